This design comes from an exercise in tuning for small area, a short achievable clock period and few clock cycles on the open sky130 flow, not from production work. At most, simulation tests tie the RTL to the original design; equivalence was not proved. Runs are listed by start time; runs that overlapped did not see each other's results, and the first one shown may already differ from the original design. Some runs may be left out. An edit can pass the tests and still lose a function that they never use. For runs 2 and 3, only the layout was checked, not whether the RTL still works. Power and IR drop assume default switching activity.

<file path="design.v">
module eete #(
    parameter [31:0] BUSY_TIMEOUT_MS = 32'd10,
    parameter [1:0]  SPI_MODE        = 2'd0,
    parameter        BOUNDS_CHECK    = 1'b0
) (
    input  wire        clk,
    input  wire        rst,
    input  wire        cmd_valid,
    output wire        cmd_ready,
    input  wire [63:0] cmd_word,
    output wire        resp_valid,
    output wire [63:0] resp_word,
    input  wire        pin_valid,
    output wire        pin_ready,
    input  wire [7:0]  pin_data,
    output wire        pout_valid,
    input  wire        pout_ready,
    output wire [7:0]  pout_data,
    output wire        cs_n,
    output wire        cs_oe,
    output wire [7:0]  cs_line,
    output reg         spi_req,
    output reg         spi_w16,
    output reg  [15:0] spi_mosi,
    input  wire        spi_ack,
    input  wire [15:0] spi_miso,
    output wire        spi_cfg,
    output wire [31:0] spi_hz,
    output wire [1:0]  spi_mode,
    output wire        spi_msb_first,
    input  wire [31:0] now_ms
);
    localparam [3:0] OP_BEGIN       = 4'h1;
    localparam [3:0] OP_WRITE_BYTE  = 4'h2;
    localparam [3:0] OP_READ_BYTE   = 4'h3;
    localparam [3:0] OP_WRITE_ARRAY = 4'h4;
    localparam [3:0] OP_READ_ARRAY  = 4'h5;
    localparam [3:0] OP_WAIT_READY  = 4'h6;
    localparam [7:0] INS_WREN  = 8'h06;
    localparam [7:0] INS_RDSR  = 8'h05;
    localparam [7:0] INS_READ  = 8'h03;
    localparam [7:0] INS_WRITE = 8'h02;
    localparam [7:0] DUMMY     = 8'h00;
    localparam [3:0] RES_OK           = 4'h0;
    localparam [3:0] RES_BUSY         = 4'h1;
    localparam [3:0] RES_OUT_OF_RANGE = 4'h2;
    localparam [3:0] RES_ILLEGAL      = 4'h8;
    localparam [3:0] RES_NOT_INIT     = 4'h9;
    localparam [3:0] RES_ALREADY_INIT = 4'hA;
    localparam [24:0] CAPACITY = 25'd524288;
    localparam [4:0] S_IDLE     = 5'd0;
    localparam [4:0] S_ACCEPT   = 5'd1;
    localparam [4:0] S_B_CSCFG  = 5'd2;
    localparam [4:0] S_B_CSH    = 5'd3;
    localparam [4:0] S_B_SPICFG = 5'd4;
    localparam [4:0] S_P_T0     = 5'd5;
    localparam [4:0] S_P_CSL    = 5'd6;
    localparam [4:0] S_P_CMD    = 5'd7;
    localparam [4:0] S_P_SR     = 5'd8;
    localparam [4:0] S_P_TIME   = 5'd9;
    localparam [4:0] S_P_CSH    = 5'd10;
    localparam [4:0] S_E_CSL    = 5'd11;
    localparam [4:0] S_E_CMD    = 5'd12;
    localparam [4:0] S_E_CSH    = 5'd13;
    localparam [4:0] S_F_CSL    = 5'd14;
    localparam [4:0] S_F_W1     = 5'd15;
    localparam [4:0] S_F_W2     = 5'd16;
    localparam [4:0] S_D_POP    = 5'd17;
    localparam [4:0] S_D_TX     = 5'd18;
    localparam [4:0] S_D_RX     = 5'd19;
    localparam [4:0] S_D_PUSH   = 5'd20;
    localparam [4:0] S_F_CSH    = 5'd21;
    localparam [4:0] S_A_NEXT   = 5'd22;
    localparam [4:0] S_RESP     = 5'd23;
    reg        init;
    reg [7:0]  cs_id;
    reg [31:0] clk_hz;
    reg [63:0] cw;
    reg [24:0] cur;
    reg [23:0] rem;
    reg [9:0]  nb;
    reg [23:0] cnt;
    reg [7:0]  sr;
    reg [31:0] t0;
    reg [31:0] el;
    reg [7:0]  rdata;
    reg [63:0] resp;
    reg        resp_valid_r;
    reg        cs_n_r;
    reg        cs_oe_r;
    reg [4:0]  seq;
    reg [7:0]  b;        
    reg [3:0]  res;      
    wire [3:0]  op   = cw[3:0];
    wire [23:0] addr = cw[31:8];
    wire [23:0] arg  = cw[55:32];
    reg legal;
    always @(*) begin
        case (op)
            OP_BEGIN:       legal = (cw[7:4] == 4'd0) && (cw[31:16] == 16'd0);
            OP_WRITE_BYTE:  legal = (cw[7:4] == 4'd0) && (cw[55:40] == 16'd0) && (cw[63:56] == 8'd0);
            OP_READ_BYTE:   legal = (cw[7:4] == 4'd0) && (cw[55:32] == 24'd0) && (cw[63:56] == 8'd0);
            OP_WRITE_ARRAY: legal = (cw[7:4] == 4'd0) && (cw[63:56] == 8'd0);
            OP_READ_ARRAY:  legal = (cw[7:4] == 4'd0) && (cw[63:56] == 8'd0);
            OP_WAIT_READY:  legal = (cw[63:4] == 60'd0);
            default:        legal = 1'b0;
        endcase
    end
    wire [24:0] addr25 = {1'b0, addr};
    wire [24:0] end25  = addr25 + {1'b0, arg};
    reg out_of_bounds;
    always @(*) begin
        case (op)
            OP_WRITE_BYTE, OP_READ_BYTE: out_of_bounds = (addr25 >= CAPACITY);
            OP_READ_ARRAY:               out_of_bounds = (addr25 >= CAPACITY) || (end25 > CAPACITY);
            default:                     out_of_bounds = 1'b0;
        endcase
    end
    wire [31:0] el_now   = now_ms - t0;                    
    wire        is_write = (op == OP_WRITE_BYTE) || (op == OP_WRITE_ARRAY);
    wire [23:0] faddr    = (op == OP_WRITE_ARRAY) ? cur[23:0] : addr;
    wire [7:0]  fcmd     = is_write ? INS_WRITE : INS_READ;
    wire [9:0]  page_left = 10'd512 - {1'b0, cur[8:0]};
    wire [9:0]  nb_first  = ({14'd0, page_left} < rem) ? page_left : rem[9:0];
    assign cmd_ready     = (seq == S_IDLE);
    assign resp_valid    = resp_valid_r;
    assign resp_word     = resp;
    assign pin_ready     = (seq == S_D_POP);
    assign pout_valid    = (seq == S_D_PUSH);
    assign pout_data     = b;
    assign cs_n          = cs_n_r;
    assign cs_oe         = cs_oe_r;
    assign cs_line       = cs_id;
    assign spi_cfg       = (seq == S_B_SPICFG);
    assign spi_hz        = clk_hz;
    assign spi_mode      = SPI_MODE;
    assign spi_msb_first = 1'b1;
    always @(*) begin
        spi_req  = 1'b0;
        spi_w16  = 1'b0;
        spi_mosi = 16'd0;
        case (seq)
            S_P_CMD: begin spi_req = 1'b1; spi_mosi = {8'd0, INS_RDSR}; end
            S_P_SR:  begin spi_req = 1'b1; spi_mosi = {8'd0, DUMMY}; end
            S_E_CMD: begin spi_req = 1'b1; spi_mosi = {8'd0, INS_WREN}; end
            S_F_W1:  begin spi_req = 1'b1; spi_w16 = 1'b1; spi_mosi = {fcmd, faddr[23:16]}; end
            S_F_W2:  begin spi_req = 1'b1; spi_w16 = 1'b1; spi_mosi = faddr[15:0]; end
            S_D_TX:  begin spi_req = 1'b1; spi_mosi = {8'd0, b}; end
            S_D_RX:  begin spi_req = 1'b1; spi_mosi = {8'd0, DUMMY}; end
            default: ;
        endcase
    end
    always @(posedge clk) begin
        if (rst) begin
            init         <= 1'b0;
            cs_id        <= 8'd0;
            clk_hz       <= 32'd0;
            cw           <= 64'd0;
            cur          <= 25'd0;
            rem          <= 24'd0;
            nb           <= 10'd0;
            cnt          <= 24'd0;
            sr           <= 8'd0;
            t0           <= 32'd0;
            el           <= 32'd0;
            rdata        <= 8'd0;
            resp         <= 64'd0;
            resp_valid_r <= 1'b0;
            cs_n_r       <= 1'b1;
            cs_oe_r      <= 1'b0;
            seq          <= S_IDLE;
            b            <= 8'd0;
            res          <= RES_OK;
        end else begin
            case (seq)
                S_IDLE: begin
                    if (cmd_valid) begin
                        cw           <= cmd_word;
                        cnt          <= 24'd0;
                        sr           <= 8'd0;
                        el           <= 32'd0;
                        rdata        <= 8'd0;
                        resp_valid_r <= 1'b0;
                        seq          <= S_ACCEPT;
                    end
                end
                S_ACCEPT: begin
                    if (!legal) begin
                        res <= RES_ILLEGAL;
                        seq <= S_RESP;
                    end else if (op == OP_BEGIN && cw[63:32] == 32'd0) begin
                        res <= RES_ILLEGAL;
                        seq <= S_RESP;
                    end else if (op == OP_BEGIN && init) begin
                        res <= RES_ALREADY_INIT;
                        seq <= S_RESP;
                    end else if (op != OP_BEGIN && !init) begin
                        res <= RES_NOT_INIT;
                        seq <= S_RESP;
                    end else if (BOUNDS_CHECK && out_of_bounds) begin
                        res <= RES_OUT_OF_RANGE;
                        seq <= S_RESP;
                    end else begin
                        case (op)
                            OP_BEGIN: seq <= S_B_CSCFG;
                            OP_WRITE_ARRAY: begin
                                cur <= addr25;
                                rem <= arg;
                                seq <= S_A_NEXT;
                            end
                            OP_READ_ARRAY: begin
                                rem <= arg;
                                seq <= S_P_T0;
                            end
                            default: seq <= S_P_T0;
                        endcase
                    end
                end
                S_B_CSCFG: begin
                    cs_id   <= cw[15:8];
                    clk_hz  <= cw[63:32];
                    cs_oe_r <= 1'b1;
                    seq     <= S_B_CSH;
                end
                S_B_CSH: begin
                    cs_n_r <= 1'b1;
                    seq    <= S_B_SPICFG;
                end
                S_B_SPICFG: begin
                    init <= 1'b1;
                    res  <= RES_OK;
                    seq  <= S_RESP;
                end
                S_P_T0: begin
                    t0  <= now_ms;
                    seq <= S_P_CSL;
                end
                S_P_CSL: begin
                    cs_n_r <= 1'b0;
                    seq    <= S_P_CMD;
                end
                S_P_CMD: begin
                    if (spi_ack) seq <= S_P_SR;
                end
                S_P_SR: begin
                    if (spi_ack) begin
                        sr  <= spi_miso[7:0];
                        seq <= S_P_TIME;
                    end
                end
                S_P_TIME: begin
                    el <= el_now;
                    if (sr[0] && (el_now < BUSY_TIMEOUT_MS))
                        seq <= S_P_SR;
                    else
                        seq <= S_P_CSH;
                end
                S_P_CSH: begin
                    cs_n_r <= 1'b1;
                    if (sr[0]) begin
                        res <= RES_BUSY;
                        seq <= S_RESP;
                    end else begin
                        case (op)
                            OP_WRITE_BYTE, OP_WRITE_ARRAY: seq <= S_E_CSL;
                            OP_READ_BYTE, OP_READ_ARRAY:   seq <= S_F_CSL;
                            default: begin
                                res <= RES_OK;
                                seq <= S_RESP;
                            end
                        endcase
                    end
                end
                S_E_CSL: begin
                    cs_n_r <= 1'b0;
                    seq    <= S_E_CMD;
                end
                S_E_CMD: begin
                    if (spi_ack) seq <= S_E_CSH;
                end
                S_E_CSH: begin
                    cs_n_r <= 1'b1;
                    seq    <= S_F_CSL;
                end
                S_F_CSL: begin
                    cs_n_r <= 1'b0;
                    seq    <= S_F_W1;
                end
                S_F_W1: begin
                    if (spi_ack) seq <= S_F_W2;
                end
                S_F_W2: begin
                    if (spi_ack) begin
                        case (op)
                            OP_WRITE_BYTE: begin
                                b   <= arg[7:0];
                                seq <= S_D_TX;
                            end
                            OP_READ_BYTE:   seq <= S_D_RX;
                            OP_WRITE_ARRAY: seq <= S_D_POP;
                            default:        seq <= (rem != 24'd0) ? S_D_RX : S_F_CSH;
                        endcase
                    end
                end
                S_D_POP: begin
                    if (pin_valid) begin
                        b   <= pin_data;
                        seq <= S_D_TX;
                    end
                end
                S_D_TX: begin
                    if (spi_ack) begin
                        if (op == OP_WRITE_ARRAY) begin
                            cur <= cur + 25'd1;
                            rem <= rem - 24'd1;
                            nb  <= nb - 10'd1;
                            cnt <= cnt + 24'd1;
                            seq <= (nb != 10'd1) ? S_D_POP : S_F_CSH;
                        end else begin
                            cnt <= 24'd1;
                            seq <= S_F_CSH;
                        end
                    end
                end
                S_D_RX: begin
                    if (spi_ack) begin
                        if (op == OP_READ_BYTE) begin
                            rdata <= spi_miso[7:0];
                            cnt   <= 24'd1;
                            seq   <= S_F_CSH;
                        end else begin
                            b   <= spi_miso[7:0];
                            seq <= S_D_PUSH;
                        end
                    end
                end
                S_D_PUSH: begin
                    if (pout_ready) begin
                        rem <= rem - 24'd1;
                        cnt <= cnt + 24'd1;
                        seq <= (rem != 24'd1) ? S_D_RX : S_F_CSH;
                    end
                end
                S_F_CSH: begin
                    cs_n_r <= 1'b1;
                    if (op == OP_WRITE_ARRAY) begin
                        seq <= S_A_NEXT;
                    end else begin
                        res <= RES_OK;
                        seq <= S_RESP;
                    end
                end
                S_A_NEXT: begin
                    if (rem == 24'd0) begin
                        res <= RES_OK;
                        seq <= S_RESP;
                    end else if (cur[24:19] != 6'd0) begin
                        res <= RES_OUT_OF_RANGE;
                        seq <= S_RESP;
                    end else begin
                        nb  <= nb_first;
                        seq <= S_P_T0;
                    end
                end
                S_RESP: begin
                    resp         <= {16'd0, sr, cnt, rdata, 4'd0, res};
                    resp_valid_r <= 1'b1;
                    seq          <= S_IDLE;
                end
                default: seq <= S_IDLE;
            endcase
        end
    end
endmodule
</file>
<file path="run.sh">
#!/bin/bash
# synth_recipe.tcl (not shown) runs the flow's synth.tcl, then flattens the netlist and writes it again
# the make line also repeats each setting of config.mk as NAME=value (left out here)
make -C /OpenROAD-flow-scripts/flow DESIGN_CONFIG=/design/flow/config.mk WORK_HOME=/design/flow/orfs CLKGATE_MAP_FILE= SYNTH_SCRIPT=/design/flow/synth_recipe.tcl finish
</file>
<file path="config.mk">
export PLATFORM = sky130hd
export DESIGN_NAME = eete
export DESIGN_NICKNAME = eete
export VERILOG_FILES = /design/flow/design.v
export SDC_FILE = /design/flow/constraint.sdc
export NUM_CORES = 4
export LEC_CHECK = 0
export CAP_MARGIN = 20
export CORE_MARGIN = 2
export CORE_UTILIZATION = 40
export PLACE_DENSITY = 0.6
export SLEW_MARGIN = 20
</file>
<file path="constraint.sdc">
create_clock -name core_clock -period 8.0 [get_ports {clk}]
set_input_delay 1.6000 -clock core_clock [delete_from_list [all_inputs] [get_ports {clk}]]
set_output_delay 1.6000 -clock core_clock [all_outputs]
set_load 0.01 [all_outputs]
</file>
==> summary.md, run 1 <==
| Metric | Value |
|---|---|
| Post-CTS setup repair buffer count | 0 |
| Net Sw Frac | 37.3% |
| Clock Path Buffers | 3 |
| Pin count of the biggest net entering global routing | 104 |
| DIE HEIGHT | 205 µm |
| Max-Cap Viols | 0 |
| Commonest non-fill, non-tap cell in the layout | nand2_1 |
| Worst-Skew Late Latency | 550 ps |
| Register area share after synthesis | a little under two fifths |
| Final WL | just over 50 mm |
| Placed Instance Area | between 15000 and 20000 µm² |
| Initial antenna violation count | 0 |
| Worst clock skew | 20.7 ps |
| P_sw | 1.83 mW |
| CP Launch Type | flip-flop |
| Fin worst setup slack | 2840 ps |
| Worst-path fanout max | 19 |
| Ys flop type | dfxtp_1 |
| CP required | 6400 ps |
| Synth top area share | roughly 37% |
| CTS Hold Bufs | 0 |
| Combinational share of power | 32.3% |
| Hold Violations, Final | 0 |
| Rel. slew slack | 25.3% |
| Dpl cells | 2900 |
| Share of post-route cells with drive strength above 1 | ~4.3% |
| DRT Pass-1 Iters | 6 |
| Buf/Inv on CP | 1 |
| Synthesized flop and latch total | just under 300 |
| Post-synth cell types | 74 |
| Crit-path cells | nor3_1 -> nand2_1 -> a21oi_1 -> a221oi_1 -> o21ai_0 -> clkdlybuf4s50_1 |
| Port Buf Inserts | 233 |
| CTS root buf | clkbuf_16 |
| Power Dens Cells | 248 nW/µm² |
| Final Cycle Share | 64.5% |
| CTS tree | done |
| Worst Tran Pin Value | 1120 ps |
| Internal | 3.09 mW |
| Most frequent cells in the layout | nand2_1, a21oi_1, dfxtp_1, clkdlybuf4s50_1, nor2_1 |
| Worst Path Arrival | 3560 ps |
| Post-synthesis cell area | around 16000 µm² |
| Final setup TNS | 0 ps |
| Synth top area cells | dfxtp_1, nand2_1, a21oi_1, nor2_1, ha_1 |
| Yosys Warn Count | 1 |
| Die ar. | 42100 µm² |
| CTS-repair resized insts | 0 |
| Total power | 4.92 mW |
| Finished Cell Area | 19900 µm² |
| Post-synth top area cell | dfxtp_1 |
| Crit end category | primary output |
| Grt total ovfl | 0 |
| Worst path max stage delay | 850 ps |
| Vias in the first global route | between 15000 and 20000 |
| Htree depth | 2 |
| Final net count | 2588 |
| Post-layout util | between 40% and 50% |
| Die width | 205 µm |
| Fin cells | 2963 |
| Layout area overhead | 22.6% |
| Peak supply drop | 142 µV |
| Slowest CP cell | dfxtp_1 |
| Global-route wire length before repair | about 81 mm |
| # setup viols final | 0 |
| Final HPWL DP | 35.8 mm |
| Ys async rst share | 0% |
| ANT cells | 0 |
| # DRC | 0 |
| Initial DRC Count | 1222 |
| Top Family by Delay on Critical Path | simple AND/OR/NAND/NOR gates |
| Core ar. | 39800 µm² |
| Final hold slack | 450 ps |
| Static Leak | 6.65 nW |
| RePlAce Congestion | around 0.89 |
| Via count | approximately 16000 |
| Starting Density | 40.7% |
| Post-synth EDFFs | 0 |
| Worst hold path type | reg -> reg |
| Global Route Usage Sum | 23.8% |
| Slew Limit Fails | 0 |
| Worst-path clk slew | roughly 50 ps |
| # IOs | 266 |
| Clock power frac | 32.2% |
| Max frequency | 194 MHz |
| Post-layout min period | approximately 5200 ps |
| Row count | between 70 and 80 |
| DP Worst Slack | 2930 ps |
| Power share of the sequential group | 35.6% |
| Antenna Violating Nets Remaining | 0 |
| Clk sinks | ~300 |
| WS Path Type | reg -> out |
| Post-synthesis instance total | ~2300 |
| Detailed-route wire length per cell | 17.3 µm |
| Vias per cell | about 5.5 |
| Outcome | no timing/DRC/antenna violations |
| Fillers | approximately 4000 |
| Cts bufs inserted | 36 |
| Syn Area/Cell | 7.14 µm² |
| RSZ-0062 raised after global routing | false |
==> cells in the mapped netlist (11+ instances only) <==
library cell / count
a22o_1: 14
nor4_1: 32
mux2i_1: 21
nor3_1: 41
o21ai_0: 118
buf_4: 24
a21oi_1: 328
ha_1: 48
nand3_1: 61
xnor2_1: 31
nand4_1: 23
a22oi_1: 26
buf_1: 11
a21o_1: 20
nand2_1: 549
nor2_1: 177
nand2b_1: 12
nor2b_1: 11
or3_1: 16
and3_1: 15
a211oi_1: 23
inv_1: 68
dfxtp_1: 298
clkbuf_1: 123
==> metal layers <==
metal,share of wire [%],track usage (%),up-vias
met4,3.0,8.04,0
li1,-,-,8124
met1,45,32.3,7668
met5,0,0,-
met3,6.8,4.62,89
met2,45,37.8,539
==> sequential cells by signal, indices dropped and copies added, names as in the netlist <==
name,flops
cw,64
resp_word,43
sr,8
clk_hz,32
init,1
cnt,24
seq,5
res,3
cs_oe_r,1
cur,25
cs_id,8
cs_n_r,1
rem,24
b,8
resp_valid_r,1
nb,10
rdata,8
t0,32
==> worst paths after layout <==
kind	end	from	cells after the start	slack, ps
max	spi_mosi[2]	seq[1]	6	2840
min reg2reg	t0[23]	t0[23]	2	450
max reg2reg	rem[12]	seq[1]	11	3550
min	t0[23]	t0[23]	2	450
==> power groups by stage <==
stage               Clock (mW)  Combinational [mW]  Sequential [mW]
floorplan                    0                1.12             1.71
global placement             0                1.55             1.78
detailed placement           0                1.57             1.78
CTS                       1.62                1.58             1.75
global route              1.68                1.75             1.76
finish                    1.58                1.59             1.75
==> worst reg2reg max path: cells and delay by family (launching register included) <==
| kind | cells | cell delay, ps |
|---|---|---|
| DFF | 1 | 850 |
| buffers and inverters | 2 | 840 |
| AOI/OAI and AO/OA | 3 | 530 |
| and+or+nand+nor | 6 | 2100 |
==> kinds of logic (layout without fill, tap and decap cells) <==
kind of cell / after synthesis / count (layout) / synth area share, %
AOI/OAI and AO/OA: 639 / 639 / 23.3
xor gates and xnor gates: 41 / 41 / 2.22
adders and majority gates: 49 / 49 / 3.83
buffers and inverters: 237 / 385 / 6.12
DFF: 298 / 298 / 36.8
muxes: 22 / 22 / 1.37
other: 2 / 24 / 0.0464
and+or+nand+nor: 980 / 980 / 26.3
==> cell type report <==
cell class	instances	area (µm²)	share of cell area, %
clock buffer	54	1030	5.18
inverter	69	259	1.30
sequential	298	5970	30.0
multi-input combinational	1755	9370	47.2
tap	525	657	3.31
clock inverter	9	103	0.516
timing repair buffer	253	2490	12.5
Testbench counts, summed over its fixed seeds: cycles 44,988.
==> inputs of run 2 (changes only) <==
==> design.v (replaced) <==
module eete #(
    parameter [31:0] BUSY_TIMEOUT_MS = 32'd10,
    parameter [1:0]  SPI_MODE        = 2'd0,
    parameter        BOUNDS_CHECK    = 1'b0
) (
    input  wire        clk,
    input  wire        rst,
    input  wire        cmd_valid,
    output wire        cmd_ready,
    input  wire [63:0] cmd_word,
    output wire        resp_valid,
    output wire [63:0] resp_word,
    input  wire        pin_valid,
    output wire        pin_ready,
    input  wire [7:0]  pin_data,
    output wire        pout_valid,
    input  wire        pout_ready,
    output wire [7:0]  pout_data,
    output wire        cs_n,
    output wire        cs_oe,
    output wire [7:0]  cs_line,
    output wire        spi_req,
    output wire        spi_w16,
    output reg  [15:0] spi_mosi,
    input  wire        spi_ack,
    input  wire [15:0] spi_miso,
    output wire        spi_cfg,
    output wire [31:0] spi_hz,
    output wire [1:0]  spi_mode,
    output wire        spi_msb_first,
    input  wire [31:0] now_ms
);
    localparam [3:0] OP_BEGIN       = 4'h1;
    localparam [3:0] OP_WRITE_BYTE  = 4'h2;
    localparam [3:0] OP_READ_BYTE   = 4'h3;
    localparam [3:0] OP_WRITE_ARRAY = 4'h4;
    localparam [3:0] OP_READ_ARRAY  = 4'h5;
    localparam [3:0] OP_WAIT_READY  = 4'h6;
    localparam [2:0] R_OK       = 3'b000;    
    localparam [2:0] R_BUSY     = 3'b001;    
    localparam [2:0] R_OOR      = 3'b010;    
    localparam [2:0] R_ILLEGAL  = 3'b100;    
    localparam [2:0] R_NOT_INIT = 3'b101;    
    localparam [2:0] R_ALREADY  = 3'b110;    
    localparam [3:0] S_IDLE = 4'd0;
    localparam [3:0] S_RDSR = 4'd1;    
    localparam [3:0] S_SR   = 4'd2;    
    localparam [3:0] S_WREN = 4'd3;    
    localparam [3:0] S_F1   = 4'd4;    
    localparam [3:0] S_F2   = 4'd5;    
    localparam [3:0] S_TX   = 4'd6;    
    localparam [3:0] S_RX   = 4'd7;    
    localparam [3:0] S_POP  = 4'd8;    
    localparam [3:0] S_PUSH = 4'd9;    
    reg [3:0]  st;
    reg [2:0]  op;
    reg        init;
    reg        cs_n_r;
    reg        cs_oe_r;
    reg [7:0]  cs_id;
    reg        rv;         
    reg        cfg;        
    reg [23:0] cur;        
    reg [23:0] len;        
    reg        lenz;       
    reg [23:0] cnt;        
    reg [31:0] t0;         
    reg [7:0]  sr;         
    reg [7:0]  b;          
    reg        rdv;        
    reg [2:0]  res;
    wire is_wb = (op == OP_WRITE_BYTE[2:0]);
    wire is_rb = (op == OP_READ_BYTE[2:0]);
    wire is_wa = (op == OP_WRITE_ARRAY[2:0]);
    wire is_ra = (op == OP_READ_ARRAY[2:0]);
    wire is_wr = (op == OP_WAIT_READY[2:0]);
    wire [3:0] c_op = cmd_word[3:0];
    reg c_legal;
    always @(*) begin
        case (c_op)
            OP_BEGIN:       c_legal = (cmd_word[7:4] == 4'd0) && (cmd_word[31:16] == 16'd0);
            OP_WRITE_BYTE:  c_legal = (cmd_word[7:4] == 4'd0) && (cmd_word[55:40] == 16'd0) && (cmd_word[63:56] == 8'd0);
            OP_READ_BYTE:   c_legal = (cmd_word[7:4] == 4'd0) && (cmd_word[55:32] == 24'd0) && (cmd_word[63:56] == 8'd0);
            OP_WRITE_ARRAY: c_legal = (cmd_word[7:4] == 4'd0) && (cmd_word[63:56] == 8'd0);
            OP_READ_ARRAY:  c_legal = (cmd_word[7:4] == 4'd0) && (cmd_word[63:56] == 8'd0);
            OP_WAIT_READY:  c_legal = (cmd_word[63:4] == 60'd0);
            default:        c_legal = 1'b0;
        endcase
    end
    wire c_begin = (c_op == OP_BEGIN);
    wire c_lenz  = (cmd_word[55:32] == 24'd0);
    wire c_oor   = (cmd_word[31:27] != 5'd0);       
    wire        ack     = spi_ack & ~cs_n_r;
    wire [31:0] el      = now_ms - t0;                
    wire        wait_on = spi_miso[0] && (el < BUSY_TIMEOUT_MS);
    wire [23:0] cnt_inc = cnt + 24'd1;
    wire        last    = (cnt_inc == len);
    wire        pg_end  = (cur[8:0] == 9'h1FF);
    wire        pg_oor  = (cur[18:9] == 10'h3FF);    
    assign cmd_ready     = (st == S_IDLE);
    assign resp_valid    = rv;
    assign resp_word     = {16'd0, sr, cnt, (rdv ? b : 8'd0), 4'd0, res[2], 1'b0, res[1:0]};
    assign pin_ready     = (st == S_POP) | (ack & is_wa & ((st == S_F2) | ((st == S_TX) & ~pg_end & ~last)));
    assign pout_valid    = (st == S_PUSH) | (ack & is_ra & (st == S_RX));
    assign pout_data     = (st == S_PUSH) ? b : spi_miso[7:0];
    assign cs_n          = cs_n_r;
    assign cs_oe         = cs_oe_r;
    assign cs_line       = cs_id;
    assign spi_cfg       = cfg;
    assign spi_hz        = t0;
    assign spi_mode      = SPI_MODE;
    assign spi_msb_first = 1'b1;
    assign spi_req = ~cs_n_r & (st != S_IDLE) & (st != S_POP) & (st != S_PUSH);
    assign spi_w16 = (st == S_F1) | (st == S_F2);
    always @(*) begin
        case (st)
            S_RDSR:  spi_mosi = 16'h0005;
            S_WREN:  spi_mosi = 16'h0006;
            S_F1:    spi_mosi = {7'b0000001, ~(is_wb | is_wa), cur[23:16]};
            S_F2:    spi_mosi = cur[15:0];
            S_TX:    spi_mosi = {8'd0, b};
            default: spi_mosi = 16'h0000;
        endcase
    end
    always @(posedge clk) begin
        if (rst) begin
            st      <= S_IDLE;
            init    <= 1'b0;
            cs_n_r  <= 1'b1;
            cs_oe_r <= 1'b0;
            cs_id   <= 8'd0;
            rv      <= 1'b0;
            cfg     <= 1'b0;
        end else begin
            cfg <= 1'b0;
            if (cs_n_r && st != S_IDLE) cs_n_r <= 1'b0;
            case (st)
                S_IDLE: begin
                    if (cmd_valid) begin
                        op   <= c_op[2:0];
                        cur  <= cmd_word[31:8];
                        len  <= cmd_word[55:32];
                        lenz <= c_lenz;
                        t0   <= cmd_word[63:32];
                        b    <= cmd_word[39:32];
                        cnt  <= 24'd0;
                        sr   <= 8'd0;
                        rdv  <= 1'b0;
                        res  <= R_OK;
                        rv   <= 1'b1;
                        if (!c_legal || (c_begin && cmd_word[63:32] == 32'd0)) begin
                            res <= R_ILLEGAL;
                        end else if (c_begin && init) begin
                            res <= R_ALREADY;
                        end else if (!c_begin && !init) begin
                            res <= R_NOT_INIT;
                        end else if (c_begin) begin
                            init    <= 1'b1;
                            cs_oe_r <= 1'b1;
                            cs_id   <= cmd_word[15:8];
                            cfg     <= 1'b1;
                        end else if (c_op == OP_WRITE_ARRAY && c_lenz) begin
                            res <= R_OK;
                        end else if (c_op == OP_WRITE_ARRAY && c_oor) begin
                            res <= R_OOR;
                        end else begin
                            rv     <= 1'b0;
                            cs_n_r <= 1'b0;
                            st     <= S_RDSR;
                        end
                    end
                end
                S_RDSR: begin
                    t0 <= now_ms;
                    if (ack) st <= S_SR;
                end
                S_SR: begin
                    if (ack) begin
                        sr <= spi_miso[7:0];
                        if (!wait_on) begin
                            cs_n_r <= 1'b1;
                            if (spi_miso[0]) begin
                                res <= R_BUSY;
                                rv  <= 1'b1;
                                st  <= S_IDLE;
                            end else if (is_wb || is_wa) begin
                                st <= S_WREN;
                            end else if (is_rb || is_ra) begin
                                st <= S_F1;
                            end else begin
                                rv <= 1'b1;
                                st <= S_IDLE;
                            end
                        end
                    end
                end
                S_WREN: begin
                    if (ack) begin
                        cs_n_r <= 1'b1;
                        st     <= S_F1;
                    end
                end
                S_F1: begin
                    if (ack) st <= S_F2;
                end
                S_F2: begin
                    if (ack) begin
                        if (is_wb) begin
                            st <= S_TX;
                        end else if (is_wa) begin
                            if (pin_valid) begin
                                b  <= pin_data;
                                st <= S_TX;
                            end else begin
                                st <= S_POP;
                            end
                        end else if (is_ra && lenz) begin
                            cs_n_r <= 1'b1;
                            rv     <= 1'b1;
                            st     <= S_IDLE;
                        end else begin
                            st <= S_RX;
                        end
                    end
                end
                S_POP: begin
                    if (pin_valid) begin
                        b  <= pin_data;
                        st <= S_TX;
                    end
                end
                S_TX: begin
                    if (ack) begin
                        cnt <= cnt_inc;
                        if (is_wb || last) begin
                            cs_n_r <= 1'b1;
                            rv     <= 1'b1;
                            st     <= S_IDLE;
                        end else begin
                            cur <= cur + 24'd1;
                            if (pg_end) begin
                                cs_n_r <= 1'b1;
                                if (pg_oor) begin
                                    res <= R_OOR;
                                    rv  <= 1'b1;
                                    st  <= S_IDLE;
                                end else begin
                                    st <= S_RDSR;
                                end
                            end else if (pin_valid) begin
                                b <= pin_data;
                            end else begin
                                st <= S_POP;
                            end
                        end
                    end
                end
                S_RX: begin
                    if (ack) begin
                        b <= spi_miso[7:0];
                        if (is_rb) begin
                            cnt    <= cnt_inc;
                            rdv    <= 1'b1;
                            cs_n_r <= 1'b1;
                            rv     <= 1'b1;
                            st     <= S_IDLE;
                        end else if (!pout_ready) begin
                            st <= S_PUSH;
                        end else begin
                            cnt <= cnt_inc;
                            if (last) begin
                                cs_n_r <= 1'b1;
                                rv     <= 1'b1;
                                st     <= S_IDLE;
                            end
                        end
                    end
                end
                S_PUSH: begin
                    if (pout_ready) begin
                        cnt <= cnt_inc;
                        if (last) begin
                            cs_n_r <= 1'b1;
                            rv     <= 1'b1;
                            st     <= S_IDLE;
                        end else begin
                            st <= S_RX;
                        end
                    end
                end
                default: st <= S_IDLE;
            endcase
        end
    end
endmodule
==> summary.md, run 2 <==
| Metric | Value |
|---|---|
| Crit end category | primary output |
| Layout area overhead | 28.4% |
| Largest register FFs | 32 (-50%) |
| Global-route wire length before repair | 56.7 mm (-30%) |
| Biggest register | t0 |
| Power Dens Cells | 170 nW/µm² (-31%) |
| Final net count | 1615 (-38%) |
| Post-layout min period | 6210 ps (+1050 ps) |
| Fillers | 2575 (-36%) |
| Post-synth cell types | 78 (+5.4%) |
| DRT Pass-1 Iters | 5 (-1) |
| Worst Hold Launch | cs_id[0] |
| Final HPWL DP | 28.1 mm (-21%) |
| Detailed-route wire length per cell | 20.4 µm (+18%) |
| Pin count of the biggest net entering global routing | 51 (-51%) |
| CTS Hold Bufs | 0 (unchanged) |
| CP required | 6400 ps (about the same) |
| RSZ-0062 raised after global routing | false |
| Die width | 170 µm (-17%) |
| CTS root buf | clkbuf_16 |
| Rel. slew slack | 26.9% (+1.6 points) |
| Final Cycle Share | 77.7% (+13 points) |
| Syn Area/Cell | 8.73 µm² (+22%) |
| Peak supply drop | 125 µV (-12%) |
| Yosys Warn Count | 1 (unchanged) |
| Final setup TNS | 0 ps (unchanged) |
| Outcome | no timing/DRC/antenna violations |
| Hold Violations, Final | 0 (unchanged) |
| Die ar. | 28700 µm² (-32%) |
| Worst-Skew Late Latency | 430 ps (-120 ps) |
| Fin worst setup slack | 1790 ps (-1050 ps) |
| GRT met2 Usage | 40.6% (+2.8 points) |
| Register area share after synthesis | 38.0% (+1.2 points) |
| Vias in the first global route | 9936 (-35%) |
| # IOs | 266 (unchanged) |
| Starting Density | 40.7% (about the same) |
| Post-synth EDFFs | 128 (+128) |
| Worst-path clk slew | 70 ps (+20 ps) |
| Post-synthesis instance total | 1255 (-45%) |
| Worst clock skew | 17.1 ps (-3.51 ps) |
| GR Util met1 | 35.6% (+3.4 points) |
| Global Route Usage Sum | 25.5% (+1.7 points) |
| Static Leak | 5.13 nW (-23%) |
| Port Buf Inserts | 233 (unchanged) |
| Synthesized flop and latch total | 144 (-52%) |
| Ys flop type | edfxtp_1 |
| Via count | 10473 (-36%) |
| # setup viols final | 0 (unchanged) |
| Worst Hold Depth | 2 (unchanged) |
| Post-layout util | 52.2% (+2.3 points) |
| Core ar. | 27000 µm² (-32%) |
| RePlAce Congestion | 0.910 (+2.3%) |
| Row count | 60 (-18%) |
| Max frequency | 161 MHz (-17%) |
| CP Launch Type | flip-flop |
| Post-synthesis cell area | 11000 µm² (-32%) |
| Htree depth | 4 (+2) |
| Reg2reg start | t0[0] |
| FF-to-FF setup slack | 3320 ps (-230 ps) |
| Worst-path fanout max | 9 (-10) |
| Worst Reg-to-Reg Cells | 13 (+2) |
| Final WL | 36.9 mm (-28%) |
| GR Util met3 | 4.36% (-0.26 points) |
| # DRC | 0 (unchanged) |
| Slew Limit Fails | 0 (unchanged) |
| Grt total ovfl | 0 (unchanged) |
| Synth top area share | 35.1% (-1.8 points) |
| CTS tree | done |
| Post-CTS setup repair buffer count | 0 (unchanged) |
| Hold Path End | cs_id[0] |
| Final hold slack | 500 ps (+49.3 ps) |
| CTS-repair resized insts | 0 (unchanged) |
| Initial antenna violation count | 3 (+3) |
| Ys async rst share | 0% (unchanged) |
| Clk sinks | 144 (-52%) |
| Most common cell in the netlist | nand2_1 |
| Synth top area cells | edfxtp_1, nand2_1, ha_1, a21oi_1, o21ai_0 |
| Worst hold path type | reg -> reg |
| DIE HEIGHT | 170 µm (-17%) |
| Synth top cells by count | nand2_1, edfxtp_1, nor2_1 |
| R2r endpoint | res[1] |
| Share of post-route cells with drive strength above 1 | 7.37% (+3.1 points) |
| Clock Path Buffers | 2 (-1) |
| Worst Path Arrival | 4610 ps (+1050 ps) |
| Commonest non-fill, non-tap cell in the layout | clkdlybuf4s50_1 |
| GRT busiest layer | met2 |
| Most frequent cells in the layout | clkdlybuf4s50_1, nand2_1, edfxtp_1, nor2_1, a21oi_1 |
| WS Path Type | reg -> out |
| Antenna Violating Nets Remaining | 0 (unchanged) |
| Worst Tran Pin Value | 1100 ps (-23.8 ps) |
| DP Worst Slack | 1680 ps (-1250 ps) |
| Post-synth top area cell | edfxtp_1 |
| Initial DRC Count | 940 (-23%) |
| Cts bufs inserted | 17 (-53%) |
| Total power | 2.39 mW (-51%) |
| Max-Cap Viols | 0 (unchanged) |
| Vias per cell | 5.79 (+4.5%) |
run 2: changes by cell type after synthesis, moves of 39 or more:
cell	change
o21ai_0	-39
nand2_1	-404
a21oi_1	-243
nor2_1	-85
clkbuf_1	-70
dfxtp_1	-282
edfxtp_1	+128
run 2: worst max path at each step:
stage | from | endpoint | slack, ps | cells after the start
floorplan | rst | t0[0] | 2550 | 2
global placement | now_ms[0] | res[0] | 1700 | 14
detailed placement | now_ms[0] | res[0] | 1680 | 14
CTS | cnt[0] | pin_ready | 1780 | 11
global route | cnt[0] | pin_ready | 1580 | 11
finish | cnt[0] | pin_ready | 1790 | 11
run 2: final cells by class:
cell class | instances | area (µm²) | share of cell area, %
repair buffers | 246 | 2430 | 17.3
multi-input cells | 989 | 6260 | 44.5
inverters | 54 | 203 | 1.44
flip-flops and latches | 144 | 4160 | 29.6
clock buffers | 20 | 479 | 3.41
diodes | 2 | 5.00 | 0.0356
well taps | 341 | 427 | 3.03
clock inverters | 12 | 92.6 | 0.658
run 2: worst max-delay path, stage by stage (launching register included):
cell and delay (ps):
edfxtp_1 540, ha_1 350, nand3_2 280, nor4_4 590, and4_1 320, xnor2_1 80, or4_1 600, a2111oi_4 520
nor3_1 100, nor2_1 120, o31ai_1 160, clkdlybuf4s50_1 530
run 2: report_power, final:
part | switching, mW | internal, mW | leakage (nW) | total (mW)
Sequential | 0.0619 | 0.893 | 1.34 | 0.955
Combinational | 0.356 | 0.282 | 3.50 | 0.638
Clock | 0.357 | 0.441 | 0.289 | 0.798
run 2: metal layers:
metal	routed length, µm	part of all wire (%)
met1	16700	45
met2	16900	46
met3	2430	6.6
met4	772	2.1
met5	13	0.035
run 2: logic make-up (layout without fill, tap and decap cells):
logic type	count (synthesis)	count (layout)	synth area share [%]
simple gates	505	505	23.5
compound gates	304	304	17.8
flops	144	144	38.0
buf+inv	144	332	5.87
xor+xnor	66	66	5.28
mux	53	53	5.22
fa+ha+maj	37	37	4.29
other cells	2	26	0.0685
run 2: per-stage QoR:
| stage | std cells | area (µm²) |
|---|---|---|
| finish | 1808 | 14100 |
| global placement | 1774 | 13500 |
| floorplan | 1277 | 11000 |
| detailed placement | 1774 | 13500 |
| global route | 1808 | 14100 |
| CTS | 1806 | 14100 |
==> inputs of run 3 (changes only) <==
--- a/design.v
+++ b/design.v
@@ -54,9 +54,8 @@
     localparam [3:0] S_PUSH = 4'd9;    
     reg [3:0]  st;
     reg [2:0]  op;
-    reg        init;
+    reg        init;       
     reg        cs_n_r;
-    reg        cs_oe_r;
     reg [7:0]  cs_id;
     reg        rv;         
     reg        cfg;        
@@ -65,6 +64,8 @@
     reg        lenz;       
     reg [23:0] cnt;        
     reg [31:0] t0;         
+    reg        lst;        
+    reg        pge;        
     reg [7:0]  sr;         
     reg [7:0]  b;          
     reg        rdv;        
@@ -90,12 +91,12 @@
     wire c_begin = (c_op == OP_BEGIN);
     wire c_lenz  = (cmd_word[55:32] == 24'd0);
     wire c_oor   = (cmd_word[31:27] != 5'd0);       
-    wire        ack     = spi_ack & ~cs_n_r;
+    wire        ack     = spi_ack;
     wire [31:0] el      = now_ms - t0;                
     wire        wait_on = spi_miso[0] && (el < BUSY_TIMEOUT_MS);
     wire [23:0] cnt_inc = cnt + 24'd1;
-    wire        last    = (cnt_inc == len);
-    wire        pg_end  = (cur[8:0] == 9'h1FF);
+    wire        last    = lst;
+    wire        pg_end  = pge;
     wire        pg_oor  = (cur[18:9] == 10'h3FF);    
     assign cmd_ready     = (st == S_IDLE);
     assign resp_valid    = rv;
@@ -104,10 +105,10 @@
     assign pout_valid    = (st == S_PUSH) | (ack & is_ra & (st == S_RX));
     assign pout_data     = (st == S_PUSH) ? b : spi_miso[7:0];
     assign cs_n          = cs_n_r;
-    assign cs_oe         = cs_oe_r;
+    assign cs_oe         = init;
     assign cs_line       = cs_id;
     assign spi_cfg       = cfg;
-    assign spi_hz        = t0;
+    assign spi_hz        = {b, len};
     assign spi_mode      = SPI_MODE;
     assign spi_msb_first = 1'b1;
     assign spi_req = ~cs_n_r & (st != S_IDLE) & (st != S_POP) & (st != S_PUSH);
@@ -123,11 +124,14 @@
         endcase
     end
     always @(posedge clk) begin
+        lst <= (cnt_inc == len);
+        pge <= (cur[8:0] == 9'h1FF);
+    end
+    always @(posedge clk) begin
         if (rst) begin
             st      <= S_IDLE;
             init    <= 1'b0;
             cs_n_r  <= 1'b1;
-            cs_oe_r <= 1'b0;
             cs_id   <= 8'd0;
             rv      <= 1'b0;
             cfg     <= 1'b0;
@@ -141,8 +145,7 @@
                         cur  <= cmd_word[31:8];
                         len  <= cmd_word[55:32];
                         lenz <= c_lenz;
-                        t0   <= cmd_word[63:32];
-                        b    <= cmd_word[39:32];
+                        b    <= c_begin ? cmd_word[63:56] : cmd_word[39:32];
                         cnt  <= 24'd0;
                         sr   <= 8'd0;
                         rdv  <= 1'b0;
@@ -156,7 +159,6 @@
                             res <= R_NOT_INIT;
                         end else if (c_begin) begin
                             init    <= 1'b1;
-                            cs_oe_r <= 1'b1;
                             cs_id   <= cmd_word[15:8];
                             cfg     <= 1'b1;
                         end else if (c_op == OP_WRITE_ARRAY && c_lenz) begin
==> summary.md, run 3 <==
| Metric | Value |
|---|---|
| Crit end category | flip-flop |
| Max frequency | 191 MHz (+18%) |
| Biggest register | t0 |
| Rel. slew slack | 32.9% (+6.0 points) |
| Die width | 165 µm (-2.7%) |
| Most frequent cells in the layout | clkdlybuf4s50_1, nand2_1, edfxtp_1, nor2_1, o21ai_0 |
| Peak supply drop | 131 µV (+5.2%) |
| Detailed-route wire length per cell | 18.9 µm (-7.2%) |
| Post-synth top area cell | edfxtp_1 |
| Synthesized flop and latch total | 146 (+1.4%) |
| Final net count | 1536 (-4.9%) |
| Post-synthesis instance total | 1168 (-6.9%) |
| Final Cycle Share | 65.6% (-12 points) |
| Clock Path Buffers | 2 (unchanged) |
| Core ar. | 25300 µm² (-6.0%) |
| Via count | 9601 (-8.3%) |
| Clk sinks | 146 (+1.4%) |
| Initial antenna violation count | 0 (-3) |
| FF-to-FF setup slack | 4080 ps (+760 ps) |
| Top Family by Delay on Critical Path | simple AND/OR/NAND/NOR gates |
| Worst path max stage delay | 640 ps (+40 ps) |
| Largest register FFs | 32 (unchanged) |
| Post-synthesis cell area | 10400 µm² (-5.4%) |
| Synth top area share | 37.1% (+2.0 points) |
| Synth top area cells | edfxtp_1, nand2_1, ha_1, o21ai_0, a21oi_1 |
| ANT cells | 0 (-2) |
| Buf/Inv on CP | 1 (unchanged) |
| Post-synth EDFFs | 128 (unchanged) |
| Fin worst setup slack | 2750 ps (+966 ps) |
| Vias in the first global route | 8920 (-10%) |
| DP Worst Slack | 2440 ps (+758 ps) |
| RePlAce Congestion | 0.927 (+1.8%) |
| Worst hold path type | reg -> reg |
| Power Dens Cells | 184 nW/µm² (+8.4%) |
| Max-Cap Viols | 0 (unchanged) |
| DRT Pass-1 Iters | 5 (unchanged) |
| Hold Violations, Final | 0 (unchanged) |
| CTS tree | done |
| # DRC | 0 (unchanged) |
| Ys flop type | edfxtp_1 |
| Worst Path Arrival | 5380 ps (+770 ps) |
| Worst-path clk slew | 60 ps (about the same) |
| WS Path Type | in -> reg |
| Syn Area/Cell | 8.87 µm² (+1.6%) |
| Htree depth | 4 (unchanged) |
| CTS Hold Bufs | 0 (unchanged) |
| Worst Tran Pin Value | 1000 ps (-93.9 ps) |
| Register area share after synthesis | 40.6% (+2.6 points) |
| CTS-repair resized insts | 0 (unchanged) |
| CTS root buf | clkbuf_16 |
| Final HPWL DP | 25.1 mm (-11%) |
| CP Launch Type | input port |
| Slowest CP cell | nor4_1 |
| Crit-path cells | clkdlybuf4s50_1 -> nand2b_2 -> fa_1 -> a211oi_1 -> o311ai_2 -> a31oi_4 -> xnor2_1 -> nor4_1 -> nand4_1 -> nor4_1 -> nand4_1 -> nand2_1 -> a31oi_1 |
| Worst Reg-to-Reg Cells | 12 (-1) |
| Final WL | 32.5 mm (-12%) |
| Worst-path fanout max | 4 (-5) |
| Pin count of the biggest net entering global routing | 43 (-16%) |
| Outcome | no timing/DRC/antenna violations |
| Worst clock skew | 15.4 ps (-1.77 ps) |
| Hold Path End | cs_id[1] |
| Worst Hold Launch | cs_id[1] |
| # IOs | 266 (unchanged) |
| Fin cells | 1717 (-5.0%) |
| Synth top cells by count | nand2_1, edfxtp_1, nor2_1 |
| Static Leak | 4.98 nW (-2.9%) |
| Die ar. | 27200 µm² (-5.3%) |
| RSZ-0062 raised after global routing | false |
| Final hold slack | 502 ps (+2.55 ps) |
| Layout area overhead | 30.3% |
| Share of post-route cells with drive strength above 1 | 5.77% (-1.6 points) |
| Vias per cell | 5.59 (-3.5%) |
| Post-CTS setup repair buffer count | 0 (unchanged) |
| Global Route Usage Sum | 23.2% (-2.3 points) |
| Slew Limit Fails | 0 (unchanged) |
| Initial DRC Count | 687 (-27%) |
| Antenna Violating Nets Remaining | 0 (unchanged) |
| Worst-Skew Late Latency | 430 ps (about the same) |
| DIE HEIGHT | 165 µm (-2.7%) |
| Reg2reg start | t0[5] |
| Worst Hold Depth | 2 (unchanged) |
| Dpl cells | 1685 (-5.0%) |
| Grt total ovfl | 0 (unchanged) |
| CP required | 8130 ps (+1730 ps) |
| Fillers | 2359 (-8.4%) |
| R2r endpoint | res[1] |
| Yosys Warn Count | 1 (unchanged) |
| Port Buf Inserts | 233 (unchanged) |
| Commonest non-fill, non-tap cell in the layout | clkdlybuf4s50_1 |
| Final setup TNS | 0 ps (unchanged) |
| Post-synth cell types | 87 (+12%) |
| Total power | 2.49 mW (+4.1%) |
| Cts bufs inserted | 17 (unchanged) |
| Most common cell in the netlist | nand2_1 |
| Cell depth of the worst setup path | 13 (+2) |
| # setup viols final | 0 (unchanged) |
| Post-layout min period | 5250 ps (-966 ps) |
| Row count | 58 (-3.3%) |
| Starting Density | 40.9% (+0.25 points) |
| Ys async rst share | 0% (unchanged) |
| Global-route wire length before repair | 49.0 mm (-14%) |
## run 3: cell types whose count changed after synthesis, moves of 8 or more
cell | before | now
a21o_1 | 7 | 15
a211oi_1 | 16 | 8
a22oi_1 | 12 | 4
mux2_2 | 33 | 10
clkbuf_1 | 53 | 41
nor3_1 | 46 | 24
or3_1 | 18 | 5
nand2b_1 | 8 | 19
a221o_1 | 1 | 9
## run 3: worst max-delay path by stage
stage,startpoint,end,slack (ps)
2_1_floorplan,spi_ack,cnt[0],3640
3_3_place_gp,now_ms[0],res[2],2540
3_5_place_dp,now_ms[0],res[1],2440
4_1_cts,now_ms[0],res[2],2870
5_1_grt,now_ms[0],res[1],2600
6_report,now_ms[0],res[1],2750
## run 3: per-stage QoR
stage	area (µm²)	util (%)
2_1_floorplan	10400	-
3_3_place_gp	12900	50.9
3_5_place_dp	12900	50.9
4_1_cts	13500	53.3
5_1_grt	13500	53.3
6_report	13500	53.3
## run 3: layer usage
metal	GRT usage [%]	wire, µm	vias up
met5	0	0	-
met4	5.49	373	0
met3	3.67	2190	26
met2	36.9	14900	340
met1	33.2	15000	4546
li1	-	-	4689
## run 3: area by class of cell
cell class / count / area [µm²] / area share (%)
clock inverter: 13 / 176 / 1.31
tap: 330 / 413 / 3.06
inverter: 53 / 199 / 1.47
clock buffer: 19 / 443 / 3.28
multi-input combinational: 912 / 5650 / 41.9
timing repair buffer: 244 / 2410 / 17.9
sequential: 146 / 4200 / 31.1
## run 3: cells by family (layout without fill, tap and decap cells)
family | Yosys count | after routing | share of synthesized area [%]
AOI/OAI and AO/OA | 301 | 301 | 19.1
muxes | 24 | 24 | 2.44
DFF | 146 | 146 | 40.6
and+or+nand+nor | 458 | 458 | 21.8
adders and majority gates | 36 | 36 | 4.42
xor gates and xnor gates | 69 | 69 | 5.83
buffers and inverters | 132 | 329 | 5.81
other | 2 | 24 | 0.0725
## run 3: where the power goes
part           switching [mW]  internal [mW]  total [mW]
Sequential             0.0857          0.923        1.01
Clock                   0.351          0.506       0.857
Combinational           0.336          0.287       0.624
## run 3: worst min-delay path, stage by stage, from the launching register on
cell and delay [ps]:
dfxtp_1 330, mux2i_1 60, nor2_1 80
==> inputs of run 4 (changes only) <==
==> design.v (replaced) <==
module eete #(
    parameter [31:0] BUSY_TIMEOUT_MS = 32'd10,
    parameter [1:0]  SPI_MODE        = 2'd0,
    parameter        BOUNDS_CHECK    = 1'b0
) (
    input  wire        clk,
    input  wire        rst,
    input  wire        cmd_valid,
    output wire        cmd_ready,
    input  wire [63:0] cmd_word,
    output wire        resp_valid,
    output wire [63:0] resp_word,
    input  wire        pin_valid,
    output wire        pin_ready,
    input  wire [7:0]  pin_data,
    output wire        pout_valid,
    input  wire        pout_ready,
    output wire [7:0]  pout_data,
    output wire        cs_n,
    output wire        cs_oe,
    output wire [7:0]  cs_line,
    output wire        spi_req,
    output wire        spi_w16,
    output reg  [15:0] spi_mosi,
    input  wire        spi_ack,
    input  wire [15:0] spi_miso,
    output wire        spi_cfg,
    output wire [31:0] spi_hz,
    output wire [1:0]  spi_mode,
    output wire        spi_msb_first,
    input  wire [31:0] now_ms
);
    localparam [3:0] OP_BEGIN       = 4'h1;
    localparam [3:0] OP_WRITE_BYTE  = 4'h2;
    localparam [3:0] OP_READ_BYTE   = 4'h3;
    localparam [3:0] OP_WRITE_ARRAY = 4'h4;
    localparam [3:0] OP_READ_ARRAY  = 4'h5;
    localparam [3:0] OP_WAIT_READY  = 4'h6;
    localparam [2:0] R_OK       = 3'b000;    
    localparam [2:0] R_OOR      = 3'b010;    
    localparam [2:0] R_ILLEGAL  = 3'b100;    
    localparam [2:0] R_NOT_INIT = 3'b101;    
    localparam [2:0] R_ALREADY  = 3'b110;    
    localparam [2:0] S_IDLE = 3'd0;
    localparam [2:0] S_RDSR = 3'd1;    
    localparam [2:0] S_SR   = 3'd2;    
    localparam [2:0] S_WREN = 3'd3;    
    localparam [2:0] S_F1   = 3'd4;    
    localparam [2:0] S_F2   = 3'd5;    
    localparam [2:0] S_TX   = 3'd6;    
    localparam [2:0] S_RX   = 3'd7;    
    reg [2:0]  st;
    reg        popw;       
    reg        pushw;      
    reg        parm;       
    reg        rarm;       
    reg [2:0]  op;
    reg        init;       
    reg        cs_n_r;
    reg [7:0]  cs_id;
    reg        rv;         
    reg        cfg;        
    reg [23:0] cur;        
    reg [23:0] rem;        
    reg [23:0] cnt;        
    reg [31:0] t0;         
    reg [7:0]  sr;         
    reg [7:0]  b;          
    reg [2:0]  res;
    wire is_wb = (op == OP_WRITE_BYTE[2:0]);
    wire is_rb = (op == OP_READ_BYTE[2:0]);
    wire is_wa = (op == OP_WRITE_ARRAY[2:0]);
    wire is_ra = (op == OP_READ_ARRAY[2:0]);
    wire [3:0] c_op = cmd_word[3:0];
    reg c_legal;
    always @(*) begin
        case (c_op)
            OP_BEGIN:       c_legal = (cmd_word[7:4] == 4'd0) && (cmd_word[31:16] == 16'd0);
            OP_WRITE_BYTE:  c_legal = (cmd_word[7:4] == 4'd0) && (cmd_word[55:40] == 16'd0) && (cmd_word[63:56] == 8'd0);
            OP_READ_BYTE:   c_legal = (cmd_word[7:4] == 4'd0) && (cmd_word[55:32] == 24'd0) && (cmd_word[63:56] == 8'd0);
            OP_WRITE_ARRAY: c_legal = (cmd_word[7:4] == 4'd0) && (cmd_word[63:56] == 8'd0);
            OP_READ_ARRAY:  c_legal = (cmd_word[7:4] == 4'd0) && (cmd_word[63:56] == 8'd0);
            OP_WAIT_READY:  c_legal = (cmd_word[63:4] == 60'd0);
            default:        c_legal = 1'b0;
        endcase
    end
    wire c_begin = (c_op == OP_BEGIN);
    wire c_lenz  = (cmd_word[55:32] == 24'd0);
    wire c_oor   = (cmd_word[31:27] != 5'd0);       
    wire [4:0]  el_lo   = {1'b0, now_ms[3:0]} - {1'b0, t0[3:0]};
    wire [27:0] hx      = now_ms[31:4] ^ t0[31:4];
    reg  [27:0] hm;
    integer i;
    always @(*) begin
        hm[0] = 1'b1;
        for (i = 1; i < 28; i = i + 1) hm[i] = hm[i-1] & t0[i+3];
    end
    wire        hi_ok   = el_lo[4] ? (hx == hm) : (hx == 28'd0);
    wire        time_ok = hi_ok && (el_lo[3:0] < BUSY_TIMEOUT_MS[3:0]);
    wire        wait_on = spi_miso[0] && time_ok;
    wire        rem_hz  = (rem[23:2] == 22'd0);
    wire        rem0    = rem_hz && (rem[1:0] == 2'd0);
    wire        rem1    = rem_hz && (rem[1:0] == 2'd1);
    wire        rem2    = rem_hz && (rem[1:0] == 2'd2);
    wire        cur_hi  = (cur[8:1] == 8'hFF);
    wire        pg511   = cur_hi &&  cur[0];        
    wire        pg510   = cur_hi && !cur[0];        
    wire        pg_oor  = (cur[18:9] == 10'h3FF);   
    wire [7:0]  rdata   = b & {8{is_rb & ~res[2]}};
    assign cmd_ready     = (st == S_IDLE);
    assign resp_valid    = rv;
    assign resp_word     = {16'd0, sr, cnt, rdata, 4'd0, res[2], 1'b0, res[1:0]};
    assign pin_ready     = popw  | (spi_ack & parm);
    assign pout_valid    = pushw | (spi_ack & rarm);
    assign pout_data     = pushw ? b : spi_miso[7:0];
    assign cs_n          = cs_n_r;
    assign cs_oe         = init;
    assign cs_line       = cs_id;
    assign spi_cfg       = cfg;
    assign spi_hz        = {b, rem};
    assign spi_mode      = SPI_MODE;
    assign spi_msb_first = 1'b1;
    assign spi_req = ~cs_n_r & (st != S_IDLE) & ~popw & ~pushw;
    assign spi_w16 = (st == S_F1) | (st == S_F2);
    always @(*) begin
        case (st)
            S_RDSR:  spi_mosi = 16'h0005;
            S_WREN:  spi_mosi = 16'h0006;
            S_F1:    spi_mosi = {7'b0000001, ~(is_wb | is_wa), cur[23:16]};
            S_F2:    spi_mosi = cur[15:0];
            S_TX:    spi_mosi = {8'd0, b};
            default: spi_mosi = 16'h0000;
        endcase
    end
    always @(posedge clk) begin
        if (rst) begin
            st      <= S_IDLE;
            popw    <= 1'b0;
            pushw   <= 1'b0;
            parm    <= 1'b0;
            rarm    <= 1'b0;
            init    <= 1'b0;
            cs_n_r  <= 1'b1;
            cs_id   <= 8'd0;
            rv      <= 1'b0;
            cfg     <= 1'b0;
        end else begin
            cfg <= 1'b0;
            if (cs_n_r && st != S_IDLE) cs_n_r <= 1'b0;
            case (st)
                S_IDLE: begin
                    if (cmd_valid) begin
                        op   <= c_op[2:0];
                        cur  <= cmd_word[31:8];
                        rem  <= cmd_word[55:32];
                        b    <= c_begin ? cmd_word[63:56] : cmd_word[39:32];
                        cnt  <= 24'd0;
                        sr   <= 8'd0;
                        res  <= R_OK;
                        rv   <= 1'b1;
                        if (!c_legal || (c_begin && cmd_word[63:32] == 32'd0)) begin
                            res <= R_ILLEGAL;
                        end else if (c_begin && init) begin
                            res <= R_ALREADY;
                        end else if (!c_begin && !init) begin
                            res <= R_NOT_INIT;
                        end else if (c_begin) begin
                            init  <= 1'b1;
                            cs_id <= cmd_word[15:8];
                            cfg   <= 1'b1;
                        end else if (c_op == OP_WRITE_ARRAY && c_lenz) begin
                            res <= R_OK;
                        end else if (c_op == OP_WRITE_ARRAY && c_oor) begin
                            res <= R_OOR;
                        end else begin
                            rv     <= 1'b0;
                            cs_n_r <= 1'b0;
                            st     <= S_RDSR;
                        end
                    end
                end
                S_RDSR: begin
                    t0 <= now_ms;
                    if (spi_ack) st <= S_SR;
                end
                S_SR: begin
                    if (spi_ack) begin
                        sr  <= spi_miso[7:0];
                        res <= {2'b00, spi_miso[0]};    
                        if (!wait_on) begin
                            cs_n_r <= 1'b1;
                            if (spi_miso[0]) begin
                                rv <= 1'b1;
                                st <= S_IDLE;
                            end else if (is_wb || is_wa) begin
                                st <= S_WREN;
                            end else if (is_rb || is_ra) begin
                                st <= S_F1;
                            end else begin
                                rv <= 1'b1;
                                st <= S_IDLE;
                            end
                        end
                    end
                end
                S_WREN: begin
                    if (spi_ack) begin
                        cs_n_r <= 1'b1;
                        st     <= S_F1;
                    end
                end
                S_F1: begin
                    if (spi_ack) begin
                        parm <= is_wa;
                        st   <= S_F2;
                    end
                end
                S_F2: begin
                    if (spi_ack) begin
                        parm <= 1'b0;
                        if (is_wb) begin
                            st <= S_TX;
                        end else if (is_wa) begin
                            st <= S_TX;
                            if (pin_valid) begin
                                b    <= pin_data;
                                parm <= !rem1 && !pg511;
                            end else begin
                                popw <= 1'b1;
                            end
                        end else if (is_ra && rem0) begin
                            cs_n_r <= 1'b1;
                            rv     <= 1'b1;
                            st     <= S_IDLE;
                        end else begin
                            rarm <= is_ra;
                            st   <= S_RX;
                        end
                    end
                end
                S_TX: begin
                    if (popw) begin
                        if (pin_valid) begin
                            b    <= pin_data;
                            popw <= 1'b0;
                            parm <= !rem1 && !pg511;
                        end
                    end else if (spi_ack) begin
                        cnt  <= cnt + 24'd1;
                        parm <= 1'b0;
                        if (is_wb || rem1) begin
                            cs_n_r <= 1'b1;
                            rv     <= 1'b1;
                            st     <= S_IDLE;
                        end else begin
                            cur <= cur + 24'd1;
                            rem <= rem - 24'd1;
                            if (pg511) begin
                                cs_n_r <= 1'b1;
                                if (pg_oor) begin
                                    res <= R_OOR;
                                    rv  <= 1'b1;
                                    st  <= S_IDLE;
                                end else begin
                                    st <= S_RDSR;
                                end
                            end else if (pin_valid) begin
                                b    <= pin_data;
                                parm <= !rem2 && !pg510;
                            end else begin
                                popw <= 1'b1;
                            end
                        end
                    end
                end
                S_RX: begin
                    if (pushw) begin
                        if (pout_ready) begin
                            cnt   <= cnt + 24'd1;
                            rem   <= rem - 24'd1;
                            pushw <= 1'b0;
                            if (rem1) begin
                                cs_n_r <= 1'b1;
                                rv     <= 1'b1;
                                st     <= S_IDLE;
                            end else begin
                                rarm <= 1'b1;
                            end
                        end
                    end else if (spi_ack) begin
                        b <= spi_miso[7:0];
                        if (is_rb) begin
                            cnt    <= cnt + 24'd1;
                            cs_n_r <= 1'b1;
                            rv     <= 1'b1;
                            st     <= S_IDLE;
                        end else if (!pout_ready) begin
                            pushw <= 1'b1;
                            rarm  <= 1'b0;
                        end else begin
                            cnt <= cnt + 24'd1;
                            rem <= rem - 24'd1;
                            if (rem1) begin
                                cs_n_r <= 1'b1;
                                rv     <= 1'b1;
                                rarm   <= 1'b0;
                                st     <= S_IDLE;
                            end
                        end
                    end
                end
                default: st <= S_IDLE;
            endcase
        end
    end
endmodule
==> flow/run.sh (new file) <==
#!/bin/bash
# The standard layout, with every port buffered by the smallest buffer
# (sky130_fd_sc_hd__buf_1) instead of the one buffer_ports picks by default.
set -euo pipefail
bash standard.sh BUFFER_PORTS_ARGS="-buffer_cell sky130_fd_sc_hd__buf_1" finish > make_finish.log 2>&1
==> standard.sh (new file) <==
#!/bin/bash
# synth_recipe.tcl (not shown) runs the flow's synth.tcl, then flattens the netlist and writes it again
# the make line also repeats each setting of config.mk as NAME=value (left out here)
make -C /OpenROAD-flow-scripts/flow DESIGN_CONFIG=/design/flow/config.mk WORK_HOME=/design/flow/orfs CLKGATE_MAP_FILE= SYNTH_SCRIPT=/design/flow/synth_recipe.tcl "${@:-finish}"
--- a/config.mk
+++ b/config.mk
@@ -7,6 +7,8 @@
 export LEC_CHECK = 0
 export CAP_MARGIN = 20
 export CORE_MARGIN = 2
-export CORE_UTILIZATION = 40
-export PLACE_DENSITY = 0.6
+export CORE_UTILIZATION = 60
+export CTS_BUF_LIST = sky130_fd_sc_hd__clkbuf_8
+export PLACE_DENSITY = 0.65
+export SETUP_SLACK_MARGIN = 4.5
 export SLEW_MARGIN = 20
removed: run.sh
==> summary.md, run 4 <==
| Metric | Value |
|---|---|
| Clk sinks | 145 (-0.68%) |
| Syn Area/Cell | 9.13 µm² (+2.9%) |
| Final net count | 1451 (-5.5%) |
| Port Buf Inserts | 233 (unchanged) |
| Total power | 2.59 mW (+3.9%) |
| Post-layout min period | 3720 ps (-1530 ps) |
| Ys async rst share | 0% (unchanged) |
| Clock power frac | 24.1% (-10 points) |
| Worst-Skew Late Latency | 460 ps (+30 ps) |
| Post-synth cell types | 74 (-15%) |
| Slew Limit Fails | 0 (unchanged) |
| Max-Cap Viols | 0 (unchanged) |
| RePlAce Congestion | 0.952 (+2.8%) |
| Peak supply drop | 183 µV (+39%) |
| Synth top cells by count | nand2_1, edfxtp_1, nor2_1 |
| Final Cycle Share | 46.4% (-19 points) |
| Crit end category | primary output |
| Worst Hold Launch | cs_id[1] |
| Combinational share of power | 32.8% (+7.8 points) |
| Most common cell in the netlist | nand2_1 |
| Rel. slew slack | 32.7% (-0.26 points) |
| Hold Violations, Final | 0 (unchanged) |
| # IOs | 266 (unchanged) |
| Vias in the first global route | 8381 (-6.0%) |
| Outcome | no timing/DRC/antenna violations |
| Net Sw Frac | 38.0% (+7.0 points) |
| Post-synthesis instance total | 1056 (-9.6%) |
| Initial DRC Count | 883 (+29%) |
| CP required | 6400 ps (-1730 ps) |
| Share of post-route cells with drive strength above 1 | 13.5% (+7.7 points) |
| Most frequent cells in the layout | buf_1, nand2_1, edfxtp_1, nor2_1, o21ai_0 |
| Power Dens Cells | 218 nW/µm² (+18%) |
| Pin count of the biggest net entering global routing | 70 (+63%) |
| Synthesized flop and latch total | 145 (-0.68%) |
| Htree depth | 4 (unchanged) |
| CP Launch Point | spi_miso[7] |
| Final WL | 29.6 mm (-8.8%) |
| P_sw | 983 µW (+27%) |
| # setup viols final | 0 (unchanged) |
| Core ar. | 15800 µm² (-38%) |
| Ys flop type | edfxtp_1 |
| Final setup TNS | 0 ps (unchanged) |
| Post-synth top area cell | edfxtp_1 |
| Post-layout util | 75.3% (+22 points) |
| Synth top area share | 39.3% (+2.2 points) |
| Antenna Violating Nets Remaining | 0 (unchanged) |
| Grt total ovfl | 0 (unchanged) |
| CTS tree | done |
| Fin worst setup slack | 4280 ps (+1530 ps) |
| Dpl cells | 1469 (-13%) |
| Row count | 46 (-21%) |
| Worst clock skew | 10.9 ps (-4.46 ps) |
| WS Path Type | in -> out |
| Die width | 131 µm (-21%) |
| Static Leak | 4.22 nW (-15%) |
| DP Worst Slack | 3490 ps (+1050 ps) |
| Worst hold path type | reg -> reg |
| DRT Pass-1 Iters | 6 (+1) |
| Reg2reg start | rem[4] |
| Cts bufs inserted | 17 (unchanged) |
| Die ar. | 17100 µm² (-37%) |
| CTS root buf | clkbuf_8 |
| Detailed-route wire length per cell | 19.2 µm (+1.5%) |
| Yosys Warn Count | 1 (unchanged) |
| Fin cells | 1543 (-10%) |
| CTS Hold Bufs | 0 (unchanged) |
| Worst-path fanout max | 2 (-2) |
| Power share of the sequential group | 43.1% (+2.6 points) |
| DIE HEIGHT | 131 µm (-21%) |
| Biggest register | t0 |
| Post-synth EDFFs | 126 (-1.6%) |
| Via count | 9312 (-3.0%) |
| Commonest non-fill, non-tap cell in the layout | buf_1 |
| Layout area overhead | 23.1% |
| Fillers | 1208 (-49%) |
| Worst Tran Pin Value | 1010 ps (+6.24 ps) |
| Clock Path Buffers | 2 (unchanged) |
| Initial antenna violation count | 2 (+2) |
| RSZ-0062 raised after global routing | true |
| Worst-path clk slew | 80 ps (+20 ps) |
| Worst Path Arrival | 2120 ps (-3260 ps) |
| Internal | 1.60 mW (-6.7%) |
| Synth top area cells | edfxtp_1, nand2_1, o21ai_0, dfxtp_1, xnor2_1 |
| Register area share after synthesis | 43.2% (+2.6 points) |
| # DRC | 0 (unchanged) |
| Slowest CP cell | mux2_4 |
| Max frequency | 269 MHz (+41%) |
| Worst path max stage delay | 280 ps (-360 ps) |
| Crit-path cells | buf_8 -> mux2_4 -> buf_6 |
| Global Route Usage Sum | 33.4% (+10 points) |
| Largest register FFs | 32 (unchanged) |
| Global-route wire length before repair | 43.8 mm (-11%) |
| Vias per cell | 6.03 (+7.9%) |
| Final HPWL DP | 20.7 mm (-17%) |
| Post-synthesis cell area | 9640 µm² (-7.0%) |
| Starting Density | 61.1% (+20 points) |
| CP Launch Type | input port |
## run 4: cell count changes after synthesis, moves of 9 or more
cell / before / now
ha_1: 35 / 11
a21oi_1: 78 / 51
a311oi_1: 5 / 14
inv_1: 52 / 25
and3_1: 24 / 35
and2_1: 20 / 10
o31ai_1: 12 / 2
## run 4: worst paths after layout
check | cells past startpoint | endpoint | slack [ps]
worst max-delay path | 3 | pout_data[7] | 4280
worst min register to register | 2 | cs_id[1] | 500
worst min-delay path | 2 | cs_id[1] | 500
worst max register to register | 7 | rem[10] | 4890
## run 4: cell families (layout without fill, tap and decap cells)
family / count (synthesis) / after routing / share of synthesized area [%]
buffers and inverters: 95 / 343 / 4.74
XOR/XNOR: 76 / 76 / 6.91
AND/OR/NAND/NOR: 458 / 458 / 24.4
adder cells (fa/ha/maj): 13 / 13 / 1.74
multiplexers: 29 / 29 / 3.13
AO/OA/AOI/OAI: 238 / 238 / 15.8
flip-flops: 145 / 145 / 43.2
other: 2 / 25 / 0.0779
## run 4: per-stage QoR
| stage | hold slack, ps | area (µm²) |
|---|---|---|
| finish | 498 | 11900 |
| global route | 551 | 11900 |
| CTS | 503 | 11500 |
| detailed placement | 482 | 10600 |
| global placement | 473 | 10600 |
| floorplan | 476 | 9810 |
## run 4: metal layers
| layer | GRT usage, % | vias up | wire, µm |
|---|---|---|---|
| li1 | - | 4404 | - |
| met3 | 9.32 | 52 | 2950 |
| met1 | 44.4 | 4334 | 11900 |
| met5 | 0 | - | 10 |
| met2 | 52.8 | 520 | 14000 |
| met4 | 11.6 | 2 | 695 |
## run 4: final cells by class
class | count | area (µm²) | area share, %
Antenna cell | 1 | 2.50 | 0.0211
Clock buffer | 17 | 234 | 1.97
Clock inverter | 15 | 179 | 1.51
Inverter | 27 | 124 | 1.04
Multi-Input combinational cell | 838 | 5410 | 45.5
Sequential cell | 145 | 4160 | 35.1
Tap cell | 216 | 270 | 2.28
Timing Repair Buffer | 284 | 1490 | 12.6
## run 4: power by group through the flow
stage          clock network (mW)  registers [mW]  logic [mW]
6_report                    0.623            1.11       0.848
5_1_grt                     0.650            1.13       0.918
4_1_cts                     0.621            1.11       0.796
3_5_place_dp                    0            1.12       0.748
3_3_place_gp                    0            1.12       0.739
2_1_floorplan                   0            1.12       0.488
## run 4: repair_timing
action,in CTS,in global routing
gates resized for setup,99,29
setup buffers,16,23
pin swaps,5,14
cloned,1,0
endpoints found under the setup margin,54,36
## run 4: critical path, delay by kind of cell
kind,cells,cell delay (ps)
multiplexers,1,280
buffers and inverters,2,230
Testbench counts for the RTL of run 4, summed over its fixed seeds: cycles 33,762.
==> inputs of run 5 (changes only) <==
--- a/design.v
+++ b/design.v
@@ -88,14 +88,10 @@
     wire c_lenz  = (cmd_word[55:32] == 24'd0);
     wire c_oor   = (cmd_word[31:27] != 5'd0);       
     wire [4:0]  el_lo   = {1'b0, now_ms[3:0]} - {1'b0, t0[3:0]};
-    wire [27:0] hx      = now_ms[31:4] ^ t0[31:4];
-    reg  [27:0] hm;
-    integer i;
-    always @(*) begin
-        hm[0] = 1'b1;
-        for (i = 1; i < 28; i = i + 1) hm[i] = hm[i-1] & t0[i+3];
-    end
-    wire        hi_ok   = el_lo[4] ? (hx == hm) : (hx == 28'd0);
+    wire [27:0] za      = now_ms[31:4];
+    wire [27:0] zb      = ~t0[31:4];
+    wire [27:0] zc      = {za[26:0] | zb[26:0], ~el_lo[4]};
+    wire        hi_ok   = ((za ^ zb) == zc);
     wire        time_ok = hi_ok && (el_lo[3:0] < BUSY_TIMEOUT_MS[3:0]);
     wire        wait_on = spi_miso[0] && time_ok;
     wire        rem_hz  = (rem[23:2] == 22'd0);
@@ -253,7 +249,8 @@
                             rv     <= 1'b1;
                             st     <= S_IDLE;
                         end else begin
-                            cur <= cur + 24'd1;
+                            cur[8:0] <= cur[8:0] + 9'd1;
+                            if (pg511) cur[18:9] <= cur[18:9] + 10'd1;
                             rem <= rem - 24'd1;
                             if (pg511) begin
                                 cs_n_r <= 1'b1;
==> summary.md, run 5 <==
| Metric | Value |
|---|---|
| Starting Density | 61.0% (-0.12 points) |
| CP Launch Point | spi_miso[5] |
| Synth top cells by count | edfxtp_1, nand2_1, nor2_1 |
| Synthesized flop and latch total | 145 (unchanged) |
| Initial antenna violation count | 0 (-2) |
| Clock Path Buffers | 2 (unchanged) |
| Share of post-route cells with drive strength above 1 | 10.3% (-3.2 points) |
| Buf/Inv on CP | 2 (unchanged) |
| Crit end category | primary output |
| Worst Reg-to-Reg Cells | 5 (-2) |
| Vias per cell | 5.99 (-0.74%) |
| Peak supply drop | 112 µV (-39%) |
| Antenna Violating Nets Remaining | 0 (unchanged) |
| Most frequent cells in the layout | buf_1, edfxtp_1, nand2_1, nor2_1, o21ai_0 |
| Biggest register | t0 |
| Row count | 45 (-2.2%) |
| Cts bufs inserted | 17 (unchanged) |
| Grt total ovfl | 0 (unchanged) |
| Final HPWL DP | 18.3 mm (-12%) |
| Max-Cap Viols | 0 (unchanged) |
| Worst-path clk slew | 80 ps (about the same) |
| Hold Violations, Final | 0 (unchanged) |
| Max frequency | 270 MHz (+0.38%) |
| Outcome | no timing/DRC/antenna violations |
| Post-synth EDFFs | 126 (unchanged) |
| CP required | 6400 ps (about the same) |
| Final WL | 25.3 mm (-15%) |
| Worst-path fanout max | 3 (+1) |
| CTS root buf | clkbuf_8 |
| Post-layout min period | 3700 ps (-14.0 ps) |
| RSZ-0062 raised after global routing | true |
| Worst clock skew | 16.8 ps (+5.91 ps) |
| Htree depth | 4 (unchanged) |
| Cell depth of the worst setup path | 3 (unchanged) |
| Final setup TNS | 0 ps (unchanged) |
| Reg2reg start | st[2] |
| DRT Pass-1 Iters | 8 (+2) |
| Post-synth top area cell | edfxtp_1 |
| DIE HEIGHT | 128 µm (-2.2%) |
| Clk sinks | 145 (unchanged) |
| Slew Limit Fails | 0 (unchanged) |
| Power Dens Cells | 171 nW/µm² (-21%) |
| RePlAce Congestion | 0.954 (+0.20%) |
| # setup viols final | 0 (unchanged) |
| WS Path Type | in -> out |
| Worst Path Arrival | 2100 ps (-20 ps) |
| # DRC | 0 (unchanged) |
| Final net count | 1348 (-7.1%) |
| Vias in the first global route | 7610 (-9.2%) |
| Most common cell in the netlist | edfxtp_1 |
| Slowest CP cell | mux2_2 |
| Ys async rst share | 0% (unchanged) |
| Ys flop type | edfxtp_1 |
| Rel. slew slack | 33.4% (+0.72 points) |
| Post-layout util | 73.2% (-2.1 points) |
| Worst-Skew Late Latency | 460 ps (about the same) |
| Port Buf Inserts | 233 (unchanged) |
| Detailed-route wire length per cell | 18.3 µm (-4.9%) |
| Post-synth cell types | 74 (unchanged) |
| Global-route wire length before repair | 38.6 mm (-12%) |
| Core ar. | 15100 µm² (-4.3%) |
| FF-to-FF setup slack | 5060 ps (+170 ps) |
| CTS tree | done |
| Worst path max stage delay | 270 ps (about the same) |
| Register area share after synthesis | 45.2% (+2.0 points) |
| Final Cycle Share | 46.3% (-0.18 points) |
| CP endpoint | pout_data[5] |
| Die ar. | 16300 µm² (-4.4%) |
| # IOs | 266 (unchanged) |
| Syn Area/Cell | 9.68 µm² (+6.0%) |
| Static Leak | 4.06 nW (-3.8%) |
| Via count | 8285 (-11%) |
| Post-synthesis cell area | 9210 µm² (-4.5%) |
| Global Route Usage Sum | 30.4% (-3.0 points) |
| Crit-path cells | buf_1 -> mux2_2 -> clkbuf_2 |
| Initial DRC Count | 734 (-17%) |
| Largest register FFs | 32 (unchanged) |
| Synth top area share | 41.1% (+1.9 points) |
| Worst hold path type | reg -> reg |
| Top Family by Delay on Critical Path | multiplexers |
| Layout area overhead | 20.0% |
| Post-synthesis instance total | 951 (-9.9%) |
| ANT cells | 0 (-1) |
| Worst Tran Pin Value | 999 ps (-9.46 ps) |
| R2r endpoint | cur[10] |
| CP Launch Type | input port |
| Synth top area cells | edfxtp_1, xor2_1, ha_1, nand2_1, dfxtp_1 |
| Die width | 128 µm (-2.2%) |
| Pin count of the biggest net entering global routing | 49 (-30%) |
| Commonest non-fill, non-tap cell in the layout | buf_1 |
| Yosys Warn Count | 1 (unchanged) |
[run 5: how the worst min path moves through the flow]
stage                        start       end  slack, ps  cells after the start
after CTS                 cs_id[3]  cs_id[3]        460                      2
after detailed placement  cs_id[0]  cs_id[0]        450                      2
after floorplan               parm      parm        480                      2
after global placement    cs_id[3]  cs_id[3]        450                      2
after global routing      cs_id[3]  cs_id[3]        490                      2
final                     cs_id[3]  cs_id[3]        460                      2
[run 5: per-layer routing]
metal	routed length, µm	up-vias	GRT usage, %	part of all wire [%]
met3	2240	56	6.14	8.9
met2	12000	455	49.4	48
met1	10400	3883	40.7	41
met4	587	0	10.9	2.3
met5	0	-	0	0
li1	-	3891	-	-
[run 5: where the power goes]
group	leakage (nW)	internal, mW	switching [mW]	total [mW]
logic	2.48	0.119	0.182	0.301
registers	1.33	0.875	0.0518	0.927
clock network	0.246	0.384	0.280	0.664
total	4.06	1.38	0.514	1.89
[run 5: timing repair]
item,4_1_cts,5_1_grt
resized for setup,42,30
endpoints found under the setup margin,77,50
pin swaps,3,5
setup buffers,7,2
hold buffers,0,0
gates cloned,1,1
[run 5: final cells by class]
class	instances	area [µm²]
Clock inverter	13	191
Timing Repair Buffer	252	1160
Clock buffer	19	262
Fill cell	1173	4050
Tap cell	188	235
Inverter	49	190
Sequential cell	145	4170
Multi-Input combinational cell	717	4830
[run 5: metrics by stage]
stage,hold WS (ps),area [µm²],setup slack [ps],instances,power (mW)
floorplan,476,9370,4490,973,1.11
global placement,447,10200,3770,1339,1.21
CTS,461,10900,4300,1379,1.88
global route,486,11000,4280,1383,1.96
detailed placement,452,10200,3730,1339,1.21
finish,461,11000,4300,1383,1.89
[run 5: worst min-delay path, delay by kind of cell (launching register included)]
kind | cells | cell delay [ps]
AO/OA/AOI/OAI | 2 | 100
flip-flops | 1 | 320
[run 5: kinds of logic after synthesis]
group	after synthesis	share of synthesized area (%)
XOR/XNOR	85	8.09
multiplexers	25	2.95
buffers and inverters	112	5.61
AND/OR/NAND/NOR	364	20.3
other	2	0.0816
flip-flops	145	45.2
AO/OA/AOI/OAI	178	12.2
adder cells (fa/ha/maj)	40	5.52
Testbench counts for the RTL of run 5, summed over its fixed seeds: cycles 33,762.
==> inputs of run 6 (changes only) <==
--- a/design.v
+++ b/design.v
@@ -52,7 +52,6 @@
     reg [2:0]  st;
     reg        popw;       
     reg        pushw;      
-    reg        parm;       
     reg        rarm;       
     reg [2:0]  op;
     reg        init;       
@@ -61,8 +60,11 @@
     reg        rv;         
     reg        cfg;        
     reg [23:0] cur;        
-    reg [23:0] rem;        
+    reg [23:0] len;        
+    reg        lenz;       
     reg [23:0] cnt;        
+    reg        lst;        
+    reg        pge;        
     reg [31:0] t0;         
     reg [7:0]  sr;         
     reg [7:0]  b;          
@@ -94,14 +96,8 @@
     wire        hi_ok   = ((za ^ zb) == zc);
     wire        time_ok = hi_ok && (el_lo[3:0] < BUSY_TIMEOUT_MS[3:0]);
     wire        wait_on = spi_miso[0] && time_ok;
-    wire        rem_hz  = (rem[23:2] == 22'd0);
-    wire        rem0    = rem_hz && (rem[1:0] == 2'd0);
-    wire        rem1    = rem_hz && (rem[1:0] == 2'd1);
-    wire        rem2    = rem_hz && (rem[1:0] == 2'd2);
-    wire        cur_hi  = (cur[8:1] == 8'hFF);
-    wire        pg511   = cur_hi &&  cur[0];        
-    wire        pg510   = cur_hi && !cur[0];        
     wire        pg_oor  = (cur[18:9] == 10'h3FF);   
+    wire        parm    = is_wa & ((st == S_F2) | ((st == S_TX) & ~popw & ~lst & ~pge));
     wire [7:0]  rdata   = b & {8{is_rb & ~res[2]}};
     assign cmd_ready     = (st == S_IDLE);
     assign resp_valid    = rv;
@@ -113,7 +109,7 @@
     assign cs_oe         = init;
     assign cs_line       = cs_id;
     assign spi_cfg       = cfg;
-    assign spi_hz        = {b, rem};
+    assign spi_hz        = {cur[23:16], len};
     assign spi_mode      = SPI_MODE;
     assign spi_msb_first = 1'b1;
     assign spi_req = ~cs_n_r & (st != S_IDLE) & ~popw & ~pushw;
@@ -129,11 +125,14 @@
         endcase
     end
     always @(posedge clk) begin
+        lst <= (cnt + 24'd1 == len);
+        pge <= (cur[8:0] == 9'h1FF);
+    end
+    always @(posedge clk) begin
         if (rst) begin
             st      <= S_IDLE;
             popw    <= 1'b0;
             pushw   <= 1'b0;
-            parm    <= 1'b0;
             rarm    <= 1'b0;
             init    <= 1'b0;
             cs_n_r  <= 1'b1;
@@ -147,9 +146,10 @@
                 S_IDLE: begin
                     if (cmd_valid) begin
                         op   <= c_op[2:0];
-                        cur  <= cmd_word[31:8];
-                        rem  <= cmd_word[55:32];
-                        b    <= c_begin ? cmd_word[63:56] : cmd_word[39:32];
+                        cur  <= {cmd_word[31:24] | cmd_word[63:56], cmd_word[23:8]};
+                        len  <= cmd_word[55:32];
+                        lenz <= c_lenz;
+                        b    <= cmd_word[39:32];
                         cnt  <= 24'd0;
                         sr   <= 8'd0;
                         res  <= R_OK;
@@ -206,25 +206,20 @@
                     end
                 end
                 S_F1: begin
-                    if (spi_ack) begin
-                        parm <= is_wa;
-                        st   <= S_F2;
-                    end
+                    if (spi_ack) st <= S_F2;
                 end
                 S_F2: begin
                     if (spi_ack) begin
-                        parm <= 1'b0;
                         if (is_wb) begin
                             st <= S_TX;
                         end else if (is_wa) begin
                             st <= S_TX;
                             if (pin_valid) begin
                                 b    <= pin_data;
-                                parm <= !rem1 && !pg511;
                             end else begin
                                 popw <= 1'b1;
                             end
-                        end else if (is_ra && rem0) begin
+                        end else if (is_ra && lenz) begin
                             cs_n_r <= 1'b1;
                             rv     <= 1'b1;
                             st     <= S_IDLE;
@@ -239,20 +234,17 @@
                         if (pin_valid) begin
                             b    <= pin_data;
                             popw <= 1'b0;
-                            parm <= !rem1 && !pg511;
                         end
                     end else if (spi_ack) begin
-                        cnt  <= cnt + 24'd1;
-                        parm <= 1'b0;
-                        if (is_wb || rem1) begin
+                        cnt <= cnt + 24'd1;
+                        if (is_wb || lst) begin
                             cs_n_r <= 1'b1;
                             rv     <= 1'b1;
                             st     <= S_IDLE;
                         end else begin
                             cur[8:0] <= cur[8:0] + 9'd1;
-                            if (pg511) cur[18:9] <= cur[18:9] + 10'd1;
-                            rem <= rem - 24'd1;
-                            if (pg511) begin
+                            if (pge) cur[18:9] <= cur[18:9] + 10'd1;
+                            if (pge) begin
                                 cs_n_r <= 1'b1;
                                 if (pg_oor) begin
                                     res <= R_OOR;
@@ -263,7 +255,6 @@
                                 end
                             end else if (pin_valid) begin
                                 b    <= pin_data;
-                                parm <= !rem2 && !pg510;
                             end else begin
                                 popw <= 1'b1;
                             end
@@ -274,9 +265,8 @@
                     if (pushw) begin
                         if (pout_ready) begin
                             cnt   <= cnt + 24'd1;
-                            rem   <= rem - 24'd1;
                             pushw <= 1'b0;
-                            if (rem1) begin
+                            if (lst) begin
                                 cs_n_r <= 1'b1;
                                 rv     <= 1'b1;
                                 st     <= S_IDLE;
@@ -296,8 +286,7 @@
                             rarm  <= 1'b0;
                         end else begin
                             cnt <= cnt + 24'd1;
-                            rem <= rem - 24'd1;
-                            if (rem1) begin
+                            if (lst) begin
                                 cs_n_r <= 1'b1;
                                 rv     <= 1'b1;
                                 rarm   <= 1'b0;
==> flow/run.sh (replaced) <==
#!/bin/bash
# The standard layout (standard.sh, standard synthesis included) with
# two changes to how the layout is made:
#  - every port is buffered by the smallest buffer, sky130_fd_sc_hd__buf_1,
#    instead of the one buffer_ports picks by default;
#  - clock tree synthesis adds no dummy loads to balance the tree.
# make's full output goes to make_finish.log; each step's own log is under
# orfs/logs/.
set -euo pipefail
bash standard.sh \
  BUFFER_PORTS_ARGS="-buffer_cell sky130_fd_sc_hd__buf_1" \
  CTS_ARGS="-sink_clustering_enable -repair_clock_nets -buf_list sky130_fd_sc_hd__clkbuf_8 -dont_use_dummy_load" \
  finish > make_finish.log 2>&1
==> summary.md, run 6 <==
| Metric | Value |
|---|---|
| Outcome | no timing/DRC/antenna violations |
| Largest register FFs | 32 (unchanged) |
| Ys flop type | edfxtp_1 |
| Final net count | 1344 (-0.30%) |
| Yosys Warn Count | 1 (unchanged) |
| Cts bufs inserted | 17 (unchanged) |
| Register area share after synthesis | 45.5% (+0.29 points) |
| Hold Violations, Final | 0 (unchanged) |
| WS Path Type | in -> out |
| Worst Path Arrival | 2090 ps (about the same) |
| CTS root buf | clkbuf_8 |
| Most frequent cells in the layout | buf_1, edfxtp_1, nor2_1, nand2_1 |
| Port Buf Inserts | 233 (unchanged) |
| Worst-Skew Late Latency | 450 ps (about the same) |
| Cell depth of the worst setup path | 3 (unchanged) |
| Final Cycle Share | 46.2% (-0.10 points) |
| Max frequency | 271 MHz (+0.22%) |
| Htree depth | 4 (unchanged) |
| Share of post-route cells with drive strength above 1 | 12.6% (+2.4 points) |
| Synth top area share | 41.2% (+0.097 points) |
| Ys async rst share | 0% (unchanged) |
| # setup viols final | 0 (unchanged) |
| Post-synth top area cell | edfxtp_1 |
| Clk sinks | 147 (+1.4%) |
| Seq. cell area | 4220 µm² (+1.3%) |
| Fillers | 1161 (-1.0%) |
| CTS Hold Bufs | 0 (unchanged) |
| Max-Cap Viols | 0 (unchanged) |
| Via count | 8149 (-1.6%) |
| Worst Tran Pin Value | 1040 ps (+44.6 ps) |
| Synth top cells by count | edfxtp_1, nor2_1, nand2_1 |
| Worst hold path type | reg -> reg |
| Worst clock skew | 26.3 ps (+9.45 ps) |
| Row count | 45 (unchanged) |
| Slew Limit Fails | 0 (unchanged) |
| Final WL | 26.5 mm (+4.7%) |
| Post-synth EDFFs | 127 (+0.79%) |
| Peak supply drop | 102 µV (-9.0%) |
| CP required | 6400 ps (about the same) |
| Die ar. | 16400 µm² (+0.54%) |
| Slowest CP cell | mux2_4 |
| RePlAce Congestion | 0.947 (-0.74%) |
| Commonest non-fill, non-tap cell in the layout | buf_1 |
| Die width | 128 µm (+0.27%) |
| Pin count of the biggest net entering global routing | 41 (-16%) |
| Grt total ovfl | 0 (unchanged) |
| Initial DRC Count | 785 (+6.9%) |
| Crit end category | primary output |
| Post-synthesis cell area | 9260 µm² (+0.56%) |
| Layout area overhead | 18.6% |
| Buf/Inv on CP | 2 (unchanged) |
| Biggest register | t0 |
| Vias per cell | 5.97 (-0.42%) |
| Synth top area cells | edfxtp_1, xnor2_1, ha_1, dfxtp_1, xor2_1 |
| Core ar. | 15100 µm² (+0.37%) |
| Crit-path cells | buf_8 -> mux2_4 -> buf_6 |
| Global-route wire length before repair | 39.5 mm (+2.5%) |
| Post-layout min period | 3690 ps (-8.02 ps) |
| Starting Density | 61.1% (+0.11 points) |
| Initial antenna violation count | 0 (unchanged) |
| Power Dens Cells | 137 nW/µm² (-20%) |
| Worst-path fanout max | 2 (-1) |
| Static Leak | 3.93 nW (-3.2%) |
| Top Family by Delay on Critical Path | multiplexers |
| Final HPWL DP | 19.2 mm (+5.2%) |
| Clock Path Buffers | 2 (unchanged) |
| Detailed-route wire length per cell | 19.4 µm (+6.0%) |
| Final setup TNS | 0 ps (unchanged) |
| Worst path max stage delay | 260 ps (about the same) |
| RSZ-0062 raised after global routing | true |
| Syn Area/Cell | 9.81 µm² (+1.3%) |
| Worst Hold Depth | 2 (unchanged) |
| Footprint of the multi-input gates | 4700 µm² (-2.6%) |
| # IOs | 266 (unchanged) |
| Synthesized flop and latch total | 147 (+1.4%) |
| Antenna Violating Nets Remaining | 0 (unchanged) |
| CTS tree | done |
| Post-synth cell types | 71 (-4.1%) |
| Worst-path clk slew | 70 ps (about the same) |
| # DRC | 0 (unchanged) |
| Worst Reg-to-Reg Cells | 7 (+2) |
| Global Route Usage Sum | 31.5% (+1.2 points) |
| Most common cell in the netlist | edfxtp_1 |
| DIE HEIGHT | 128 µm (+0.27%) |
| DRT Pass-1 Iters | 5 (-3) |
| Rel. slew slack | 30.3% (-3.1 points) |
| ANT cells | 0 (unchanged) |
| CP Launch Type | input port |
| Post-synthesis instance total | 944 (-0.74%) |
| Post-layout util | 72.5% (-0.71 points) |
| Vias in the first global route | 7449 (-2.1%) |
run 6: cell count changes after synthesis, sizes merged, moves of 9 or more:
cell,before,now
and3,12,22
xnor2,29,59
xor2,56,39
mux2i,8,17
mux2,17,8
o21ai,61,49
a21oi,42,55
nand4,27,14
buf,32,46
nand2,115,84
nor2,66,90
a32oi,9,0
and2,23,10
run 6: metal layers:
metal,vias to the layer above,track usage [%],share of wire (%)
met1,3854,42.1,41
met4,0,10.9,2.3
met3,49,6.93,9.3
met2,433,51.1,48
met5,-,0,0
li1,3813,-,-
run 6: final timing paths:
check | start | endpoint | slack [ps]
worst max register to register | cnt[2] | lst | 4980
worst min register to register | cs_id[3] | cs_id[3] | 480
worst min-delay path | cs_id[3] | cs_id[3] | 480
worst max-delay path | spi_miso[2] | pout_data[2] | 4310
run 6: cell type report:
cell class / instances / area share, %
clock buffers: 17 / 2.13
flip-flops and latches: 147 / 38.5
well taps: 188 / 2.14
inverters: 46 / 1.68
repair inverters: 1 / 0.0456
repair buffers: 271 / 12.7
multi-input cells: 696 / 42.9
run 6: cell families after synthesis:
group | count (synthesis) | synth area share, %
other cells | 2 | 0.0811
xor+xnor | 98 | 9.27
flops | 147 | 45.5
simple gates | 346 | 18.8
mux | 25 | 2.81
compound gates | 165 | 11.2
buf+inv | 123 | 7.16
fa+ha+maj | 38 | 5.22
run 6: timing repair:
item,CTS,global route
cloned,1,1
endpoints found under the hold margin,0,0
endpoints found under the setup margin,41,29
pin swaps,3,17
resized for setup,66,50
setup buffers,17,9
run 6: through the flow:
step	std cells	instance area [µm²]	setup WS [ps]	power, mW	hold slack, ps
2_1_floorplan	966	9370	4400	1.00	464
3_3_place_gp	1321	10100	3730	1.06	463
3_5_place_dp	1321	10100	3750	1.06	468
4_1_cts	1356	10700	4310	1.50	480
5_1_grt	1366	11000	4270	1.55	505
6_report	1366	11000	4310	1.50	484
run 6: worst min-delay path: cells and delay by family, from the launching register on:
family | cells | cell delay [ps]
compound gates | 2 | 130
flops | 1 | 310
run 6: report_power, final:
| group | leakage [nW] | internal (mW) | switching (mW) |
|---|---|---|---|
| Sequential | 1.35 | 0.855 | 0.0245 |
| Combinational | 2.46 | 0.0826 | 0.110 |
| Clock | 0.122 | 0.187 | 0.245 |
| Total | 3.93 | 1.12 | 0.380 |
Testbench counts for the RTL of run 6, summed over its fixed seeds: cycles 33,762.
==> inputs of run 7 (changes only) <==
--- a/design.v
+++ b/design.v
@@ -52,6 +52,7 @@
     reg [2:0]  st;
     reg        popw;       
     reg        pushw;      
+    reg        parm;       
     reg        rarm;       
     reg [2:0]  op;
     reg        init;       
@@ -60,11 +61,8 @@
     reg        rv;         
     reg        cfg;        
     reg [23:0] cur;        
-    reg [23:0] len;        
-    reg        lenz;       
+    reg [23:0] rem;        
     reg [23:0] cnt;        
-    reg        lst;        
-    reg        pge;        
     reg [31:0] t0;         
     reg [7:0]  sr;         
     reg [7:0]  b;          
@@ -96,20 +94,26 @@
     wire        hi_ok   = ((za ^ zb) == zc);
     wire        time_ok = hi_ok && (el_lo[3:0] < BUSY_TIMEOUT_MS[3:0]);
     wire        wait_on = spi_miso[0] && time_ok;
+    wire        rem_hz  = (rem[23:2] == 22'd0);
+    wire        rem0    = rem_hz && (rem[1:0] == 2'd0);
+    wire        rem1    = rem_hz && (rem[1:0] == 2'd1);
+    wire        rem2    = rem_hz && (rem[1:0] == 2'd2);
+    wire        cur_hi  = (cur[8:1] == 8'hFF);
+    wire        pg511   = cur_hi &&  cur[0];        
+    wire        pg510   = cur_hi && !cur[0];        
     wire        pg_oor  = (cur[18:9] == 10'h3FF);   
-    wire        parm    = is_wa & ((st == S_F2) | ((st == S_TX) & ~popw & ~lst & ~pge));
     wire [7:0]  rdata   = b & {8{is_rb & ~res[2]}};
     assign cmd_ready     = (st == S_IDLE);
     assign resp_valid    = rv;
     assign resp_word     = {16'd0, sr, cnt, rdata, 4'd0, res[2], 1'b0, res[1:0]};
     assign pin_ready     = popw  | (spi_ack & parm);
     assign pout_valid    = pushw | (spi_ack & rarm);
-    assign pout_data     = pushw ? b : spi_miso[7:0];
+    assign pout_data     = (spi_miso[7:0] & {8{~pushw}}) | b;
     assign cs_n          = cs_n_r;
     assign cs_oe         = init;
     assign cs_line       = cs_id;
     assign spi_cfg       = cfg;
-    assign spi_hz        = {cur[23:16], len};
+    assign spi_hz        = {cur[23:16], rem};
     assign spi_mode      = SPI_MODE;
     assign spi_msb_first = 1'b1;
     assign spi_req = ~cs_n_r & (st != S_IDLE) & ~popw & ~pushw;
@@ -125,14 +129,11 @@
         endcase
     end
     always @(posedge clk) begin
-        lst <= (cnt + 24'd1 == len);
-        pge <= (cur[8:0] == 9'h1FF);
-    end
-    always @(posedge clk) begin
         if (rst) begin
             st      <= S_IDLE;
             popw    <= 1'b0;
             pushw   <= 1'b0;
+            parm    <= 1'b0;
             rarm    <= 1'b0;
             init    <= 1'b0;
             cs_n_r  <= 1'b1;
@@ -147,9 +148,8 @@
                     if (cmd_valid) begin
                         op   <= c_op[2:0];
                         cur  <= {cmd_word[31:24] | cmd_word[63:56], cmd_word[23:8]};
-                        len  <= cmd_word[55:32];
-                        lenz <= c_lenz;
-                        b    <= cmd_word[39:32];
+                        rem  <= cmd_word[55:32];
+                        b    <= cmd_word[39:32] & {8{~c_op[2]}};
                         cnt  <= 24'd0;
                         sr   <= 8'd0;
                         res  <= R_OK;
@@ -206,20 +206,25 @@
                     end
                 end
                 S_F1: begin
-                    if (spi_ack) st <= S_F2;
+                    if (spi_ack) begin
+                        parm <= is_wa;
+                        st   <= S_F2;
+                    end
                 end
                 S_F2: begin
                     if (spi_ack) begin
+                        parm <= 1'b0;
                         if (is_wb) begin
                             st <= S_TX;
                         end else if (is_wa) begin
                             st <= S_TX;
                             if (pin_valid) begin
                                 b    <= pin_data;
+                                parm <= !rem1 && !pg511;
                             end else begin
                                 popw <= 1'b1;
                             end
-                        end else if (is_ra && lenz) begin
+                        end else if (is_ra && rem0) begin
                             cs_n_r <= 1'b1;
                             rv     <= 1'b1;
                             st     <= S_IDLE;
@@ -234,17 +239,20 @@
                         if (pin_valid) begin
                             b    <= pin_data;
                             popw <= 1'b0;
+                            parm <= !rem1 && !pg511;
                         end
                     end else if (spi_ack) begin
-                        cnt <= cnt + 24'd1;
-                        if (is_wb || lst) begin
+                        cnt  <= cnt + 24'd1;
+                        parm <= 1'b0;
+                        if (is_wb || rem1) begin
                             cs_n_r <= 1'b1;
                             rv     <= 1'b1;
                             st     <= S_IDLE;
                         end else begin
                             cur[8:0] <= cur[8:0] + 9'd1;
-                            if (pge) cur[18:9] <= cur[18:9] + 10'd1;
-                            if (pge) begin
+                            if (pg511) cur[18:9] <= cur[18:9] + 10'd1;
+                            rem <= rem - 24'd1;
+                            if (pg511) begin
                                 cs_n_r <= 1'b1;
                                 if (pg_oor) begin
                                     res <= R_OOR;
@@ -255,6 +263,7 @@
                                 end
                             end else if (pin_valid) begin
                                 b    <= pin_data;
+                                parm <= !rem2 && !pg510;
                             end else begin
                                 popw <= 1'b1;
                             end
@@ -265,8 +274,10 @@
                     if (pushw) begin
                         if (pout_ready) begin
                             cnt   <= cnt + 24'd1;
+                            rem   <= rem - 24'd1;
                             pushw <= 1'b0;
-                            if (lst) begin
+                            b     <= 8'd0;
+                            if (rem1) begin
                                 cs_n_r <= 1'b1;
                                 rv     <= 1'b1;
                                 st     <= S_IDLE;
@@ -275,18 +286,20 @@
                             end
                         end
                     end else if (spi_ack) begin
-                        b <= spi_miso[7:0];
                         if (is_rb) begin
+                            b      <= spi_miso[7:0];
                             cnt    <= cnt + 24'd1;
                             cs_n_r <= 1'b1;
                             rv     <= 1'b1;
                             st     <= S_IDLE;
                         end else if (!pout_ready) begin
+                            b     <= spi_miso[7:0];
                             pushw <= 1'b1;
                             rarm  <= 1'b0;
                         end else begin
                             cnt <= cnt + 24'd1;
-                            if (lst) begin
+                            rem <= rem - 24'd1;
+                            if (rem1) begin
                                 cs_n_r <= 1'b1;
                                 rv     <= 1'b1;
                                 rarm   <= 1'b0;
==> summary.md, run 7 <==
| Metric | Value |
|---|---|
| Largest register FFs | 32 (unchanged) |
| Register area share after synthesis | 45.7% (+0.13 points) |
| # DRC | 0 (unchanged) |
| Seq. cell area | 4170 µm² (-1.2%) |
| Vias in the first global route | 7390 (-0.79%) |
| Core ar. | 15000 µm² (-0.74%) |
| Global-route wire length before repair | 39.8 mm (+0.68%) |
| CTS tree | done |
| Slew Limit Fails | 0 (unchanged) |
| Power Dens Cells | 136 nW/µm² (-0.84%) |
| Ys flop type | edfxtp_1 |
| Internal | 1.10 mW (-2.1%) |
| Max-Cap Viols | 0 (unchanged) |
| Share of post-route cells with drive strength above 1 | 10.2% (-2.4 points) |
| Top Family by Delay on Critical Path | buffers and inverters |
| Global Route Usage Sum | 31.7% (+0.22 points) |
| Total power | 1.47 mW (-2.3%) |
| Dpl cells | 1318 (-0.23%) |
| Cts bufs inserted | 17 (unchanged) |
| DIE HEIGHT | 127 µm (-0.71%) |
| Worst hold path type | reg -> reg |
| Vias per cell | 5.97 (+0.11%) |
| Footprint of the multi-input gates | 4660 µm² (-1.0%) |
| Worst path max stage delay | 190 ps (-70 ps) |
| Worst clock skew | 21.7 ps (-4.53 ps) |
| Final hold slack | 495 ps (+10.8 ps) |
| Worst-path clk slew | 60 ps (about the same) |
| Crit end category | primary output |
| Static Leak | 4.13 nW (+5.0%) |
| Initial DRC Count | 848 (+8.0%) |
| Synth top cells by count | edfxtp_1, nand2_1, nor2_1 |
| Final HPWL DP | 19.0 mm (-0.90%) |
| Peak supply drop | 107 µV (+4.7%) |
| Grt total ovfl | 0 (unchanged) |
| Final WL | 25.8 mm (-2.3%) |
| Initial antenna violation count | 0 (unchanged) |
| Die ar. | 16200 µm² (-1.4%) |
| Antenna Violating Nets Remaining | 0 (unchanged) |
| RSZ-0062 raised after global routing | true |
| Post-synth top area cell | edfxtp_1 |
| Buf/Inv on CP | 2 (unchanged) |
| Detailed-route wire length per cell | 19.0 µm (-1.9%) |
| Clk sinks | 145 (-1.4%) |
| Hold Violations, Final | 0 (unchanged) |
| Post-synth EDFFs | 126 (-0.79%) |
| Most common cell in the netlist | edfxtp_1 |
| RePlAce Congestion | 0.976 (+3.1%) |
| Port Buf Inserts | 233 (unchanged) |
| Clock power frac | 29.2% (+0.5 points) |
| ANT cells | 0 (unchanged) |
| WS Path Type | in -> out |
| Row count | 45 (unchanged) |
| CTS root buf | clkbuf_8 |
| Worst Path Arrival | 2020 ps (-70 ps) |
| Syn Area/Cell | 9.82 µm² (+0.12%) |
| Biggest register | t0 |
| Pin count of the biggest net entering global routing | 69 (+68%) |
| Rel. slew slack | 28.6% (-1.6 points) |
| CP required | 6400 ps (about the same) |
| Post-synthesis cell area | 9120 µm² (-1.5%) |
| Layout area overhead | 18.5% (about the same) |
| Combinational share of power | 11.9% (-0.9 points) |
| Power share of the sequential group | 58.9% (+0.4 points) |
| Most frequent cells in the layout | buf_1, edfxtp_1, nand2_1, nor2_1, xor2_1 |
| Net Sw Frac | 25.0% (-0.20 points) |
| Ys async rst share | 0% (unchanged) |
| Starting Density | 60.7% (-0.45 points) |
| CP Launch Type | input port |
| GR Util met1 | 43.7% (+1.6 points) |
| Via count | 8122 (-0.33%) |
| Worst-Skew Late Latency | 460 ps (about the same) |
| Fin cells | 1360 (-0.44%) |
| Fillers | 1243 (+7.1%) |
| Synthesized flop and latch total | 145 (-1.4%) |
| Worst-path fanout max | 2 (unchanged) |
| Final setup TNS | 0 ps (unchanged) |
| Synth top area share | 41.5% (+0.29 points) |
| Final net count | 1340 (-0.30%) |
| FF-to-FF setup slack | 5080 ps (+100 ps) |
| Post-synthesis instance total | 929 (-1.6%) |
| Post-layout min period | 3620 ps (-69.2 ps) |
| GRT busiest layer | met2 |
| # setup viols final | 0 (unchanged) |
| Max frequency | 276 MHz (+1.9%) |
| Final Cycle Share | 45.3% (-0.86 points) |
| Worst Tran Pin Value | 1060 ps (+18.7 ps) |
| Synth top area cells | edfxtp_1, xor2_1, ha_1, dfxtp_1, nand2_1 |
| GR Util met3 | 7.62% (+0.69 points) |
| Slowest CP cell | a21o_1 |
| Commonest non-fill, non-tap cell in the layout | buf_1 |
| Yosys Warn Count | 1 (unchanged) |
| Crit-path cells | buf_8 -> a21o_1 -> buf_6 |
| P_sw | 368 µW (-3.1%) |
| Outcome | no timing/DRC/antenna violations |
| Die width | 127 µm (-0.71%) |
| Clock Path Buffers | 2 (unchanged) |
| Post-synth cell types | 76 (+7.0%) |
| Post-layout util | 71.9% (-0.55 points) |
| Htree depth | 4 (unchanged) |
| DRT Pass-1 Iters | 8 (+3) |
| GRT met2 Usage | 50.2% (-0.89 points) |
| # IOs | 266 (unchanged) |
run 7: tightest hold or removal path, stage by stage, from the launching register on:
cell,delay (ps)
dfxtp_1,320
mux2i_1,70
nor2_1,70
run 7: area by class of cell:
class / instances / area share, %
multi-input cells: 691 / 43.1
flip-flops and latches: 145 / 38.5
repair buffers: 269 / 12.3
well taps: 188 / 2.18
clock buffers: 17 / 2.16
inverters: 50 / 1.77
run 7: routing by layer:
layer | routed length [µm] | up-vias | part of all wire (%)
li1 | - | 3811 | -
met3 | 2480 | 47 | 9.6
met5 | 0 | - | 0
met4 | 586 | 0 | 2.3
met1 | 10600 | 3855 | 41
met2 | 12200 | 409 | 47
run 7: logic make-up (layout without fill, tap and decap cells):
| kind of cell | Yosys count | count (layout) | share of synthesized area (%) |
|---|---|---|---|
| buffers and inverters | 115 | 336 | 6.08 |
| other | 2 | 24 | 0.0823 |
| adders and majority gates | 40 | 40 | 5.57 |
| muxes | 20 | 20 | 2.20 |
| DFF | 145 | 145 | 45.7 |
| xor gates and xnor gates | 81 | 81 | 7.78 |
| and+or+nand+nor | 358 | 358 | 20.5 |
| AOI/OAI and AO/OA | 168 | 168 | 12.1 |
run 7: stage by stage:
| stage | setup WS, ps | cell area (µm²) |
|---|---|---|
| after detailed placement | 3800 | 10100 |
| after global routing | 4380 | 10800 |
| after global placement | 3790 | 10100 |
| final | 4380 | 10800 |
| after floorplan | 4350 | 9260 |
| after CTS | 4390 | 10700 |
run 7: timing repair:
action                     4_1_cts  5_1_grt
hold buffers                     0        0
setup buffers                   18        7
pin swaps                        4        3
hold endpoints to repair         0        0
gates resized for setup         65       18
setup endpoints to repair       48       33
run 7: path summary, 6_finish.rpt:
check        cells after the start         from            to
max reg2reg                      8        st[2]          b[4]
min                              2     cs_id[3]      cs_id[3]
min reg2reg                      2     cs_id[3]      cs_id[3]
max                              3  spi_miso[6]  pout_data[6]
run 7: power groups by stage:
stage / Sequential (mW) / Combinational (mW) / Clock (mW)
6_report: 0.866 / 0.175 / 0.429
4_1_cts: 0.865 / 0.169 / 0.435
3_3_place_gp: 0.882 / 0.151 / 0
3_5_place_dp: 0.882 / 0.153 / 0
2_1_floorplan: 0.881 / 0.0944 / 0
5_1_grt: 0.868 / 0.192 / 0.464
Testbench counts for the RTL of run 7, summed over its fixed seeds: cycles 33,762.

## afterwards: timing with drivers on the ports
Ports are ideal in the flow. The routed layouts listed here were re-timed in OpenROAD.
Step 1, drivers: a clkbuf_16 drives clk and a buf_2 each remaining input, both assumed.
Step 2 adds t to the input delays and takes it off the output delays; t is the mean of the earliest and latest rising clock arrival at the registers after step 1. Input paths then give back, and output paths get back, about the clock's delay inside the block.
Slacks: no drivers / after step 1 / after step 2; pairs: no drivers / after step 1.
run | t (ns) | setup slack, ns | worst slew at a driven data input, ns
run 1 | 0.601 | 2.837 / 2.778 / 2.886 | 0.07
run 2 | 0.473 | 1.787 / 1.737 / 1.557 | 0.09
run 3 | 0.472 | 2.753 / 2.782 / 2.310 | 0.08
run 4 | 0.495 | 4.285 / 4.225 / 4.020 | 0.10
run 5 | 0.489 | 4.299 / 4.250 / 4.022 | 0.08
run 6 | 0.483 | 4.307 / 4.247 / 4.114 | 0.07
run 7 | 0.488 | 4.376 / 4.332 / 4.184 | 0.07
After both steps setup and hold are still met in every run listed. For run 3, which loses most, drivers alone change the setup slack by +0.029 ns; drivers and shift together by -0.443 ns.
